Background: an optimization exercise with open tools, aiming at small area, a short achievable clock period and few clock cycles per item. Do not read the settings as production practice.
RTL that was checked went through simulation tests only; none was proved equivalent to the original.
Order is by start time. A run may have started before the one above it ended, and the first run may already hold edits.
Not every run is shown, and edits may drop behaviour that the tests do not exercise.
The RTL of runs 2 and 3 was laid out without a check of its function.
Power figures rest on the tool's default switching activity, not on a simulated workload.

### design/flow/design.v
module lzw_enc (
    input  wire        clk,
    input  wire        rst,             
    input  wire        in_valid,
    output wire        in_ready,
    input  wire [7:0]  in_data,
    input  wire        in_last,         
    output reg         out_valid,
    input  wire        out_ready,
    output reg  [11:0] out_code,
    output reg         out_last,        
    output reg  [15:0] out_dict_size    
);
    localparam integer DICT_MAX = 512;
    localparam integer NDYN     = DICT_MAX - 256;    
    localparam integer CW       = 9;                 
    reg [CW-1:0] ent_prefix [0:NDYN-1];
    reg [7:0]    ent_byte   [0:NDYN-1];
    reg [NDYN-1:0] ent_valid;
    reg          ins;            
    reg [9:0]    next_code;      
    reg [CW-1:0] cur;            
    reg          have_cur;       
    reg          fin_pending;    
    wire out_free = !out_valid || out_ready;
    assign in_ready = out_free && !fin_pending;
    wire accept = in_valid && in_ready;
    reg         hit;
    reg [7:0]   hit_idx;
    integer     k;
    always @(*) begin
        hit     = 1'b0;
        hit_idx = 8'd0;
        for (k = 0; k < NDYN; k = k + 1) begin
            if (ent_valid[k] && ent_prefix[k] == cur && ent_byte[k] == in_data) begin
                hit     = 1'b1;
                hit_idx = k[7:0];
            end
        end
    end
    wire [9:0] alloc_idx = next_code - 10'd256;
    always @(*) begin
        ins = !rst && !fin_pending && accept && have_cur && !hit && next_code < DICT_MAX;
    end
    genvar g;
    generate
        for (g = 0; g < NDYN; g = g + 1) begin : g_ent
            always @(posedge clk) begin
                if (ins && alloc_idx[7:0] == g) begin
                    ent_prefix[g] <= cur;
                    ent_byte[g]   <= in_data;
                end
            end
        end
    endgenerate
    always @(posedge clk) begin
        if (rst) begin
            out_valid     <= 1'b0;
            out_code      <= 12'd0;
            out_last      <= 1'b0;
            out_dict_size <= 16'd0;
            ent_valid     <= {NDYN{1'b0}};
            next_code     <= 10'd256;
            cur           <= {CW{1'b0}};
            have_cur      <= 1'b0;
            fin_pending   <= 1'b0;
        end else begin
            if (out_valid && out_ready)
                out_valid <= 1'b0;
            if (fin_pending && out_free) begin
                out_valid     <= 1'b1;
                out_code      <= {3'd0, cur};
                out_last      <= 1'b1;
                out_dict_size <= {6'd0, next_code};
                fin_pending   <= 1'b0;
                have_cur      <= 1'b0;
                next_code     <= 10'd256;
                ent_valid     <= {NDYN{1'b0}};
            end else if (accept) begin
                if (!have_cur) begin
                    if (in_last) begin
                        out_valid     <= 1'b1;
                        out_code      <= {4'd0, in_data};
                        out_last      <= 1'b1;
                        out_dict_size <= 16'd256;
                    end else begin
                        cur      <= {1'b0, in_data};
                        have_cur <= 1'b1;
                    end
                end else if (hit) begin
                    if (in_last) begin
                        out_valid     <= 1'b1;
                        out_code      <= {3'd0, 1'b1, hit_idx};
                        out_last      <= 1'b1;
                        out_dict_size <= {6'd0, next_code};
                        have_cur      <= 1'b0;
                        next_code     <= 10'd256;
                        ent_valid     <= {NDYN{1'b0}};
                    end else begin
                        cur <= {1'b1, hit_idx};
                    end
                end else begin
                    out_valid     <= 1'b1;
                    out_code      <= {3'd0, cur};
                    out_last      <= 1'b0;
                    out_dict_size <= 16'd0;
                    if (next_code < DICT_MAX) begin
                        ent_valid[alloc_idx[7:0]] <= 1'b1;
                        next_code                 <= next_code + 10'd1;
                    end
                    cur <= {1'b0, in_data};
                    if (in_last)
                        fin_pending <= 1'b1;
                end
            end
        end
    end
endmodule
### design/flow/run.sh
#!/bin/bash
# synth_recipe.tcl (not shown) runs the flow's synth.tcl, then flattens the netlist and writes it again
# the make line also repeats each setting of config.mk as NAME=value (left out here)
make -C /OpenROAD-flow-scripts/flow DESIGN_CONFIG=/design/flow/config.mk WORK_HOME=/design/flow/orfs CLKGATE_MAP_FILE= SYNTH_SCRIPT=/design/flow/synth_recipe.tcl finish
### design/flow/config.mk
export PLATFORM = sky130hd
export DESIGN_NAME = lzw_enc
export DESIGN_NICKNAME = lzw_enc
export VERILOG_FILES = /design/flow/design.v
export SDC_FILE = /design/flow/constraint.sdc
export NUM_CORES = 4
export LEC_CHECK = 0
export CAP_MARGIN = 20
export CORE_MARGIN = 2
export CORE_UTILIZATION = 40
export SLEW_MARGIN = 20
### design/flow/constraint.sdc
create_clock -name core_clock -period 10.0 [get_ports {clk}]
set_input_delay 2.0000 -clock core_clock [delete_from_list [all_inputs] [get_ports {clk}]]
set_output_delay 2.0000 -clock core_clock [all_outputs]
set_load 0.01 [all_outputs]
==> results of run 1 <==
-- sequential cells by signal, summed over array words and instances (netlist names) --
signal,flops
ent_prefix,2304
ent_byte,2048
ent_valid,256
next_code,10
out_dict_size,10
cur,9
out_code,9
fin_pending,1
have_cur,1
out_last,1
out_valid,1
-- cell families after synthesis --
| group | synth area share (%) |
|---|---|
| DFF | 68.90 |
| xor gates and xnor gates | 19.29 |
| and+or+nand+nor | 7.289 |
| buffers and inverters | 2.891 |
| AOI/OAI and AO/OA | 1.568 |
| adders and majority gates | 0.03785 |
| muxes | 0.02397 |
| other | 0.001891 |
-- synth_stat cells (all sizes together), types with 4 or more instances --
| master | instances |
|---|---|
| or2 | 5 |
| nor4b | 5 |
| inv | 49 |
| nor2 | 688 |
| a21oi | 292 |
| a211oi | 11 |
| o211ai | 14 |
| or3 | 5 |
| o211a | 4 |
| nor3 | 287 |
| nor2b | 16 |
| o31ai | 5 |
| and2 | 24 |
| a211o | 4 |
| nand3b | 4 |
| nor4 | 285 |
| and3 | 11 |
| a31o | 7 |
| ha | 6 |
| nand3 | 37 |
| o21bai | 5 |
| dfxtp | 298 |
| and4 | 9 |
| xor2 | 1031 |
| o2111ai | 8 |
| buf | 543 |
| a41oi | 8 |
| o21ai | 68 |
| clkbuf | 78 |
| nand2 | 203 |
| or4 | 4 |
| a21boi | 16 |
| a22oi | 9 |
| edfxtp | 4352 |
| xnor2 | 3336 |
| nand2b | 23 |
| nand4 | 1089 |
| a311oi | 8 |
| a2111oi | 7 |
| a31oi | 28 |
-- worst max-delay path by stage --
| stage | from | to | slack [ns] | cells after the start |
|---|---|---|---|---|
| global placement | in_data[0] | cur[0] | 0.57 | 17 |
| global route | in_data[4] | ent_byte[11][3] | 1.59 | 19 |
| detailed placement | in_data[4] | ent_prefix[72][1] | 0.77 | 18 |
| CTS | in_data[4] | ent_prefix[71][1] | 1.84 | 18 |
| finish | in_data[4] | ent_byte[11][4] | 1.77 | 19 |
| floorplan | cur[0] | ent_byte[65][0] | 1.81 | 17 |
-- tightest hold or removal path: stages, from the launching register on --
cell     delay (ns)
dfxtp_1        0.33
a21oi_1        0.04
nor2_1         0.07
-- final cells by class --
type | count | area, um^2 | area share [%]
antenna | 14 | 35.03 | 0.01563
clock buffer | 669 | 13360 | 5.961
multi-input combinational | 7610 | 56190 | 25.07
tap | 6500 | 8133 | 3.628
timing repair buffer | 739 | 7223 | 3.222
clock inverter | 223 | 2342 | 1.045
inverter | 49 | 183.9 | 0.08205
sequential | 4650 | 136700 | 60.98
-- where the power goes --
group / switching, mW / leakage (nW) / total [mW] / internal, mW
Combinational: 1.65 / 20.4 / 2.56 / 0.906
Clock: 7.59 / 7.73 / 17.8 / 10.2
Sequential: 0.0872 / 42.3 / 21.4 / 21.3
Total: 9.33 / 70.5 / 41.8 / 32.5
-- layer usage --
metal  up-vias  GRT usage (%)  part of all wire, %
met5         -              0               0.0076
met4         6          6.140                  3.2
met3       767          3.549                  7.5
met2      3944          32.88                   45
met1     55040          30.45                   44
li1      48300              -                    -
-- per-stage QoR --
| stage | util (%) | cell area (um^2) | std cells | setup slack (ns) |
|---|---|---|---|---|
| after floorplan | - | 198400 | 12930 | 1.811 |
| after global placement | 42.17 | 208300 | 19540 | 0.5691 |
| after detailed placement | 42.19 | 208400 | 19550 | 0.7699 |
| after CTS | 45.37 | 224100 | 20440 | 1.844 |
| after global routing | 45.38 | 224100 | 20440 | 1.590 |
| final | 45.38 | 224200 | 20450 | 1.770 |
==> key figures, run 1 <==
Worst hold path
  – Cell count of the worst hold path: 2
  – Worst Hold Launch: ent_valid[83]
  – Hold Path End: ent_valid[83]
  – Hold crit path type: flip-flop to flip-flop

Setup path
  – Critical path buffer and inverter count: 6
  – WP data required: 10.66 ns
  – Worst R2R Start: cur[0]
  – Reg2reg end: ent_byte[11][4]
  – Worst setup path category: input port to flip-flop
  – CP Launch Type: input port
  – CP most frequent cell: nand4_1
  – R2r worst-path depth: 16
  – CP max stage cell: nor4_1
  – CP top delay family: simple AND/OR/NAND/NOR gates
  – Worst Setup End Kind: flip-flop
  – Max stage delay on crit path: 0.82 ns
  – Crit-path cells: buf_8, buf_12, buf_12, buf_4, xnor2_1, nand4_1, nor3_1, nand4_1, nand4_1, nor4_1, nand4_1, nor4_4, nand4_2, or2_1, nor2_1, nand2_1, buf_4, nor2_1, buf_4
  – Crit path DAT: 8.89 ns
  – Crit Path Max Fanout: 41
  – Reg-to-reg slack, setup: 2.25 ns

Pwr
  – Max IR drop VDD: 204.7 uV
  – Leak: 70.45 nW
  – Pwr Density: 186.5 nW/um^2
  – Total power: 41.80 mW

Global route
  – Gr usage total: 21.13%
  – Vias in the first global route: 103200
  – Overflow after GRT: 0
  – First-pass GRT wire length: 774.5 mm
  – Largest net degree at the start of global routing: 88
  – Initial antenna violation count: 41

Clocking
  – CTS tree: built
  – Worst-skew pair later-pin latency: 1.06 ns
  – # clock sinks: 4650
  – H-tree levels: 5
  – Postcts setup bufs: 0
  – Clock Path Buffers: 4
  – CTS Buf Count: 472
  – Clock slew at reported path FFs: 0.06 ns
  – # hold bufs at CTS: 0
  – Root buffer cell: clkbuf_16
  – Gates resized, CTS repair: 0

Logic synthesis
  – Fraction of registers with async set or reset after synthesis: 0%
  – Sequential element share of the synthesized area: 68.90%
  – Synthesis Warnings: 3
  – Leading area contributor after synthesis: edfxtp_1
  – Number of synthesized register bits: 4650
  – Mapped cell area: 198300 um^2
  – Top post-synthesis cells by area: edfxtp_1 (66%), xnor2_1 (15%), xor2_1 (4.6%), nand4_1 (3.4%), dfxtp_1 (3.0%)
  – Share of the synthesized area in the top cell type: 65.89%
  – Post-synth cell types: 78
  – Cells after synthesis: 12920
  – Main flop type after synthesis: edfxtp_1
  – Avg Inst Size Synth: 15.35 um^2
  – Post-synth EDFFs: 4352

Placed design
  – DP HPWL: 336.0 mm
  – Port-buffer cells: 34
  – Routability Congestion: 0.9396

Timing
  – RSZ-0062 raised after global routing: false
  – Pins Over Slew Limit: 0
  – Max frequency: 121.5 MHz
  – Layout Skew: 0.1050 ns
  – Final Setup Violations: 0
  – Post-route clock period utilization: 82.30%
  – WHS: 0.4708 ns
  – Final Hold Viols: 0
  – TNS Setup: 0 ns
  – Worst-Margin Slew: 1.312 ns
  – Slew HR: 11.97%
  – Fin crit period: 8.230 ns

Finish
  – Fraction of layout cells with a size suffix above 1: 10.88%
  – Fill count: 43190
  – Layout area overhead: 13.02%
  – Most frequent cells in the layout: edfxtp_1 (4352), xnor2_1 (3336), nand4_1 (1085)
  – Most common cell after layout, fill and taps aside: edfxtp_1
  – Final Net Count: 13540

Floorplanning
  – Initial core utilization: 40.16%
  – Core footprint: 493900 um^2
  – Floorplan row count: 258
  – Die span in y: 708.1 um
  – # IOs: 44
  – Die footprint: 501500 um^2
  – Die Span X: 708.1 um

Routing
  – Post-route ant nets: 0
  – 1st-iter DRT viols: 12510
  – Routed via count: 108000
  – DR vias/cell: 5.282
  – DRT Wirelength: 541.1 mm
  – WL/cell: 26.46 um
  – DRC violation count after routing: 0
  – Pre-antenna DRT Iters: 8

Status
  – Status: complete, no violations

Job
  – Max Cap Viol: 0
Testbench counts, summed over its fixed seeds: cycles 136,086, bytes 136,035.
==> inputs of run 2 (changes only) <==
==> design/flow/design.v (replaced) <==
module lzw_enc (
    input  wire        clk,
    input  wire        rst,             
    input  wire        in_valid,
    output wire        in_ready,
    input  wire [7:0]  in_data,
    input  wire        in_last,         
    output wire        out_valid,
    input  wire        out_ready,
    output wire [11:0] out_code,
    output wire        out_last,        
    output wire [15:0] out_dict_size    
);
    localparam integer NDYN = 256;       
    reg [8:0] ib0, ib1;                  
    reg       ib0_v, ib1_v;
    reg       in_rdy_q;
    assign in_ready = in_rdy_q;
    wire      in_acc = in_valid && in_rdy_q;
    reg [19:0] oq0, oq1, oq2;            
    reg [1:0]  oq_n;
    wire       oq_pop = (oq_n != 2'd0) && out_ready;
    assign out_valid     = (oq_n != 2'd0);
    assign out_code      = {3'd0, oq0[8:0]};
    assign out_dict_size = {6'd0, oq0[18:9]};
    assign out_last      = oq0[19];
    reg [8:0]  cur;                      
    reg        have_cur;
    reg [8:0]  cnt;                      
    wire       full = cnt[8];
    wire       step = ib0_v && !oq_n[1];
    wire [7:0] b    = ib0[7:0];
    wire       bl   = ib0[8];
    reg [8:0]  ent_p [0:NDYN-1];
    reg [7:0]  ent_b [0:NDYN-1];
    wire [255:0] ent_valid;
    genvar g;
    generate
        for (g = 0; g < NDYN; g = g + 1) begin : g_v
            assign ent_valid[g] = full || (g < cnt[7:0]);
        end
    endgenerate
    reg [NDYN-1:0] match;
    integer k;
    always @(*) begin
        for (k = 0; k < NDYN; k = k + 1)
            match[k] = ent_valid[k] && ent_p[k] == cur && ent_b[k] == b;
    end
    wire hit = |match;
    reg [7:0] hit_idx;
    integer j;
    always @(*) begin
        hit_idx = 8'd0;
        for (j = 0; j < NDYN; j = j + 1)
            if (match[j]) hit_idx = hit_idx | j[7:0];
    end
    wire wr = step && have_cur && !full;
    generate
        for (g = 0; g < NDYN; g = g + 1) begin : g_ent
            always @(posedge clk) begin
                if (wr && cnt[7:0] == g) begin
                    ent_p[g] <= cur;
                    ent_b[g] <= b;
                end
            end
        end
    endgenerate
    wire [9:0] dsz_now  = {cnt[8], ~cnt[8], cnt[7:0]};           
    wire [8:0] cnt_inc  = cnt + {8'd0, !full};
    wire [9:0] dsz_miss = {cnt_inc[8], ~cnt_inc[8], cnt_inc[7:0]};
    reg        pa_v, pb_v;
    reg [19:0] pa, pb;
    always @(*) begin
        pa_v = 1'b0; pb_v = 1'b0;
        pa   = {1'b0, 10'd0, cur};
        pb   = {1'b1, dsz_miss, 1'b0, b};
        if (step) begin
            if (!have_cur) begin
                if (bl) begin
                    pa_v = 1'b1;
                    pa   = {1'b1, 10'd256, 1'b0, b};
                end
            end else if (hit) begin
                if (bl) begin
                    pa_v = 1'b1;
                    pa   = {1'b1, dsz_now, 1'b1, hit_idx};
                end
            end else begin
                pa_v = 1'b1;
                pb_v = bl;
            end
        end
    end
    wire [1:0] n_push = {1'b0, pa_v} + {1'b0, pb_v};
    wire [1:0] oq_m   = oq_n - {1'b0, oq_pop};
    wire       ib_pop = step;
    always @(posedge clk) begin
        if (rst) begin
            ib0_v    <= 1'b0;
            ib1_v    <= 1'b0;
            in_rdy_q <= 1'b1;
            oq_n     <= 2'd0;
            have_cur <= 1'b0;
            cnt      <= 9'd0;
        end else begin
            case ({ib_pop, in_acc})
                2'b01: begin
                    if (!ib0_v) begin ib0 <= {in_last, in_data}; ib0_v <= 1'b1; end
                    else        begin ib1 <= {in_last, in_data}; ib1_v <= 1'b1; end
                end
                2'b10: begin
                    ib0 <= ib1; ib0_v <= ib1_v; ib1_v <= 1'b0;
                end
                2'b11: begin
                    if (ib1_v) begin ib0 <= ib1; ib1 <= {in_last, in_data}; end
                    else       begin ib0 <= {in_last, in_data}; end
                end
                default: ;
            endcase
            in_rdy_q <= !(ib1_v ? !ib_pop || in_acc : ib0_v && !ib_pop && in_acc);
            oq_n <= oq_m + n_push;
            if (oq_pop) begin
                oq0 <= oq1;
                oq1 <= oq2;
            end
            if (pa_v) begin
                case (oq_m)
                    2'd0: oq0 <= pa;
                    2'd1: oq1 <= pa;
                    default: oq2 <= pa;
                endcase
                if (pb_v) begin
                    case (oq_m)
                        2'd0: oq1 <= pb;
                        default: oq2 <= pb;
                    endcase
                end
            end
            if (step) begin
                if (bl) begin
                    have_cur <= 1'b0;
                    cnt      <= 9'd0;
                end else begin
                    have_cur <= 1'b1;
                    if (have_cur && !hit)
                        cnt <= cnt_inc;
                end
                cur <= hit ? {1'b1, hit_idx} : {1'b0, b};
            end
        end
    end
endmodule
==> key figures, run 2 <==
Status
  – Status: complete, no violations

Clocking
  – Postcts setup bufs: 0 (unchanged)
  – Root buffer cell: clkbuf_16
  – # hold bufs at CTS: 0 (unchanged)
  – H-tree levels: 5 (unchanged)
  – # clock sinks: 4454 (-4.2%)
  – Clock Path Buffers: 4 (unchanged)
  – Worst-skew pair later-pin latency: 1.05 ns (about the same)
  – Clock slew at reported path FFs: 0.06 ns (about the same)
  – Gates resized, CTS repair: 0 (unchanged)
  – CTS tree: built
  – CTS Buf Count: 462 (-2.1%)

Global route
  – Initial antenna violation count: 51 (+24%)
  – Largest net degree at the start of global routing: 107 (+22%)
  – Overflow after GRT: 0 (unchanged)
  – Gr usage total: 24.02% (+2.9 points)
  – Vias in the first global route: 104200 (+1.0%)
  – First-pass GRT wire length: 851.0 mm (+9.9%)

Pwr
  – Pwr Density: 181.5 nW/um^2 (-2.7%)
  – Total power: 40.15 mW (-3.9%)
  – Max IR drop VDD: 182.4 uV (-11%)
  – Leak: 70.65 nW (+0.29%)

Floorplanning
  – Initial core utilization: 40.10% (-0.053 points)
  – Core footprint: 489400 um^2 (-0.91%)
  – Die Span X: 704.5 um (-0.52%)
  – Die span in y: 704.5 um (-0.52%)
  – Floorplan row count: 257 (-0.39%)
  – Die footprint: 496300 um^2 (-1.0%)
  – # IOs: 44 (unchanged)

Setup path
  – Crit path DAT: 8.17 ns (-0.72 ns)
  – R2r worst-path depth: 15 (-1)
  – Worst setup path category: flip-flop to flip-flop
  – CP Launch Type: flip-flop
  – Reg2reg end: oq_n[1]
  – Crit Path Max Fanout: 48 (+17%)
  – Worst Setup End Kind: flip-flop
  – Worst R2R Start: cnt[4]
  – WP data required: 10.92 ns (+0.26 ns)
  – Reg-to-reg slack, setup: 2.75 ns (+0.50 ns)

Finish
  – Layout Cells excl Fill: 20200 (-1.2%)
  – Fraction of layout cells with a size suffix above 1: 11.21% (+0.34 points)
  – Layout area overhead: 12.72%
  – Post-layout util: 45.20% (-0.18 points)
  – Final instance area: 221200 um^2 (-1.3%)
  – Most common cell after layout, fill and taps aside: edfxtp_1
  – Largest registers: ent_p x2304, ent_b x2048
  – Final Net Count: 13350 (-1.4%)
  – Most frequent cells in the layout: edfxtp_1 (4439), xor2_1 (2909), xnor2_1 (1450)
  – Max FFs per register: 2304 (unchanged)
  – Fill count: 42700 (-1.2%)
  – Biggest register: ent_p

Logic synthesis
  – Synthesis Warnings: 3 (unchanged)
  – Share of the synthesized area in the top cell type: 67.92% (+2.0 points)
  – Fraction of registers with async set or reset after synthesis: 0% (unchanged)
  – Cells after synthesis: 12770 (-1.2%)
  – Main flop type after synthesis: edfxtp_1
  – Number of synthesized register bits: 4454 (-4.2%)
  – Top post-synthesis cells by area: edfxtp_1 (68%), xor2_1 (13%), xnor2_1 (6.5%), nor4_1 (2.5%), buf_6 (1.3%)
  – Leading area contributor after synthesis: edfxtp_1
  – Avg Inst Size Synth: 15.37 um^2 (+0.16%)
  – Post-synth EDFFs: 4439 (+2.0%)
  – Top-count cell post-synth: edfxtp_1
  – Post-synth cell types: 115 (+47%)
  – Mapped cell area: 196300 um^2 (-1.0%)
  – Synth cell count leaders: edfxtp_1 (4439), xor2_1 (2909), xnor2_1 (1451)
  – Sequential element share of the synthesized area: 68.07% (-0.83 points)

Timing
  – Final Setup Violations: 0 (unchanged)
  – Worst-Margin Slew: 1.370 ns (+0.05787 ns)
  – Pins Over Slew Limit: 0 (unchanged)
  – Max frequency: 137.9 MHz (+13%)
  – Slew HR: 7.883% (-4.1 points)
  – Post-route clock period utilization: 72.52% (-9.8 points)
  – Fin crit period: 7.252 ns (-0.9778 ns)
  – Layout Skew: 0.08699 ns (-0.01797 ns)
  – Final Hold Viols: 0 (unchanged)
  – TNS Setup: 0 ns (unchanged)
  – RSZ-0062 raised after global routing: false

Routing
  – 1st-iter DRT viols: 13300 (+6.3%)
  – DRC violation count after routing: 0 (unchanged)
  – DR vias/cell: 5.526 (+4.6%)
  – Routed via count: 111700 (+3.3%)
  – Pre-antenna DRT Iters: 8 (unchanged)
  – WL/cell: 30.29 um (+15%)
  – DRT Wirelength: 612.1 mm (+13%)
  – Post-route ant nets: 0 (unchanged)

Job
  – Max Cap Viol: 0 (unchanged)

Worst hold path
  – Hold Path End: oq2[16]
  – Hold crit path type: flip-flop to flip-flop
  – Cell count of the worst hold path: 2 (unchanged)
  – Worst Hold Launch: oq2[16]

Placed design
  – DP HPWL: 403.6 mm (+20%)
  – Port-buffer cells: 34 (unchanged)
  – Routability Congestion: 1.016 (+8.2%)
  – Placed cell areas: 206800 um^2 (-0.73%)
  – Cell count after placement: 19340 (-1.0%)
==> run 2: cell types whose count changed after synthesis, sizes merged, moves of 52 or more <==
cell / delta
a21oi: -240
xnor2: -1885
nand4: -700
dfxtp: -283
nand3: +276
nor4: +501
o22ai: +52
nor2: -194
o2111ai: +53
xor2: +1878
edfxtp: +87
nand2: +105
==> run 2: area by class of cell <==
| cell class | instances | area, um^2 | area share, % |
|---|---|---|---|
| Antenna cell | 30 | 75.07 | 0.03393 |
| Clock buffer | 580 | 12030 | 5.436 |
| Clock inverter | 253 | 2232 | 1.009 |
| Inverter | 19 | 71.32 | 0.03224 |
| Multi-Input combinational cell | 7664 | 58280 | 26.34 |
| Sequential cell | 4454 | 133600 | 60.40 |
| Tap cell | 6475 | 8102 | 3.662 |
| Timing Repair Buffer | 729 | 6824 | 3.085 |
==> run 2: report_power, final <==
part	switching [mW]	internal [mW]	total [mW]
clock network	7.32	9.17	16.5
logic	1.93	0.941	2.87
registers	0.0853	20.7	20.8
==> run 2: worst max-delay path, cell delays in order (launching register included) <==
cell and delay [ns]:
dfxtp_4 0.81, nor2b_2 1.02, a21oi_1 0.32, o2111ai_1 0.28, o22ai_1 0.42, nor4_2 0.91, nand4_1 0.34, nor4_2 0.59
nand2_2 0.24, nor3_4 0.63, inv_2 0.30, nor2_4 0.28, inv_1 0.16, fa_1 0.46, xnor2_1 0.18, nor2_1 0.06
==> run 2: kinds of logic after synthesis <==
logic type                 after synthesis  synth area share [%]
AOI/OAI and AO/OA                      510                 1.913
xor gates and xnor gates              4360                 19.46
adders and majority gates                4               0.02933
buffers and inverters                  657                 2.711
DFF                                   4454                 68.07
muxes                                   42                0.2238
other                                    1              0.001911
and+or+nand+nor                       2739                 7.594
==> run 2: stage by stage <==
step                worst slack, ns  hold WS [ns]
global route                  2.797        0.6150
global placement              1.887        0.5963
CTS                           3.143        0.6115
detailed placement            3.140        0.6029
floorplan                     2.130        0.5248
finish                        2.748        0.6157
==> run 2: worst max path at each step <==
stage                           end  cells after the start   start  slack (ns)
after floorplan           flip-flop                     17  ib0[4]        2.13
after global placement       oq0[9]                     14  ib0[1]        1.89
after detailed placement    oq_n[1]                     18  cur[2]        3.14
after CTS                   oq_n[1]                     18  cur[2]        3.14
after global routing        oq_n[1]                     15  cnt[4]        2.80
final                       oq_n[1]                     15  cnt[4]        2.75
==> run 2: per-layer routing <==
layer | routed length [um] | up-vias | track usage, %
li1 | - | 48130 | -
met4 | 33780 | 16 | 11.37
met2 | 265100 | 4972 | 35.53
met5 | 115 | - | 0
met3 | 56380 | 1251 | 6.137
met1 | 256700 | 57290 | 33.12
==> inputs of run 3 (changes only) <==
--- a/design/flow/design.v
+++ b/design/flow/design.v
@@ -69,29 +69,13 @@
     wire [8:0] cnt_inc  = cnt + {8'd0, !full};
     wire [9:0] dsz_miss = {cnt_inc[8], ~cnt_inc[8], cnt_inc[7:0]};
-    reg        pa_v, pb_v;
-    reg [19:0] pa, pb;
-    always @(*) begin
-        pa_v = 1'b0; pb_v = 1'b0;
-        pa   = {1'b0, 10'd0, cur};
-        pb   = {1'b1, dsz_miss, 1'b0, b};
-        if (step) begin
-            if (!have_cur) begin
-                if (bl) begin
-                    pa_v = 1'b1;
-                    pa   = {1'b1, 10'd256, 1'b0, b};
-                end
-            end else if (hit) begin
-                if (bl) begin
-                    pa_v = 1'b1;
-                    pa   = {1'b1, dsz_now, 1'b1, hit_idx};
-                end
-            end else begin
-                pa_v = 1'b1;
-                pb_v = bl;
-            end
-        end
-    end
-    wire [1:0] n_push = {1'b0, pa_v} + {1'b0, pb_v};
+    wire       miss   = have_cur && !hit;
+    wire [19:0] fin_h = have_cur ? {1'b1, dsz_now, 1'b1, hit_idx} : {1'b1, 10'd256, 1'b0, b};
+    wire [19:0] pa    = miss ? {1'b0, 10'd0, cur} : fin_h;
+    wire [19:0] pb    = {1'b1, dsz_miss, 1'b0, b};
+    wire        pa_v  = step && (bl || miss);
+    wire        pb_v  = step && bl && miss;
     wire [1:0] oq_m   = oq_n - {1'b0, oq_pop};
+    wire [1:0] oq_h   = oq_m + {1'b0, step && bl};
+    wire [1:0] oq_nx  = (step && miss) ? oq_h + 2'd1 : oq_h;
     wire       ib_pop = step;
     always @(posedge clk) begin
@@ -119,5 +103,5 @@
             endcase
             in_rdy_q <= !(ib1_v ? !ib_pop || in_acc : ib0_v && !ib_pop && in_acc);
-            oq_n <= oq_m + n_push;
+            oq_n <= oq_nx;
             if (oq_pop) begin
                 oq0 <= oq1;
@@ -130,10 +114,10 @@
                     default: oq2 <= pa;
                 endcase
-                if (pb_v) begin
-                    case (oq_m)
-                        2'd0: oq1 <= pb;
-                        default: oq2 <= pb;
-                    endcase
-                end
+            end
+            if (pb_v) begin
+                case (oq_m)
+                    2'd0: oq1 <= pb;
+                    default: oq2 <= pb;
+                endcase
             end
             if (step) begin
@@ -143,5 +127,5 @@
                 end else begin
                     have_cur <= 1'b1;
-                    if (have_cur && !hit)
+                    if (miss)
                         cnt <= cnt_inc;
                 end
--- a/design/flow/config.mk
+++ b/design/flow/config.mk
@@ -9,3 +9,4 @@
 export CORE_MARGIN = 2
 export CORE_UTILIZATION = 40
+export SETUP_SLACK_MARGIN = 4
 export SLEW_MARGIN = 20
==> key figures, run 3 <==
Placed design
  – Port-buffer cells: 34 (unchanged)
  – DP HPWL: 421.9 mm (+4.5%)
  – Routability Congestion: 0.9890 (-2.7%)
  – Placed cell areas: 207800 um^2 (+0.48%)

Job
  – Max Cap Viol: 0 (unchanged)

Global route
  – Largest net degree at the start of global routing: 105 (-1.9%)
  – Initial antenna violation count: 75 (+47%)
  – Overflow after GRT: 0 (unchanged)
  – Vias in the first global route: 105300 (+0.98%)
  – First-pass GRT wire length: 875.2 mm (+2.8%)
  – Gr usage total: 24.82% (+0.80 points)

Routing
  – DRC violation count after routing: 0 (unchanged)
  – Post-route ant nets: 0 (unchanged)
  – WL/cell: 31.11 um (+2.7%)
  – Routed via count: 113800 (+1.9%)
  – 1st-iter DRT viols: 13980 (+5.1%)
  – DRT Wirelength: 634.9 mm (+3.7%)
  – Pre-antenna DRT Iters: 6 (-2)
  – DR vias/cell: 5.576 (+0.89%)

Clocking
  – Root buffer cell: clkbuf_16
  – Worst-skew pair later-pin latency: 1.07 ns (+0.02 ns)
  – Clock slew at reported path FFs: 0.07 ns (about the same)
  – CTS tree: built
  – H-tree levels: 5 (unchanged)
  – CTS Buf Count: 456 (-1.3%)
  – Clock Path Buffers: 4 (unchanged)
  – # clock sinks: 4454 (unchanged)

Timing
  – Worst-Margin Slew: 1.338 ns (-0.03205 ns)
  – WHS: 0.5735 ns (-0.04220 ns)
  – Layout Skew: 0.09049 ns (+0.003495 ns)
  – Slew HR: 9.523% (+1.6 points)
  – Post-route clock period utilization: 61.67% (-11 points)
  – RSZ-0062 raised after global routing: false
  – Fin crit period: 6.167 ns (-1.085 ns)
  – Pins Over Slew Limit: 0 (unchanged)
  – Final Setup Violations: 0 (unchanged)
  – Max frequency: 162.2 MHz (+18%)
  – Final Hold Viols: 0 (unchanged)
  – TNS Setup: 0 ns (unchanged)

Pwr
  – Max IR drop VDD: 175.3 uV (-3.9%)
  – Total power: 40.95 mW (+2.0%)
  – Pwr Density: 183.4 nW/um^2 (+1.0%)
  – Leak: 71.23 nW (+0.81%)

Logic synthesis
  – Largest family of logic cells by synthesized area: XOR/XNOR gates
  – Avg Inst Size Synth: 15.32 um^2 (-0.37%)
  – Mux cell area share after synthesis: 0.2984% (+0.075 points)
  – Sequential element share of the synthesized area: 67.93% (-0.14 points)
  – Synth cell count leaders: edfxtp_1 (4439), xor2_1 (2711), xnor2_1 (1650)
  – Main flop type after synthesis: edfxtp_1
  – Share of the synthesized area in the top cell type: 67.78% (-0.14 points)
  – Simple-Gate Fraction of Synth Area: 7.772% (+0.18 points)
  – Synthesis Warnings: 3 (unchanged)
  – Top-count cell post-synth: edfxtp_1
  – Post-synth cell types: 116 (+0.87%)
  – Leading area contributor after synthesis: edfxtp_1
  – Top post-synthesis cells by area: edfxtp_1 (68%), xor2_1 (12%), xnor2_1 (7.3%), nor4_1 (2.3%), nand4_1 (1.3%)
  – Mapped cell area: 196700 um^2 (+0.21%)
  – Cells after synthesis: 12840 (+0.58%)
  – Compound-Gate Fraction of Synth Area: 1.865% (-0.048 points)
  – Number of synthesized register bits: 4454 (unchanged)
  – Fraction of registers with async set or reset after synthesis: 0% (unchanged)
  – Post-synthesis xor/xnor area fraction: 19.42% (-0.036 points)
  – Post-synth EDFFs: 4439 (unchanged)
  – Adder-cell share of the synthesized area: 0.03054% (+0.0012 points)

Setup path
  – Crit Path Max Fanout: 20 (-58%)
  – Worst setup path category: flip-flop to flip-flop
  – Crit path DAT: 6.96 ns (-1.21 ns)
  – WP data required: 10.79 ns (-0.13 ns)
  – R2r worst-path depth: 14 (-1)
  – CP Launch Type: flip-flop
  – Worst Setup End Kind: flip-flop

Floorplanning
  – Die footprint: 497300 um^2 (+0.21%)
  – # IOs: 44 (unchanged)
  – Core footprint: 489700 um^2 (about the same)
  – Die span in y: 705.2 um (+0.10%)
  – Die Span X: 705.2 um (+0.10%)
  – Initial core utilization: 40.16% (+0.057 points)
  – Floorplan row count: 257 (unchanged)

Status
  – Status: complete, no violations

Finish
  – Biggest register: ent_p
  – Most frequent cells in the layout: edfxtp_1 (4439), xor2_1 (2711), xnor2_1 (1650)
  – Max FFs per register: 2304 (unchanged)
  – Largest registers: ent_p x2304, ent_b x2048
  – Fill count: 42790 (+0.21%)
  – Most common cell after layout, fill and taps aside: edfxtp_1
  – Fraction of layout cells with a size suffix above 1: 12.13% (+0.92 points)
  – Layout area overhead: 13.55%
  – Post-layout util: 45.60% (+0.40 points)
  – Final Net Count: 13530 (+1.3%)
  – Final instance area: 223300 um^2 (+0.95%)

Worst hold path
  – Cell count of the worst hold path: 2 (unchanged)
  – Hold crit path type: flip-flop to flip-flop
## run 3: cell count changes after synthesis, moves of 25 or more
cell     previous run  this run
xnor2_1          1451      1650
xor2_1           2909      2711
nor4_1            776       720
nand2_1           306       276
buf_4             269       297
nand4_1           389       417
nand3_1           313       338
## run 3: worst max-delay path, stage by stage, from the launching register on
cell and delay, ns:
dfxtp_4 0.49, buf_4 0.31, or4_1 0.66, buf_4 0.34, a21oi_1 0.64, nor4_1 0.19, nor3b_1 0.20, nor2_1 0.44
nand4_1 0.47, nor4_1 0.53, nand3b_1 0.21, nor4_4 0.51, o21a_2 0.30, nor2_4 0.13, a221o_1 0.39
## run 3: metrics by stage
step	worst slack, ns	instances
finish	3.833	20410
floorplan	2.918	12850
detailed placement	2.631	19470
global placement	1.598	19450
CTS	4.001	20360
global route	4.001	20370
## run 3: timing repair
item,in CTS,in global routing
pin swaps,4,7
cloned,0,0
hold buffers,0,0
setup buffers,47,11
gates resized for setup,55,20
endpoints found under the setup margin,80,48
## run 3: report_power, final
part / internal (mW) / switching, mW
Sequential: 20.8 / 0.0916
Combinational: 1.13 / 2.22
Clock: 9.35 / 7.38
## run 3: routing by layer
metal	share of wire, %	GRT usage, %	wire, um
met5	0.037	0	235
met4	5.1	11.06	32480
met3	9.4	5.589	59430
met2	44	37.01	277100
met1	42	34.71	265600
## run 3: worst paths after layout
kind / from / end / slack [ns]
max: cnt[7] / oq2[15] / 3.83
min: cnt[1] / cnt[1] / 0.57
max reg2reg: cnt[7] / oq2[15] / 3.83
min reg2reg: cnt[1] / cnt[1] / 0.57
## run 3: area by class of cell
class	count	area, um^2	share of cell area, %
diodes	35	87.58	0.03922
clock buffers	561	11910	5.333
clock inverters	286	2534	1.134
inverters	36	135.1	0.06051
multi-input cells	7726	59070	26.45
flip-flops and latches	4454	133600	59.83
well taps	6475	8102	3.628
repair buffers	834	7863	3.521
## run 3: kinds of logic after synthesis
logic type | after synthesis
compound gates | 505
xor+xnor | 4361
fa+ha+maj | 5
buf+inv | 669
flops | 4454
mux | 57
other cells | 1
simple gates | 2789
==> inputs of run 4 (changes only) <==
--- a/design/flow/design.v
+++ b/design/flow/design.v
@@ -26,4 +26,6 @@
     assign out_last      = oq0[19];
     reg [8:0]  cur;                      
+    reg [8:0]  cur_n;                    
+    reg [7:0]  b_n;                      
     reg        have_cur;
     reg [8:0]  cnt;                      
@@ -45,5 +47,8 @@
     always @(*) begin
         for (k = 0; k < NDYN; k = k + 1)
-            match[k] = ent_valid[k] && ent_p[k] == cur && ent_b[k] == b;
+            if (k < NDYN/2)
+                match[k] = ent_valid[k] && ent_p[k] == cur && ent_b[k] == b;
+            else
+                match[k] = ent_valid[k] && ent_p[k] == ~cur_n && ent_b[k] == ~b_n;
     end
     wire hit = |match;
@@ -75,4 +80,23 @@
     wire        pa_v  = step && (bl || miss);
     wire        pb_v  = step && bl && miss;
+    reg [8:0] ib0_nx, ib1_nx;
+    reg       ib0_v_nx, ib1_v_nx;
+    always @(*) begin
+        ib0_nx = ib0; ib1_nx = ib1; ib0_v_nx = ib0_v; ib1_v_nx = ib1_v;
+        case ({ib_pop, in_acc})
+            2'b01: begin
+                if (!ib0_v) begin ib0_nx = {in_last, in_data}; ib0_v_nx = 1'b1; end
+                else        begin ib1_nx = {in_last, in_data}; ib1_v_nx = 1'b1; end
+            end
+            2'b10: begin
+                ib0_nx = ib1; ib0_v_nx = ib1_v; ib1_v_nx = 1'b0;
+            end
+            2'b11: begin
+                if (ib1_v) begin ib0_nx = ib1; ib1_nx = {in_last, in_data}; end
+                else       begin ib0_nx = {in_last, in_data}; end
+            end
+            default: ;
+        endcase
+    end
     wire [1:0] oq_m   = oq_n - {1'b0, oq_pop};
     wire [1:0] oq_h   = oq_m + {1'b0, step && bl};
@@ -88,18 +112,9 @@
             cnt      <= 9'd0;
         end else begin
-            case ({ib_pop, in_acc})
-                2'b01: begin
-                    if (!ib0_v) begin ib0 <= {in_last, in_data}; ib0_v <= 1'b1; end
-                    else        begin ib1 <= {in_last, in_data}; ib1_v <= 1'b1; end
-                end
-                2'b10: begin
-                    ib0 <= ib1; ib0_v <= ib1_v; ib1_v <= 1'b0;
-                end
-                2'b11: begin
-                    if (ib1_v) begin ib0 <= ib1; ib1 <= {in_last, in_data}; end
-                    else       begin ib0 <= {in_last, in_data}; end
-                end
-                default: ;
-            endcase
+            ib0   <= ib0_nx;
+            b_n   <= ~ib0_nx[7:0];
+            ib0_v <= ib0_v_nx;
+            ib1   <= ib1_nx;
+            ib1_v <= ib1_v_nx;
             in_rdy_q <= !(ib1_v ? !ib_pop || in_acc : ib0_v && !ib_pop && in_acc);
             oq_n <= oq_nx;
@@ -130,5 +145,6 @@
                         cnt <= cnt_inc;
                 end
-                cur <= hit ? {1'b1, hit_idx} : {1'b0, b};
+                cur   <= hit ? {1'b1, hit_idx} : {1'b0, b};
+                cur_n <= ~(hit ? {1'b1, hit_idx} : {1'b0, b});
             end
         end
==> design/flow/flow/run.sh (new file) <==
#!/bin/bash
set -o pipefail
bash standard.sh SETUP_SLACK_MARGIN=6.5 finish > flow_standard.log 2>&1
==> design/flow/standard.sh (new file) <==
#!/bin/bash
# synth_recipe.tcl (not shown) runs the flow's synth.tcl, then flattens the netlist and writes it again
# the make line also repeats each setting of config.mk as NAME=value (left out here)
make -C /OpenROAD-flow-scripts/flow DESIGN_CONFIG=/design/flow/config.mk WORK_HOME=/design/flow/orfs CLKGATE_MAP_FILE= SYNTH_SCRIPT=/design/flow/synth_recipe.tcl "${@:-finish}"
--- a/design/flow/config.mk
+++ b/design/flow/config.mk
@@ -6,7 +6,7 @@
 export NUM_CORES = 4
 export LEC_CHECK = 0
-export CAP_MARGIN = 20
+export ABC_CLOCK_PERIOD_IN_PS = 4000
+export CAP_MARGIN = 30
 export CORE_MARGIN = 2
-export CORE_UTILIZATION = 40
-export SETUP_SLACK_MARGIN = 4
+export CORE_UTILIZATION = 45
 export SLEW_MARGIN = 20
removed: design/flow/run.sh
==> key figures, run 4 <==
Routing
  – Post-route ant nets: 0 (unchanged)
  – Routed via count: 126600 (+11%)
  – Pre-antenna DRT Iters: 12 (+6)
  – DRT Wirelength: 802.4 mm (+26%)
  – 1st-iter DRT viols: 19890 (+42%)
  – DR vias/cell: 6.272 (+12%)
  – DRC violation count after routing: 0 (unchanged)
  – WL/cell: 39.76 um (+28%)

Pwr
  – Switching share of power: 25.63% (+2.0 points)
  – Leak: 78.19 nW (+9.8%)
  – Switch Pwr: 11.32 mW (+17%)
  – Clk pwr share: 39.0% (-1.9 points)
  – Max IR drop VDD: 191.0 uV (+9.0%)
  – Pwr Density: 185.9 nW/um^2 (+1.4%)
  – Sequential power share: 47.7% (-3.3 points)
  – P_int: 32.86 mW (+5.1%)
  – Comb pwr share: 13.4% (+5.2 points)

Floorplanning
  – Initial core utilization: 45.08% (+4.9 points)
  – Die span in y: 663.1 um (-6.0%)
  – Floorplan row count: 242 (-5.8%)
  – Die footprint: 439700 um^2 (-12%)
  – # IOs: 44 (unchanged)
  – Die Span X: 663.1 um (-6.0%)
  – Core footprint: 433600 um^2 (-11%)

Logic synthesis
  – Adder-cell share of the synthesized area: 0.02560% (-0.0049 points)
  – Post-synth cell types: 121 (+4.3%)
  – Mapped cell area: 195500 um^2 (-0.61%)
  – Top-count cell post-synth: edfxtp_1
  – Top post-synthesis cells by area: edfxtp_1 (68%), xor2_1 (11%), xnor2_1 (9.0%), nor4_1 (2.2%), nand4_1 (1.4%)
  – Fraction of registers with async set or reset after synthesis: 0% (unchanged)
  – Avg Inst Size Synth: 15.40 um^2 (+0.57%)
  – Post-synthesis xor/xnor area fraction: 19.56% (+0.14 points)
  – Leading area contributor after synthesis: edfxtp_1
  – Simple-Gate Fraction of Synth Area: 7.366% (-0.41 points)
  – Number of synthesized register bits: 4471 (+0.38%)
  – Share of the synthesized area in the top cell type: 68.46% (+0.68 points)
  – Post-synth EDFFs: 4456 (+0.38%)
  – Sequential element share of the synthesized area: 68.61% (+0.68 points)
  – Mux cell area share after synthesis: 0.2432% (-0.055 points)
  – Cells after synthesis: 12690 (-1.2%)
  – Compound-Gate Fraction of Synth Area: 1.892% (+0.026 points)
  – Synth cell count leaders: edfxtp_1 (4456), xor2_1 (2349), xnor2_1 (2016)
  – Main flop type after synthesis: edfxtp_1
  – Synthesis Warnings: 3 (unchanged)
  – Largest family of logic cells by synthesized area: XOR/XNOR gates

Finish
  – Final Net Count: 14030 (+3.7%)
  – Biggest register: ent_p
  – Most common cell after layout, fill and taps aside: edfxtp_1
  – Fill count: 34110 (-20%)
  – Layout area overhead: 21.55%
  – Max FFs per register: 2304 (unchanged)
  – Fraction of layout cells with a size suffix above 1: 19.34% (+7.2 points)
  – Most frequent cells in the layout: edfxtp_1 (4456), xor2_1 (2341), xnor2_1 (1984)
  – Largest registers: ent_p x2304, ent_b x2048

Clocking
  – CTS tree: built
  – # hold bufs at CTS: 0 (unchanged)
  – # clock sinks: 4471 (+0.38%)
  – Clock Path Buffers: 4 (unchanged)
  – Clock slew at reported path FFs: 0.06 ns (about the same)
  – H-tree levels: 5 (unchanged)
  – Worst-skew pair later-pin latency: 1.08 ns (about the same)
  – Root buffer cell: clkbuf_16
  – CTS Buf Count: 466 (+2.2%)

Timing
  – TNS Setup: 0 ns (unchanged)
  – Final Setup Violations: 0 (unchanged)
  – Final Hold Viols: 0 (unchanged)
  – RSZ-0062 raised after global routing: true
  – Slew HR: 15.98% (+6.5 points)
  – WHS: 0.5674 ns (-0.006055 ns)
  – Fin crit period: 4.860 ns (-1.307 ns)
  – Worst-Margin Slew: 1.260 ns (-0.07793 ns)
  – Post-route clock period utilization: 48.60% (-13 points)
  – Layout Skew: 0.1161 ns (+0.02560 ns)
  – Pins Over Slew Limit: 0 (unchanged)
  – Max frequency: 205.8 MHz (+27%)

Global route
  – First-pass GRT wire length: 1048 mm (+20%)
  – Initial antenna violation count: 82 (+9.3%)
  – Vias in the first global route: 117600 (+12%)
  – Gr usage total: 35.02% (+10 points)
  – Overflow after GRT: 0 (unchanged)
  – Largest net degree at the start of global routing: 113 (+7.6%)

Setup path
  – Worst setup path category: flip-flop to flip-flop
  – WP data required: 10.84 ns (+0.05 ns)
  – CP Launch Type: flip-flop
  – Worst Setup End Kind: flip-flop
  – Crit Path Max Fanout: 13 (-35%)
  – Crit path DAT: 5.70 ns (-1.26 ns)

Status
  – Status: complete, no violations

Placed design
  – Routability Congestion: 1.027 (+3.9%)
  – Port-buffer cells: 34 (unchanged)
  – DP HPWL: 419.4 mm (-0.58%)

Job
  – Max Cap Viol: 0 (unchanged)

Worst hold path
  – Hold crit path type: flip-flop to flip-flop
-- run 4: changes by cell type in the layout (fill, tap and decap cells not counted), moves of 66 or more --
cell | before | now
nor4_1 | 670 | 573
nor2_1 | 479 | 360
buf_6 | 18 | 102
xor2_1 | 2711 | 2341
nand2_1 | 267 | 201
xnor2_1 | 1650 | 1984
buf_4 | 661 | 865
bufbuf_16 | 0 | 119
buf_16 | 1 | 134
-- run 4: cell families (layout without fill, tap and decap cells) --
| family | count (synthesis) | in the layout |
|---|---|---|
| muxes | 47 | 47 |
| adders and majority gates | 4 | 4 |
| buffers and inverters | 685 | 2380 |
| other | 1 | 55 |
| and+or+nand+nor | 2610 | 2613 |
| DFF | 4471 | 4471 |
| AOI/OAI and AO/OA | 507 | 509 |
| xor gates and xnor gates | 4365 | 4365 |
-- run 4: per-stage QoR --
step                area, um^2  total power, mW  worst slack [ns]  cells  utilization, %
finish                  237600            44.18             5.140  20180           54.80
global route            237500            44.99             5.284  20140           54.78
floorplan               195900            24.13             3.201  12700               -
CTS                     234300            43.85             5.457  19950           54.04
detailed placement      205900            25.62             2.526  18520           47.48
global placement        205100            25.53             2.459  18460           47.29
-- run 4: worst max-delay path, cell delays in order, from the launching register on --
cell	delay [ns]
edfxtp_1	0.41
buf_12	0.20
buf_4	0.17
buf_16	0.16
xnor2_4	0.23
nor4_2	0.07
nand4_1	0.48
a311oi_4	0.14
nor4_4	0.46
nand4_1	0.27
nor4_4	0.47
nand3_4	0.17
buf_4	0.18
nor3_4	0.27
o21ai_2	0.18
a21o_4	0.32
a221o_1	0.32
-- run 4: path summary, 6_finish.rpt --
path | startpoint | endpoint | slack [ns] | cells after the start
worst max-delay path | b_n[6] | oq1[11] | 5.14 | 16
worst min-delay path | oq2[16] | oq2[16] | 0.57 | 1
worst max register to register | b_n[6] | oq1[11] | 5.14 | 16
worst min register to register | oq2[16] | oq2[16] | 0.57 | 1
-- run 4: power groups by stage --
stage / registers (mW) / clock network, mW / logic, mW
2_1_floorplan: 21.8 / 0 / 2.37
3_3_place_gp: 21.5 / 0 / 4.01
3_5_place_dp: 21.5 / 0 / 4.11
4_1_cts: 21.1 / 17.2 / 5.55
5_1_grt: 21.0 / 18.0 / 5.98
6_report: 21.1 / 17.2 / 5.91
-- run 4: area by class of cell --
type	count	area, um^2	share of cell area, %
multi-input combinational	7547	61420	25.85
tap	5734	7174	3.020
clock inverter	279	2644	1.113
timing repair inverter	2	22.52	0.009479
antenna	46	115.1	0.04845
timing repair buffer	1476	19670	8.278
inverter	51	216.5	0.09110
clock buffer	572	12190	5.129
sequential	4471	134100	56.46
-- run 4: timing repair --
item                        CTS  global route
gates cloned                144            29
setup buffers               431           147
setup endpoints to repair  3275           403
pin swaps                   126            47
gates resized for setup    1109           223
-- run 4: metal layers --
metal / vias to the layer above / global-route usage, % / part of all wire (%)
met5: - / 0.05426 / 0.067
met4: 72 / 24.59 / 8.8
met3: 2775 / 12.19 / 13
met2: 9344 / 51.83 / 43
met1: 64830 / 42.95 / 35
li1: 49540 / - / -
Testbench counts for the RTL of run 4, summed over its fixed seeds: cycles 136,094, bytes 136,035.
==> inputs of run 5 (changes only) <==
==> design/flow/run.sh (new file) <==
#!/bin/bash
# synth_recipe.tcl (not shown) runs the flow's synth.tcl, then flattens the netlist and writes it again
# the make line also repeats each setting of config.mk as NAME=value (left out here)
make -C /OpenROAD-flow-scripts/flow DESIGN_CONFIG=/design/flow/config.mk WORK_HOME=/design/flow/orfs CLKGATE_MAP_FILE= SYNTH_SCRIPT=/design/flow/synth_recipe.tcl finish
--- a/design/flow/config.mk
+++ b/design/flow/config.mk
@@ -10,3 +10,4 @@
 export CORE_MARGIN = 2
 export CORE_UTILIZATION = 45
+export SETUP_SLACK_MARGIN = 5
 export SLEW_MARGIN = 20
removed: design/flow/flow/run.sh
removed: design/flow/standard.sh
==> key figures, run 5 <==
Pwr
  – Comb pwr share: 11.4% (-2.0 points)
  – Sequential power share: 49.4% (+1.7 points)
  – P_int: 31.87 mW (-3.0%)
  – Switch Pwr: 10.76 mW (-4.9%)
  – Leak: 73.24 nW (-6.3%)
  – Max IR drop VDD: 171.8 uV (-10%)
  – Clk pwr share: 39.2% (+0.2 points)
  – Switching share of power: 25.25% (-0.38 points)
  – Pwr Density: 187.1 nW/um^2 (+0.63%)

Floorplanning
  – Initial core utilization: 45.08% (unchanged)
  – Floorplan row count: 242 (unchanged)
  – Die Span X: 663.1 um (unchanged)
  – # IOs: 44 (unchanged)
  – Core footprint: 433600 um^2 (unchanged)
  – Die footprint: 439700 um^2 (unchanged)
  – Die span in y: 663.1 um (unchanged)

Job
  – Max Cap Viol: 0 (unchanged)

Routing
  – 1st-iter DRT viols: 17170 (-14%)
  – Routed via count: 121600 (-3.9%)
  – DRC violation count after routing: 0 (unchanged)
  – Pre-antenna DRT Iters: 10 (-2)
  – DR vias/cell: 6.135 (-2.2%)
  – WL/cell: 37.31 um (-6.2%)
  – Post-route ant nets: 0 (unchanged)
  – DRT Wirelength: 739.4 mm (-7.9%)

Timing
  – Max frequency: 191.9 MHz (-6.7%)
  – RSZ-0062 raised after global routing: true
  – Worst-Margin Slew: 1.187 ns (-0.07335 ns)
  – TNS Setup: 0 ns (unchanged)
  – Layout Skew: 0.1206 ns (+0.004535 ns)
  – Fin crit period: 5.211 ns (+0.3505 ns)
  – Slew HR: 20.21% (+4.2 points)
  – WHS: 0.5866 ns (+0.01915 ns)
  – Post-route clock period utilization: 52.11% (+3.5 points)
  – Final Hold Viols: 0 (unchanged)
  – Final Setup Violations: 0 (unchanged)
  – Pins Over Slew Limit: 0 (unchanged)

Setup path
  – Critical path buffer and inverter count: 4 (unchanged)
  – CP Launch Type: flip-flop
  – WP data required: 10.78 ns (-0.06 ns)
  – Worst Setup End Kind: flip-flop
  – Worst setup path category: flip-flop to flip-flop
  – Crit Path Max Fanout: 45 (+32)
  – Max stage delay on crit path: 1.00 ns (+0.52 ns)
  – CP max stage cell: nor4_2
  – CP top delay family: simple AND/OR/NAND/NOR gates
  – CP most frequent cell: buf_4
  – Crit path DAT: 5.99 ns (+0.29 ns)
  – Crit-path cells: buf_4, buf_4, buf_4, buf_12, xnor2_1, nand4_1, a31o_2, nor3_2, nor4_2, o2111a_1, and4_1, nand3_1, o31ai_1, a222oi_1

Logic synthesis
  – Post-synth EDFFs: 4456 (unchanged)
  – Mapped cell area: 195500 um^2 (unchanged)
  – Leading area contributor after synthesis: edfxtp_1
  – Fraction of registers with async set or reset after synthesis: 0% (unchanged)
  – Avg Inst Size Synth: 15.40 um^2 (unchanged)
  – Synth cell count leaders: edfxtp_1 (4456), xor2_1 (2349), xnor2_1 (2016)
  – Cells after synthesis: 12690 (unchanged)
  – Synthesis Warnings: 3 (unchanged)
  – Top post-synthesis cells by area: edfxtp_1 (68%), xor2_1 (11%), xnor2_1 (9.0%), nor4_1 (2.2%), nand4_1 (1.4%)
  – Number of synthesized register bits: 4471 (unchanged)
  – Post-synth cell types: 121 (unchanged)
  – Main flop type after synthesis: edfxtp_1
  – Sequential element share of the synthesized area: 68.61% (unchanged)
  – Share of the synthesized area in the top cell type: 68.46% (unchanged)
  – Top-count cell post-synth: edfxtp_1

Global route
  – Vias in the first global route: 113100 (-3.8%)
  – Overflow after GRT: 0 (unchanged)
  – Initial antenna violation count: 76 (-7.3%)
  – Largest net degree at the start of global routing: 113 (unchanged)
  – First-pass GRT wire length: 960.0 mm (-8.4%)
  – Gr usage total: 31.48% (-3.5 points)

Clocking
  – Clock slew at reported path FFs: 0.07 ns (about the same)
  – Root buffer cell: clkbuf_16
  – CTS tree: built
  – Worst-skew pair later-pin latency: 1.08 ns (about the same)
  – CTS Buf Count: 467 (+0.21%)
  – # hold bufs at CTS: 0 (unchanged)
  – Clock Path Buffers: 4 (unchanged)
  – H-tree levels: 5 (unchanged)
  – # clock sinks: 4471 (unchanged)

Finish
  – Max FFs per register: 2304 (unchanged)
  – Final Net Count: 13660 (-2.6%)
  – Fraction of layout cells with a size suffix above 1: 15.18% (-4.2 points)
  – Most frequent cells in the layout: edfxtp_1 (4456), xor2_1 (2347), xnor2_1 (2001)
  – Largest registers: ent_p x2304, ent_b x2048
  – Biggest register: ent_p
  – Multi-input gate area: 59230 um^2 (-3.6%)
  – Fill count: 35130 (+3.0%)
  – Layout area overhead: 16.57%
  – Most common cell after layout, fill and taps aside: edfxtp_1
  – Reg area: 134100 um^2 (about the same)

Placed design
  – Routability Congestion: 1.035 (+0.75%)
  – Port-buffer cells: 34 (unchanged)
  – DP HPWL: 423.0 mm (+0.85%)

Status
  – Status: complete, no violations

Worst hold path
  – Hold crit path type: flip-flop to flip-flop
[run 5: cell counts after synthesis]
No cell type changed its count.
[run 5: final cells by class]
type	count	share of cell area (%)
Sequential cell	4471	58.87
Multi-Input combinational cell	7543	25.99
Timing Repair Buffer	1112	5.519
Clock buffer	608	5.435
Tap cell	5734	3.149
Clock inverter	245	0.8841
Inverter	51	0.08951
Antenna cell	55	0.06040
[run 5: cells by family (layout without fill, tap and decap cells)]
logic type / count (synthesis) / after routing / synth area share, %
other: 1 / 64 / 0.001918
AND/OR/NAND/NOR: 2610 / 2611 / 7.366
buffers and inverters: 685 / 2016 / 2.303
multiplexers: 47 / 47 / 0.2432
flip-flops: 4471 / 4471 / 68.61
AO/OA/AOI/OAI: 507 / 507 / 1.892
XOR/XNOR: 4365 / 4365 / 19.56
adder cells (fa/ha/maj): 4 / 4 / 0.02561
[run 5: timing repair]
| item | CTS | global route |
|---|---|---|
| setup endpoints to repair | 89 | 113 |
| resized for setup | 298 | 177 |
| cloned | 27 | 40 |
| setup buffers | 159 | 153 |
| pin swaps | 50 | 53 |
[run 5: metal layers]
layer	vias to the layer above	part of all wire (%)	GRT usage [%]
li1	48680	-	-
met1	62550	37	40.19
met2	8121	44	47.89
met3	2194	12	9.295
met4	38	7.5	18.13
met5	-	0.076	0.4124
[run 5: through the flow]
stage / worst slack [ns] / area [um^2] / util, % / std cells / total power [mW]
floorplan: 3.201 / 195700 / - / 12700 / 24.10
global placement: 2.601 / 205100 / 47.30 / 18450 / 25.54
detailed placement: 2.863 / 206000 / 47.52 / 18520 / 25.63
CTS: 5.004 / 224500 / 51.77 / 19560 / 42.36
global route: 4.904 / 227700 / 52.52 / 19770 / 43.57
finish: 4.789 / 227900 / 52.55 / 19820 / 42.64
[run 5: power by group through the flow]
| stage | Sequential, mW | Clock, mW | Combinational [mW] |
|---|---|---|---|
| 2_1_floorplan | 21.8 | 0 | 2.34 |
| 3_3_place_gp | 21.5 | 0 | 4.03 |
| 3_5_place_dp | 21.5 | 0 | 4.12 |
| 4_1_cts | 21.1 | 16.8 | 4.49 |
| 5_1_grt | 21.1 | 17.5 | 5.00 |
| 6_report | 21.1 | 16.7 | 4.87 |
[run 5: path summary, 6_finish.rpt]
kind	startpoint	endpoint	slack, ns	depth (start not counted)
worst max-delay path	cur[6]	oq1[1]	4.79	14
worst min-delay path	ib1[8]	ib0[8]	0.59	1
worst max register to register	cur[6]	oq1[1]	4.79	14
worst min register to register	ib1[8]	ib0[8]	0.59	1
==> inputs of run 6 (changes only) <==
--- a/design/flow/design.v
+++ b/design/flow/design.v
@@ -20,6 +20,7 @@
     reg [19:0] oq0, oq1, oq2;            
     reg [1:0]  oq_n;
-    wire       oq_pop = (oq_n != 2'd0) && out_ready;
-    assign out_valid     = (oq_n != 2'd0);
+    reg        oq_v;                     
+    wire       oq_pop = oq_v && out_ready;
+    assign out_valid     = oq_v;
     assign out_code      = {3'd0, oq0[8:0]};
     assign out_dict_size = {6'd0, oq0[18:9]};
@@ -36,9 +37,10 @@
     reg [8:0]  ent_p [0:NDYN-1];
     reg [7:0]  ent_b [0:NDYN-1];
+    reg  [15:0]  vh_gt, vh_eq, vl_gt;
     wire [255:0] ent_valid;
     genvar g;
     generate
         for (g = 0; g < NDYN; g = g + 1) begin : g_v
-            assign ent_valid[g] = full || (g < cnt[7:0]);
+            assign ent_valid[g] = vh_gt[g/16] || (vh_eq[g/16] && vl_gt[g%16]);
         end
     endgenerate
@@ -52,12 +54,22 @@
                 match[k] = ent_valid[k] && ent_p[k] == ~cur_n && ent_b[k] == ~b_n;
     end
-    wire hit = |match;
-    reg [7:0] hit_idx;
-    integer j;
+    reg [15:0] gh;
+    reg [3:0]  gi [0:15];
+    reg [7:0]  hit_idx;
+    integer j, m;
     always @(*) begin
+        for (j = 0; j < 16; j = j + 1) begin
+            gh[j] = |match[16*j +: 16];
+            gi[j] = 4'd0;
+            for (m = 0; m < 16; m = m + 1)
+                if (match[16*j + m]) gi[j] = gi[j] | m[3:0];
+        end
         hit_idx = 8'd0;
-        for (j = 0; j < NDYN; j = j + 1)
-            if (match[j]) hit_idx = hit_idx | j[7:0];
+        for (j = 0; j < 16; j = j + 1) begin
+            if (gh[j]) hit_idx[7:4] = hit_idx[7:4] | j[3:0];
+            hit_idx[3:0] = hit_idx[3:0] | gi[j];
+        end
     end
+    wire hit = |gh;
     wire wr = step && have_cur && !full;
     generate
@@ -74,10 +86,20 @@
     wire [8:0] cnt_inc  = cnt + {8'd0, !full};
     wire [9:0] dsz_miss = {cnt_inc[8], ~cnt_inc[8], cnt_inc[7:0]};
+    reg [15:0] ih_gt, ih_eq, il_gt;
+    integer q;
+    always @(*) begin
+        for (q = 0; q < 16; q = q + 1) begin
+            ih_gt[q] = cnt_inc[8] || (q < cnt_inc[7:4]);
+            ih_eq[q] = !cnt_inc[8] && (q == cnt_inc[7:4]);
+            il_gt[q] = (q < cnt_inc[3:0]);
+        end
+    end
     wire       miss   = have_cur && !hit;
-    wire [19:0] fin_h = have_cur ? {1'b1, dsz_now, 1'b1, hit_idx} : {1'b1, 10'd256, 1'b0, b};
-    wire [19:0] pa    = miss ? {1'b0, 10'd0, cur} : fin_h;
+    wire [7:0]  pa_lo = hit_idx | ((have_cur ? cur[7:0] : b) & {8{!hit}});
+    wire        pa_hi = have_cur && (hit || cur[8]);
+    wire [19:0] pa    = {!have_cur || hit, (have_cur ? dsz_now : 10'd256), pa_hi, pa_lo};
     wire [19:0] pb    = {1'b1, dsz_miss, 1'b0, b};
-    wire        pa_v  = step && (bl || miss);
-    wire        pb_v  = step && bl && miss;
+    wire        pa_v  = step;
+    wire        pb_v  = step && bl;
     reg [8:0] ib0_nx, ib1_nx;
     reg       ib0_v_nx, ib1_v_nx;
@@ -109,6 +131,10 @@
             in_rdy_q <= 1'b1;
             oq_n     <= 2'd0;
+            oq_v     <= 1'b0;
             have_cur <= 1'b0;
             cnt      <= 9'd0;
+            vh_gt    <= 16'd0;
+            vh_eq    <= 16'd1;
+            vl_gt    <= 16'd0;
         end else begin
             ib0   <= ib0_nx;
@@ -119,4 +145,5 @@
             in_rdy_q <= !(ib1_v ? !ib_pop || in_acc : ib0_v && !ib_pop && in_acc);
             oq_n <= oq_nx;
+            oq_v <= (oq_nx != 2'd0);
             if (oq_pop) begin
                 oq0 <= oq1;
@@ -140,11 +167,18 @@
                     have_cur <= 1'b0;
                     cnt      <= 9'd0;
+                    vh_gt    <= 16'd0;
+                    vh_eq    <= 16'd1;
+                    vl_gt    <= 16'd0;
                 end else begin
                     have_cur <= 1'b1;
-                    if (miss)
-                        cnt <= cnt_inc;
+                    if (miss) begin
+                        cnt   <= cnt_inc;
+                        vh_gt <= ih_gt;
+                        vh_eq <= ih_eq;
+                        vl_gt <= il_gt;
+                    end
                 end
-                cur   <= hit ? {1'b1, hit_idx} : {1'b0, b};
-                cur_n <= ~(hit ? {1'b1, hit_idx} : {1'b0, b});
+                cur   <= {hit, hit_idx | (b & {8{!hit}})};
+                cur_n <= ~{hit, hit_idx | (b & {8{!hit}})};
             end
         end
==> design/flow/flow/run.sh (new file) <==
#!/bin/bash
set -o pipefail
bash standard.sh SETUP_SLACK_MARGIN=7 finish > flow_standard.log 2>&1
==> design/flow/standard.sh (new file) <==
#!/bin/bash
# synth_recipe.tcl (not shown) runs the flow's synth.tcl, then flattens the netlist and writes it again
# the make line also repeats each setting of config.mk as NAME=value (left out here)
make -C /OpenROAD-flow-scripts/flow DESIGN_CONFIG=/design/flow/config.mk WORK_HOME=/design/flow/orfs CLKGATE_MAP_FILE= SYNTH_SCRIPT=/design/flow/synth_recipe.tcl "${@:-finish}"
--- a/design/flow/config.mk
+++ b/design/flow/config.mk
@@ -6,8 +6,7 @@
 export NUM_CORES = 4
 export LEC_CHECK = 0
-export ABC_CLOCK_PERIOD_IN_PS = 4000
+export ABC_CLOCK_PERIOD_IN_PS = 3000
 export CAP_MARGIN = 30
 export CORE_MARGIN = 2
-export CORE_UTILIZATION = 45
-export SETUP_SLACK_MARGIN = 5
+export CORE_UTILIZATION = 40
 export SLEW_MARGIN = 20
removed: design/flow/run.sh
==> key figures, run 6 <==
Routing
  – Routed via count: 120800 (-0.66%)
  – WL/cell: 35.68 um (-4.4%)
  – Pre-antenna DRT Iters: 6 (-4)
  – 1st-iter DRT viols: 19580 (+14%)
  – DRC violation count after routing: 0 (unchanged)
  – DR vias/cell: 5.898 (-3.9%)
  – DRT Wirelength: 730.7 mm (-1.2%)
  – Post-route ant nets: 0 (unchanged)

Setup path
  – Worst Setup End Kind: flip-flop
  – Max stage delay on crit path: 0.51 ns (-0.49 ns)
  – Crit-path cells: buf_8, buf_6, buf_16, xnor2_1, nor4_1, nand3_1, o22ai_2, buf_6, nor4_4, buf_4, nand4_1, nor4_4, and4_4, nand3_4, buf_16, or3_4, a21oi_2
  – CP top delay family: simple AND/OR/NAND/NOR gates
  – Worst setup path category: flip-flop to flip-flop
  – CP max stage cell: nor4_4
  – CP Launch Type: flip-flop
  – Crit path DAT: 5.38 ns (-0.61 ns)
  – Critical path buffer and inverter count: 6 (+2)
  – Crit Path Max Fanout: 13 (-71%)
  – WP data required: 10.98 ns (+0.20 ns)

Logic synthesis
  – Top post-synthesis cells by area: edfxtp_1 (69%), xor2_1 (10%), xnor2_1 (9.6%), nor4_1 (3.3%), nand3_1 (1.3%)
  – Main flop type after synthesis: edfxtp_1
  – Synth cell count leaders: edfxtp_1 (4456), xor2_1 (2243), xnor2_1 (2125)
  – Cells after synthesis: 12590 (-0.77%)
  – Top-count cell post-synth: edfxtp_1
  – Sequential element share of the synthesized area: 69.32% (+0.71 points)
  – Mapped cell area: 194800 um^2 (-0.34%)
  – Post-synth EDFFs: 4456 (unchanged)
  – Leading area contributor after synthesis: edfxtp_1
  – Share of the synthesized area in the top cell type: 68.69% (+0.23 points)
  – Fraction of registers with async set or reset after synthesis: 0% (unchanged)
  – Synthesis Warnings: 4 (+1)
  – Post-synth cell types: 66 (-45%)
  – Number of synthesized register bits: 4517 (+1.0%)
  – Avg Inst Size Synth: 15.47 um^2 (+0.44%)

Global route
  – First-pass GRT wire length: 967.4 mm (+0.77%)
  – Initial antenna violation count: 88 (+16%)
  – Overflow after GRT: 0 (unchanged)
  – Vias in the first global route: 111100 (-1.8%)
  – Largest net degree at the start of global routing: 105 (-7.1%)
  – Gr usage total: 28.53% (-3.0 points)

Placed design
  – Cell count after placement: 18980 (+2.5%)
  – Port-buffer cells: 34 (unchanged)
  – DP HPWL: 317.5 mm (-25%)
  – Routability Congestion: 0.8713 (-16%)

Timing
  – Final Hold Viols: 0 (unchanged)
  – Final Setup Violations: 0 (unchanged)
  – Layout Skew: 0.06764 ns (-0.05298 ns)
  – Slew HR: 28.48% (+8.3 points)
  – TNS Setup: 0 ns (unchanged)
  – Worst-Margin Slew: 1.073 ns (-0.1143 ns)
  – RSZ-0062 raised after global routing: true
  – Post-route clock period utilization: 44.00% (-8.1 points)
  – Pins Over Slew Limit: 0 (unchanged)
  – Max frequency: 227.3 MHz (+18%)
  – Fin crit period: 4.400 ns (-0.8101 ns)

Worst hold path
  – Hold crit path type: flip-flop to flip-flop

Finish
  – Final Net Count: 13650 (-0.11%)
  – Layout Cells excl Fill: 20480 (+3.3%)
  – Max FFs per register: 2304 (unchanged)
  – Layout area overhead: 20.28%
  – Post-layout util: 48.25% (-4.3 points)
  – Most frequent cells in the layout: edfxtp_1 (4456), xor2_1 (2237), xnor2_1 (2090)
  – Most common cell after layout, fill and taps aside: edfxtp_1
  – Biggest register: ent_p
  – Fraction of layout cells with a size suffix above 1: 17.24% (+2.1 points)
  – Largest registers: ent_p x2304, ent_b x2048

Pwr
  – Pwr Density: 223.5 nW/um^2 (+19%)
  – Max IR drop VDD: 213.5 uV (+24%)
  – Leak: 75.86 nW (+3.6%)

Clocking
  – CTS Buf Count: 452 (-3.2%)
  – Clock Path Buffers: 4 (unchanged)
  – # clock sinks: 4517 (+1.0%)
  – Root buffer cell: clkbuf_16
  – Worst-skew pair later-pin latency: 1.08 ns (about the same)
  – CTS tree: built
  – Clock slew at reported path FFs: 0.06 ns (about the same)
  – H-tree levels: 5 (unchanged)

Floorplanning
  – # IOs: 44 (unchanged)
  – Core footprint: 485600 um^2 (+12%)
  – Initial core utilization: 40.12% (-5.0 points)
  – Die footprint: 492600 um^2 (+12%)
  – Die span in y: 701.9 um (+5.9%)
  – Die Span X: 701.9 um (+5.9%)
  – Floorplan row count: 256 (+5.8%)

Job
  – Max Cap Viol: 0 (unchanged)

Status
  – Status: complete, no violations
run 6: changes by cell type after synthesis, sizes merged, moves of 46 or more:
| cell | before | now |
|---|---|---|
| clkbuf | 52 | 164 |
| xor2 | 2349 | 2243 |
| buf | 582 | 530 |
| xnor2 | 2016 | 2125 |
| o2111ai | 59 | 0 |
| nand2 | 255 | 127 |
| dfxtp | 15 | 61 |
| nand4 | 452 | 118 |
| nor4 | 704 | 1033 |
| a21oi | 90 | 277 |
| o22ai | 37 | 98 |
| nor3 | 228 | 58 |
| nand3 | 323 | 502 |
run 6: path summary, 6_finish.rpt:
path         startpoint  slack (ns)  cells past startpoint       end
max reg2reg      b_n[3]        5.60                     17   oq_n[1]
min reg2reg    vh_gt[8]        0.46                      2  vh_gt[8]
min            vh_gt[8]        0.46                      2  vh_gt[8]
max              b_n[3]        5.60                     17   oq_n[1]
run 6: repair_timing:
item	4_1_cts	5_1_grt
pin swaps	111	114
cloned	187	22
resized for setup	1011	251
setup buffers	321	108
hold buffers	0	0
setup endpoints to repair	3163	1698
run 6: worst reg2reg max path, cell delays in order, from the launching register on:
cell and delay (ns):
edfxtp_1 0.38, buf_8 0.28, buf_6 0.25, buf_16 0.24, xnor2_1 0.15, nor4_1 0.07
nand3_1 0.13, o22ai_2 0.09, buf_6 0.14, nor4_4 0.29, buf_4 0.20, nand4_1 0.26
nor4_4 0.51, and4_4 0.35, nand3_4 0.19, buf_16 0.23, or3_4 0.38, a21oi_2 0.14
run 6: kinds of logic (layout without fill, tap and decap cells):
kind of cell               count (synthesis)  after routing  synth area share [%]
DFF                                     4517           4517                 69.32
xor gates and xnor gates                4368           4368                 19.64
and+or+nand+nor                         2361           2372                 6.548
buffers and inverters                    723           2111                 2.546
AOI/OAI and AO/OA                        579            579                 1.713
muxes                                     35             35                0.1856
adders and majority gates                  8              8               0.05139
other                                      1             39              0.001925
run 6: metal layers:
metal	vias to the layer above	GRT usage, %	wire, um
li1	48240	-	-
met1	62420	38.98	276500
met5	-	0	297
met3	1739	7.060	93210
met4	46	13.38	41660
met2	8335	42.78	319000
run 6: layout make-up:
class / instances / area [um^2]
clock buffers: 565 / 11860
fillers: 40910 / 251300
flip-flops and latches: 4517 / 135100
diodes: 30 / 75.07
clock inverters: 261 / 2125
inverters: 29 / 127.6
repair buffers: 1256 / 18070
well taps: 6450 / 8070
multi-input cells: 7371 / 58890
run 6: power breakdown:
| group | switching, mW | internal [mW] |
|---|---|---|
| sequential | 0.158 | 22.0 |
| clock | 7.52 | 9.05 |
| combinational | 8.77 | 4.83 |
run 6: per-stage QoR:
stage,setup slack (ns),hold slack (ns),power [mW],cell area [um^2]
after global routing,5.508,0.4799,53.30,234200
after detailed placement,3.811,0.4529,31.81,204500
after CTS,5.756,0.4616,51.61,231500
after floorplan,3.731,0.5033,28.97,195500
final,5.600,0.4642,52.37,234300
after global placement,3.137,0.4495,31.73,204100
Testbench counts for the RTL of run 6, summed over its fixed seeds: cycles 136,094, bytes 136,035.
==> inputs of run 7 (changes only) <==
==> design/flow/flow/run.sh (replaced) <==
#!/bin/bash
set -o pipefail
bash standard.sh SETUP_SLACK_MARGIN=6.5 TNS_END_PERCENT=10 finish > flow_standard.log 2>&1
==> key figures, run 7 <==
Status
  – Status: complete, no violations

Setup path
  – CP max stage cell: edfxtp_1
  – Crit path DAT: 5.24 ns (-0.14 ns)
  – Crit Path Max Fanout: 12 (-1)
  – CP most frequent cell: nor4_4
  – WP data required: 10.98 ns (about the same)
  – CP Launch Type: flip-flop
  – Max stage delay on crit path: 0.47 ns (-0.04 ns)
  – Worst R2R Start: cur_n[7]
  – Crit-path cells: buf_4, bufbuf_16, xnor2_2, nor4_1, nand3_1, o22ai_4, nor4_4, nand4_1, nor4_4, and4_4, nand3_4, buf_12, buf_6, buf_16, a211oi_2, a31o_1
  – Worst Setup SP: cur_n[7]
  – Worst setup path category: flip-flop to flip-flop
  – Worst Setup End Kind: flip-flop

Pwr
  – P_int: 36.46 mW (+1.5%)
  – Comb pwr share: 26.5% (+0.5 points)
  – Pwr Density: 224.8 nW/um^2 (+0.57%)
  – Sequential power share: 41.8% (-0.6 points)
  – Clk pwr share: 31.7% (about the same)
  – Switch Pwr: 16.67 mW (+1.3%)
  – Switching share of power: 31.38% (-0.036 points)
  – Max IR drop VDD: 169.8 uV (-20%)
  – Leak: 76.85 nW (+1.3%)

Finish
  – Reg area: 135100 um^2 (about the same)
  – Fill count: 40620 (-0.72%)
  – Max FFs per register: 2304 (unchanged)
  – Most frequent cells in the layout: edfxtp_1 (4456), xor2_1 (2222), xnor2_1 (2081)
  – Post-layout util: 48.67% (+0.42 points)
  – Final instance area: 236300 um^2 (+0.86%)
  – Largest registers: ent_p x2304, ent_b x2048
  – Layout area overhead: 21.31%
  – Most common cell after layout, fill and taps aside: edfxtp_1
  – Multi-input gate area: 58730 um^2 (-0.27%)
  – Final Net Count: 13750 (+0.73%)
  – Biggest register: ent_p
  – Fraction of layout cells with a size suffix above 1: 17.51% (+0.28 points)

Clocking
  – # hold bufs at CTS: 0 (unchanged)
  – CTS tree: built
  – Clock Path Buffers: 4 (unchanged)
  – Clock slew at reported path FFs: 0.06 ns (about the same)
  – Root buffer cell: clkbuf_16
  – Worst-skew pair later-pin latency: 1.06 ns (-0.02 ns)
  – # clock sinks: 4517 (unchanged)
  – H-tree levels: 5 (unchanged)
  – CTS Buf Count: 457 (+1.1%)

Logic synthesis
  – Post-synth EDFFs: 4456 (unchanged)
  – Avg Inst Size Synth: 15.47 um^2 (unchanged)
  – Leading area contributor after synthesis: edfxtp_1
  – Top post-synthesis cells by area: edfxtp_1 (69%), xor2_1 (10%), xnor2_1 (9.6%), nor4_1 (3.3%), nand3_1 (1.3%)
  – Synthesis Warnings: 4 (unchanged)
  – Post-synth cell types: 66 (unchanged)
  – Cells after synthesis: 12590 (unchanged)
  – Number of synthesized register bits: 4517 (unchanged)
  – Share of the synthesized area in the top cell type: 68.69% (unchanged)
  – Synth cell count leaders: edfxtp_1 (4456), xor2_1 (2243), xnor2_1 (2125)
  – Fraction of registers with async set or reset after synthesis: 0% (unchanged)
  – Sequential element share of the synthesized area: 69.32% (unchanged)
  – Main flop type after synthesis: edfxtp_1
  – Mapped cell area: 194800 um^2 (unchanged)
  – Top-count cell post-synth: edfxtp_1

Placed design
  – Port-buffer cells: 34 (unchanged)
  – Placed cell areas: 204400 um^2 (about the same)
  – DP HPWL: 321.3 mm (+1.2%)
  – Routability Congestion: 0.8905 (+2.2%)

Global route
  – Vias in the first global route: 112100 (+0.85%)
  – Initial antenna violation count: 62 (-30%)
  – First-pass GRT wire length: 985.6 mm (+1.9%)
  – Overflow after GRT: 0 (unchanged)
  – Gr usage total: 29.19% (+0.67 points)
  – Largest net degree at the start of global routing: 105 (unchanged)

Routing
  – DRT Wirelength: 747.0 mm (+2.2%)
  – DR vias/cell: 5.947 (+0.83%)
  – Post-route ant nets: 0 (unchanged)
  – WL/cell: 36.26 um (+1.6%)
  – Pre-antenna DRT Iters: 7 (+1)
  – 1st-iter DRT viols: 19660 (+0.42%)
  – Routed via count: 122500 (+1.4%)
  – DRC violation count after routing: 0 (unchanged)

Floorplanning
  – # IOs: 44 (unchanged)
  – Die Span X: 701.9 um (unchanged)
  – Floorplan row count: 256 (unchanged)
  – Initial core utilization: 40.12% (unchanged)
  – Die span in y: 701.9 um (unchanged)
  – Core footprint: 485600 um^2 (unchanged)
  – Die footprint: 492600 um^2 (unchanged)

Worst hold path
  – Hold crit path type: flip-flop to flip-flop
  – Worst Hold Launch: vh_eq[15]

Timing
  – Final Setup Violations: 0 (unchanged)
  – Max frequency: 234.9 MHz (+3.4%)
  – RSZ-0062 raised after global routing: true
  – Worst-Margin Slew: 1.251 ns (+0.1784 ns)
  – Fin crit period: 4.257 ns (-0.1432 ns)
  – Slew HR: 15.99% (-12 points)
  – Pins Over Slew Limit: 0 (unchanged)
  – Layout Skew: 0.06111 ns (-0.006529 ns)
  – TNS Setup: 0 ns (unchanged)
  – Post-route clock period utilization: 42.57% (-1.4 points)
  – Final Hold Viols: 0 (unchanged)
  – WHS: 0.4652 ns (+0.0009890 ns)

Job
  – Max Cap Viol: 0 (unchanged)
run 7: stage by stage:
stage                     std cells  total power [mW]  setup slack, ns
after global routing          20560             53.98            5.780
after detailed placement      19010             31.79            3.675
after global placement        18990             31.72            3.604
after CTS                     20410             52.29            6.036
after floorplan               12600             28.92            3.731
final                         20600             53.13            5.743
run 7: cells by family after synthesis:
logic type / share of synthesized area (%)
xor+xnor: 19.64
buf+inv: 2.546
mux: 0.1856
compound gates: 1.713
fa+ha+maj: 0.05139
other cells: 0.001925
simple gates: 6.548
flops: 69.32
run 7: worst paths after layout:
path,cells after the start,slack [ns],endpoint
max,16,5.74,vh_gt[12]
min,2,0.47,vh_eq[15]
min reg2reg,2,0.47,vh_eq[15]
max reg2reg,16,5.74,vh_gt[12]
run 7: power groups by stage:
stage,combinational (mW),sequential [mW],clock [mW]
floorplan,5.54,23.4,0
global placement,9.06,22.7,0
detailed placement,9.13,22.7,0
CTS,13.2,22.2,16.9
global route,14.2,22.2,17.6
finish,14.1,22.2,16.9
run 7: cell type report:
cell class	instances	area share (%)
tap	6450	3.415
multi-input combinational	7364	24.85
inverter	29	0.05612
timing repair buffer	1358	8.417
antenna	47	0.04977
clock buffer	563	5.078
sequential	4517	57.16
clock inverter	272	0.9726
run 7: what timing repair did:
item	in CTS	in global routing
gates cloned	209	23
gates resized for setup	925	305
setup buffers	356	119
pin swaps	105	122
setup endpoints to repair	4190	799
run 7: worst max-delay path: cells and delay by family (launching register included):
kind	cells	cell delay (ns)
AOI/OAI and AO/OA	3	0.48
buffers and inverters	5	0.98
and+or+nand+nor	7	2.05
xor gates and xnor gates	1	0.18
DFF	1	0.47
run 7: per-layer routing:
metal / vias to the layer above / global-route usage [%] / routed length [um]
met3: 1894 / 7.568 / 99220
li1: 48480 / - / -
met2: 9084 / 43.88 / 325600
met5: - / 0 / 397
met4: 34 / 14.08 / 44840
met1: 63010 / 39.43 / 276900
==> inputs of run 8 (changes only) <==
==> design/flow/flow/run.sh (replaced) <==
#!/bin/bash
set -o pipefail
bash standard.sh SETUP_SLACK_MARGIN=7.5 TNS_END_PERCENT=5 finish > flow_standard.log 2>&1
==> key figures, run 8 <==
Timing
  – Post-route clock period utilization: 42.40% (-0.17 points)
  – Pins Over Slew Limit: 0 (unchanged)
  – Worst-Margin Slew: 1.297 ns (+0.04534 ns)
  – Layout Skew: 0.09348 ns (+0.03237 ns)
  – Slew HR: 13.57% (-2.4 points)
  – Final Hold Viols: 0 (unchanged)
  – RSZ-0062 raised after global routing: true
  – Fin crit period: 4.240 ns (-0.01685 ns)
  – TNS Setup: 0 ns (unchanged)
  – Final Setup Violations: 0 (unchanged)
  – Max frequency: 235.8 MHz (+0.40%)

Logic synthesis
  – Mapped cell area: 194800 um^2 (unchanged)
  – Number of synthesized register bits: 4517 (unchanged)
  – Leading area contributor after synthesis: edfxtp_1
  – Top post-synthesis cells by area: edfxtp_1 (69%), xor2_1 (10%), xnor2_1 (9.6%), nor4_1 (3.3%), nand3_1 (1.3%)
  – Post-synth EDFFs: 4456 (unchanged)
  – Main flop type after synthesis: edfxtp_1
  – Sequential element share of the synthesized area: 69.32% (unchanged)
  – Share of the synthesized area in the top cell type: 68.69% (unchanged)
  – Cells after synthesis: 12590 (unchanged)
  – Adder-cell share of the synthesized area: 0.05138% (unchanged)
  – Top-count cell post-synth: edfxtp_1
  – Post-synth cell types: 66 (unchanged)
  – Avg Inst Size Synth: 15.47 um^2 (unchanged)
  – Simple-Gate Fraction of Synth Area: 6.548% (unchanged)
  – Fraction of registers with async set or reset after synthesis: 0% (unchanged)
  – Post-synthesis xor/xnor area fraction: 19.64% (unchanged)
  – Largest family of logic cells by synthesized area: XOR/XNOR gates
  – Mux cell area share after synthesis: 0.1856% (unchanged)
  – Synth cell count leaders: edfxtp_1 (4456), xor2_1 (2243), xnor2_1 (2125)
  – Compound-Gate Fraction of Synth Area: 1.713% (unchanged)
  – Synthesis Warnings: 4 (unchanged)

Pwr
  – Comb pwr share: 26.5% (about the same)
  – Max IR drop VDD: 155.6 uV (-8.4%)
  – Pwr Density: 221.7 nW/um^2 (-1.4%)
  – P_int: 36.24 mW (-0.59%)
  – Switching share of power: 31.08% (-0.30 points)
  – Clk pwr share: 31.3% (-0.4 points)
  – Total power: 52.58 mW (-1.0%)
  – Switch Pwr: 16.34 mW (-2.0%)
  – Sequential power share: 42.2% (+0.4 points)
  – Leak: 77.15 nW (+0.38%)

Setup path
  – WP data required: 10.81 ns (-0.17 ns)
  – Crit-path cells: buf_6, buf_16, xnor2_1, nor4_1, nand3_1, nor2_2, nor4_4, buf_6, nand4_1, nor4_4, nand3_4, or3_1, a22o_1
  – CP top delay family: simple AND/OR/NAND/NOR gates
  – CP Launch Type: flip-flop
  – Crit path DAT: 5.05 ns (-0.19 ns)
  – Max stage delay on crit path: 0.66 ns (+0.19 ns)
  – CP max stage cell: nand4_1
  – Critical path buffer and inverter count: 3 (-2)
  – Worst setup path category: flip-flop to flip-flop
  – Crit Path Max Fanout: 27 (+15)
  – Worst Setup End Kind: flip-flop

Floorplanning
  – Die Span X: 701.9 um (unchanged)
  – Floorplan row count: 256 (unchanged)
  – Core footprint: 485600 um^2 (unchanged)
  – # IOs: 44 (unchanged)
  – Die span in y: 701.9 um (unchanged)
  – Die footprint: 492600 um^2 (unchanged)
  – Initial core utilization: 40.12% (unchanged)

Finish
  – Fraction of layout cells with a size suffix above 1: 18.74% (+1.2 points)
  – Final Net Count: 13870 (+0.86%)
  – Most common cell after layout, fill and taps aside: edfxtp_1
  – Max FFs per register: 2304 (unchanged)
  – Layout Cells excl Fill: 20690 (+0.44%)
  – Layout area overhead: 21.75%
  – Fill count: 40640 (+0.057%)
  – Largest registers: ent_p x2304, ent_b x2048
  – Most frequent cells in the layout: edfxtp_1 (4456), xor2_1 (2227), xnor2_1 (2068)
  – Biggest register: ent_p

Clocking
  – Root buffer cell: clkbuf_16
  – H-tree levels: 5 (unchanged)
  – CTS tree: built
  – CTS Buf Count: 453 (-0.88%)
  – Clock Path Buffers: 4 (unchanged)
  – Worst-skew pair later-pin latency: 1.06 ns (about the same)
  – # clock sinks: 4517 (unchanged)
  – Clock slew at reported path FFs: 0.06 ns (about the same)

Worst hold path
  – Hold crit path type: flip-flop to flip-flop

Routing
  – DRC violation count after routing: 0 (unchanged)
  – Routed via count: 121200 (-1.1%)
  – DR vias/cell: 5.857 (-1.5%)
  – 1st-iter DRT viols: 18410 (-6.4%)
  – DRT Wirelength: 723.2 mm (-3.2%)
  – WL/cell: 34.95 um (-3.6%)
  – Post-route ant nets: 0 (unchanged)
  – Pre-antenna DRT Iters: 6 (-1)

Placed design
  – DP HPWL: 327.5 mm (+1.9%)
  – Port-buffer cells: 34 (unchanged)
  – Routability Congestion: 0.8641 (-3.0%)
  – Cell count after placement: 19020 (+0.032%)

Global route
  – Largest net degree at the start of global routing: 124 (+18%)
  – Gr usage total: 28.34% (-0.85 points)
  – First-pass GRT wire length: 964.1 mm (-2.2%)
  – Vias in the first global route: 112300 (+0.22%)
  – Overflow after GRT: 0 (unchanged)
  – Initial antenna violation count: 62 (unchanged)

Job
  – Max Cap Viol: 0 (unchanged)

Status
  – Status: complete, no violations
-- run 8: layer usage --
layer	track usage (%)	wire length [um]	vias to the layer above
li1	-	-	48690
met1	38.48	273700	62880
met2	43.18	319900	7949
met3	6.316	87330	1644
met4	13.65	42040	26
met5	0	209	-
-- run 8: logic make-up after synthesis --
kind of cell    after synthesis
fa+ha+maj                     8
xor+xnor                   4368
flops                      4517
simple gates               2361
mux                          35
other cells                   1
buf+inv                     723
compound gates              579
-- run 8: worst paths after layout --
| path | start | endpoint | cells past startpoint | slack, ns |
|---|---|---|---|---|
| worst max-delay path | b_n[0] | oq2[1] | 13 | 5.76 |
| worst min-delay path | vh_gt[11] | vh_gt[11] | 2 | 0.48 |
| worst max register to register | b_n[0] | oq2[1] | 13 | 5.76 |
| worst min register to register | vh_gt[11] | vh_gt[11] | 2 | 0.48 |
-- run 8: final cells by class --
cell class / count / area [um^2] / share of cell area, %
well taps: 6450 / 8070 / 3.403
flip-flops and latches: 4517 / 135100 / 56.95
repair inverters: 1 / 16.27 / 0.006858
multi-input cells: 7371 / 59500 / 25.09
clock buffers: 575 / 11980 / 5.052
repair buffers: 1472 / 20350 / 8.581
clock inverters: 244 / 1936 / 0.8161
diodes: 32 / 80.08 / 0.03376
inverters: 29 / 155.1 / 0.06542
-- run 8: timing repair --
item	in CTS	in global routing
pin swaps	155	147
gates resized for setup	1119	373
hold buffers	0	0
cloned	189	20
setup buffers	435	177
endpoints found under the setup margin	5136	4152
-- run 8: metrics by stage --
step	worst slack, ns	hold slack, ns	instance area, um^2	utilization [%]
floorplan	3.731	0.5033	195400	-
global route	5.781	0.4855	237100	48.83
CTS	5.901	0.4752	233400	48.06
detailed placement	4.032	0.4596	204400	42.10
global placement	3.094	0.4576	204100	42.02
finish	5.760	0.4813	237200	48.84
-- run 8: power groups by stage --
stage / sequential [mW] / combinational [mW] / clock, mW
after floorplan: 23.4 / 5.54 / 0
after global placement: 22.7 / 9.06 / 0
after detailed placement: 22.7 / 9.14 / 0
after CTS: 22.2 / 13.0 / 16.5
after global routing: 22.2 / 14.1 / 17.2
final: 22.2 / 13.9 / 16.5
-- run 8: worst register-to-register path, stage by stage (launching register included) --
cell and delay (ns):
edfxtp_1 0.50, buf_6 0.19, buf_16 0.19, xnor2_1 0.38, nor4_1 0.06, nand3_1 0.13
nor2_2 0.10, nor4_4 0.27, buf_6 0.24, nand4_1 0.66, nor4_4 0.51, nand3_4 0.20
or3_1 0.40, a22o_1 0.18
==> inputs of run 9 (changes only) <==
==> design/flow/flow/run.sh (replaced) <==
#!/bin/bash
set -o pipefail
bash standard.sh SETUP_SLACK_MARGIN=6.5 TNS_END_PERCENT=10 finish > flow_standard.log 2>&1
--- a/design/flow/config.mk
+++ b/design/flow/config.mk
@@ -9,4 +9,4 @@
 export CAP_MARGIN = 30
 export CORE_MARGIN = 2
-export CORE_UTILIZATION = 40
+export CORE_UTILIZATION = 35
 export SLEW_MARGIN = 20
==> key figures, run 9 <==
Status
  – Status: complete, no violations

Placed design
  – Routability Congestion: 0.8605 (-0.42%)
  – Placed cell areas: 205600 um^2 (+0.58%)
  – Cell count after placement: 20000 (+5.2%)
  – DP HPWL: 320.4 mm (-2.2%)
  – Port-buffer cells: 34 (unchanged)

Clocking
  – # hold bufs at CTS: 0 (unchanged)
  – Worst-skew pair later-pin latency: 1.11 ns (+0.05 ns)
  – CTS tree: built
  – Root buffer cell: clkbuf_16
  – Clock slew at reported path FFs: 0.06 ns (about the same)
  – Clock Path Buffers: 4 (unchanged)
  – H-tree levels: 5 (unchanged)
  – # clock sinks: 4517 (unchanged)
  – CTS Buf Count: 454 (+0.22%)

Timing
  – Post-route clock period utilization: 41.77% (-0.63 points)
  – Final Setup Violations: 0 (unchanged)
  – Fin crit period: 4.177 ns (-0.06330 ns)
  – Layout Skew: 0.08618 ns (-0.007303 ns)
  – Final Hold Viols: 0 (unchanged)
  – Max frequency: 239.4 MHz (+1.5%)
  – Slew HR: 25.68% (+12 points)
  – RSZ-0062 raised after global routing: true
  – Worst-Margin Slew: 1.115 ns (-0.1817 ns)
  – WHS: 0.4723 ns (-0.009050 ns)
  – TNS Setup: 0 ns (unchanged)
  – Pins Over Slew Limit: 0 (unchanged)

Finish
  – Fraction of layout cells with a size suffix above 1: 18.60% (-0.14 points)
  – Layout Cells excl Fill: 21680 (+4.8%)
  – Reg area: 135100 um^2 (about the same)
  – Most common cell after layout, fill and taps aside: edfxtp_1
  – Final instance area: 239700 um^2 (+1.0%)
  – Largest registers: ent_p x2304, ent_b x2048
  – Layout area overhead: 23.03%
  – Fill count: 48570 (+20%)
  – Multi-input gate area: 59330 um^2 (-0.29%)
  – Final Net Count: 13840 (-0.21%)
  – Most frequent cells in the layout: edfxtp_1 (4456), xor2_1 (2226), xnor2_1 (2053)
  – Max FFs per register: 2304 (unchanged)
  – Biggest register: ent_p
  – Post-layout util: 43.13% (-5.7 points)

Routing
  – DRT Wirelength: 752.9 mm (+4.1%)
  – Routed via count: 123000 (+1.5%)
  – Post-route ant nets: 0 (unchanged)
  – DRC violation count after routing: 0 (unchanged)
  – DR vias/cell: 5.676 (-3.1%)
  – Pre-antenna DRT Iters: 7 (+1)
  – WL/cell: 34.73 um (-0.64%)
  – 1st-iter DRT viols: 19360 (+5.2%)

Logic synthesis
  – Top-count cell post-synth: edfxtp_1
  – Mapped cell area: 194800 um^2 (unchanged)
  – Post-synthesis xor/xnor area fraction: 19.64% (unchanged)
  – Compound-Gate Fraction of Synth Area: 1.713% (unchanged)
  – Top post-synthesis cells by area: edfxtp_1 (69%), xor2_1 (10%), xnor2_1 (9.6%), nor4_1 (3.3%), nand3_1 (1.3%)
  – Synthesis Warnings: 4 (unchanged)
  – Post-synth EDFFs: 4456 (unchanged)
  – Avg Inst Size Synth: 15.47 um^2 (unchanged)
  – Largest family of logic cells by synthesized area: XOR/XNOR gates
  – Simple-Gate Fraction of Synth Area: 6.548% (unchanged)
  – Sequential element share of the synthesized area: 69.32% (unchanged)
  – Adder-cell share of the synthesized area: 0.05138% (unchanged)
  – Main flop type after synthesis: edfxtp_1
  – Leading area contributor after synthesis: edfxtp_1
  – Synth cell count leaders: edfxtp_1 (4456), xor2_1 (2243), xnor2_1 (2125)
  – Share of the synthesized area in the top cell type: 68.69% (unchanged)
  – Mux cell area share after synthesis: 0.1856% (unchanged)
  – Cells after synthesis: 12590 (unchanged)
  – Post-synth cell types: 66 (unchanged)
  – Fraction of registers with async set or reset after synthesis: 0% (unchanged)
  – Number of synthesized register bits: 4517 (unchanged)

Global route
  – Largest net degree at the start of global routing: 120 (-3.2%)
  – Gr usage total: 25.64% (-2.7 points)
  – Overflow after GRT: 0 (unchanged)
  – Initial antenna violation count: 71 (+15%)
  – First-pass GRT wire length: 995.6 mm (+3.3%)
  – Vias in the first global route: 112400 (+0.11%)

Setup path
  – WP data required: 10.83 ns (+0.02 ns)
  – Worst Setup End Kind: flip-flop
  – Crit Path Max Fanout: 7 (-74%)
  – Crit path DAT: 5.01 ns (-0.04 ns)
  – CP Launch Type: flip-flop
  – Reg-to-reg slack, setup: 5.82 ns (+0.06 ns)
  – Worst setup path category: flip-flop to flip-flop

Floorplanning
  – Die Span X: 750.0 um (+6.9%)
  – Die footprint: 562600 um^2 (+14%)
  – # IOs: 44 (unchanged)
  – Floorplan row count: 274 (+7.0%)
  – Core footprint: 555700 um^2 (+14%)
  – Initial core utilization: 35.05% (-5.1 points)
  – Die span in y: 750.0 um (+6.9%)

Job
  – Max Cap Viol: 0 (unchanged)

Worst hold path
  – Hold crit path type: flip-flop to flip-flop

Pwr
  – Pwr Density: 223.6 nW/um^2 (+0.86%)
  – Leak: 77.87 nW (+0.94%)
  – Max IR drop VDD: 177.4 uV (+14%)
-- run 9: power by group --
group	leakage [nW]	switching [mW]	internal [mW]
combinational	30.2	9.19	5.44
clock	6.91	7.54	9.22
sequential	40.7	0.164	22.0
-- run 9: path summary, 6_finish.rpt --
| path | cells past startpoint | to | start |
|---|---|---|---|
| max | 14 | oq2[1] | cur_n[3] |
| min | 2 | vh_eq[12] | vh_eq[12] |
| max reg2reg | 14 | oq2[1] | cur_n[3] |
| min reg2reg | 2 | vh_eq[12] | vh_eq[12] |
-- run 9: kinds of logic (layout without fill, tap and decap cells) --
| family | after synthesis | after routing |
|---|---|---|
| XOR/XNOR | 4368 | 4368 |
| multiplexers | 35 | 35 |
| AO/OA/AOI/OAI | 579 | 579 |
| buffers and inverters | 723 | 2325 |
| adder cells (fa/ha/maj) | 8 | 8 |
| flip-flops | 4517 | 4517 |
| AND/OR/NAND/NOR | 2361 | 2362 |
| other | 1 | 34 |
-- run 9: final cells by class --
| type | instances | share of cell area, % |
|---|---|---|
| sequential | 4517 | 56.36 |
| inverter | 29 | 0.05377 |
| timing repair buffer | 1453 | 9.018 |
| clock buffer | 569 | 4.965 |
| multi-input combinational | 7361 | 24.75 |
| tap | 7452 | 3.890 |
| antenna | 25 | 0.02610 |
| clock inverter | 274 | 0.9319 |
-- run 9: through the flow --
step	setup WS, ns	power, mW
5_1_grt	5.791	54.45
3_3_place_gp	3.227	31.66
2_1_floorplan	3.731	28.92
4_1_cts	6.059	52.76
3_5_place_dp	4.059	31.77
6_report	5.823	53.59
-- run 9: worst max-delay path: stages (launching register included) --
cell and delay (ns):
edfxtp_1 0.44, buf_6 0.16, buf_16 0.17, buf_16 0.19, buf_4 0.16, xnor2_2 0.17, nor4_2 0.06, nand3_2 0.11
nor2_4 0.08, nor4_4 0.35, nand4_1 0.68, nor4_4 0.45, nand3_2 0.21, or3_1 0.43, a22o_1 0.19
-- run 9: repair_timing --
action	4_1_cts	5_1_grt
gates resized for setup	1143	255
pin swaps	197	96
endpoints found under the hold margin	0	0
endpoints found under the setup margin	3779	1313
setup buffers	458	99
gates cloned	228	24
-- run 9: routing by layer --
metal | up-vias | wire length, um | share of wire, % | global-route usage [%]
li1 | 48640 | - | - | -
met1 | 63780 | 279300 | 37 | 34.48
met2 | 8796 | 326900 | 43 | 38.48
met3 | 1804 | 101700 | 14 | 6.922
met4 | 28 | 44770 | 5.9 | 12.25
met5 | - | 190 | 0.025 | 0

static timing again, ports no longer ideal:
How much do the figures lean on ideal ports? The routed layouts below were timed once more, with nothing changed but the port constraints. Step 1 assumes that a clkbuf_16 drives the clock port and a buf_2 every other input. Step 2, shift: input delay + t, output delay - t, t = (earliest + latest rising clock arrival at the registers) / 2. This alone moves slack from input paths to output paths. a / b / c = no drivers / after step 1 / after step 2; a / b = the first two.
run | t (ns) | setup WS [ns] | worst setup path after step 2 | clock arrival spread, ns | slew at the worst register clock pin (ns)
run 1 | 1.127 | 1.770 / 1.823 / 0.696 | input to register | 0.105 / 0.105 | 0.07 / 0.07
run 2 | 1.119 | 2.748 / 2.748 / 2.748 | register to register | 0.087 / 0.087 | 0.07 / 0.07
run 3 | 1.164 | 3.833 / 3.833 / 3.295 | input to register | 0.095 / 0.095 | 0.07 / 0.07
run 4 | 1.141 | 5.140 / 5.140 / 4.547 | input to register | 0.117 / 0.117 | 0.07 / 0.07
run 5 | 1.140 | 4.789 / 4.789 / 4.069 | input to register | 0.123 / 0.122 | 0.07 / 0.07
run 6 | 1.176 | 5.600 / 5.600 / 5.556 | input to register | 0.068 / 0.068 | 0.07 / 0.07
run 7 | 1.150 | 5.743 / 5.743 / 5.048 | input to register | 0.062 / 0.062 | 0.07 / 0.07
run 8 | 1.142 | 5.760 / 5.760 / 5.491 | input to register | 0.102 / 0.102 | 0.07 / 0.07
run 9 | 1.180 | 5.823 / 5.823 / 5.254 | input to register | 0.088 / 0.089 | 0.07 / 0.07
After both steps every run listed still meets setup and hold. For run 1, which loses most, drivers alone change the setup slack by +0.053 ns; drivers and shift together by -1.074 ns.
